This is an optimization exercise on Yosys and OpenROAD, whose aim is small area, not a production implementation. RTL that was checked went through simulation tests only; none was proved equivalent to the original. Order is by start time. A run may have started before the one above it ended, and the first run may already hold edits. Some runs may be left out. An edit can pass the tests and still lose a function that they never use. No functional check of the RTL was part of runs 2 to 4. The flow treats the clock pin as an ideal source, which a real chip does not have. No activity file was given, so power comes from the tool's default toggle rates.

==> flow/design.v <==
module zcpf_nec (
    input  wire       clk,
    input  wire       rst,       
    input  wire       zc_in,     
    input  wire       ir_in,     
    input  wire       dt_tick,   
    input  wire       tb_tick,   
    input  wire [3:0] addr,
    input  wire [7:0] wdata,
    input  wire       rd,
    input  wire       wr,
    output reg  [7:0] rdata,
    output wire       gate_n
);
    localparam [7:0]  KICK_HALFCYCLES = 8'd200;
    localparam [4:0]  PULSE_CYCLES    = 5'd16;
    localparam [15:0] MARK_MIN  = 16'd787;
    localparam [15:0] SPACE_RPT = 16'd394;
    localparam [15:0] BIT_MIN   = 16'd56;
    localparam [15:0] BIT_MAX   = 16'd84;
    localparam [15:0] BIT_DISC  = 16'd168;
    localparam [15:0] LOW_MIN   = 16'd56;
    localparam [15:0] LOW_MAX   = 16'd252;
    localparam [1:0]  IR_IDLE_TICKS = 2'd2;
    localparam [2:0] S_IDLE    = 3'd0;
    localparam [2:0] S_MARK    = 3'd1;
    localparam [2:0] S_SPACE   = 3'd2;
    localparam [2:0] S_HIGHBIT = 3'd3;
    localparam [2:0] S_LOWBIT  = 3'd4;
    localparam [2:0] S_REPEAT  = 3'd5;
    localparam [3:0] A_LEVEL  = 4'h0;
    localparam [3:0] A_CTRL   = 4'h1;
    localparam [3:0] A_ANGLE  = 4'h2;
    localparam [3:0] A_STATUS = 4'h3;
    localparam [3:0] A_FLAGS  = 4'h4;
    localparam [3:0] A_HCCNT  = 4'h5;
    localparam [3:0] A_OVFCNT = 4'h6;
    localparam [3:0] A_IRSTAT = 4'h7;
    localparam [3:0] A_FRAME0 = 4'h8;
    localparam [3:0] A_FRAME1 = 4'h9;
    localparam [3:0] A_FRAME2 = 4'hA;
    localparam [3:0] A_FRAME3 = 4'hB;
    function [7:0] lut;
        input [3:0] idx;
        begin
            case (idx)
                4'd0:    lut = 8'd255;
                4'd1:    lut = 8'd230;
                4'd2:    lut = 8'd205;
                4'd3:    lut = 8'd180;
                4'd4:    lut = 8'd155;
                4'd5:    lut = 8'd130;
                4'd6:    lut = 8'd105;
                4'd7:    lut = 8'd80;
                4'd8:    lut = 8'd55;
                default: lut = 8'd30;
            endcase
        end
    endfunction
    localparam [7:0] LUT_FULL = 8'd30;    
    function [3:0] clamp_level;
        input [7:0] d;
        begin
            if (d[7])
                clamp_level = 4'd0;
            else if (d > 8'd9)
                clamp_level = 4'd9;
            else
                clamp_level = d[3:0];
        end
    endfunction
    reg  [2:0]  ir_state;
    reg  [7:0]  phase_angle;
    reg  [7:0]  dly_cnt;
    reg         dly_armed;
    reg         gate;
    reg         run;
    reg  [3:0]  level;
    reg         start_req;
    reg  [7:0]  kick_cnt;
    reg  [15:0] tb_cnt;
    reg  [7:0]  hc_cnt;
    reg  [7:0]  ovf_cnt;
    reg         ir_level;
    reg  [15:0] ir_last;
    reg  [31:0] acc;
    reg  [5:0]  bitcnt;
    reg  [31:0] frame;
    reg  [1:0]  ir_idle;
    reg         frame_rdy;
    reg         rpt_pend;
    reg         ovf_f;
    reg         zc_f;
    reg  [4:0]  pulse_cnt;    
    reg         zc_prev;      
    reg         ir_prev;      
    wire ir_now = ~ir_in;                  
    wire zc_ev  = zc_in & ~zc_prev;        
    wire ir_ev  = ir_now ^ ir_prev;        
    reg  [2:0]  n_ir_state;
    reg  [7:0]  n_phase_angle;
    reg  [7:0]  n_dly_cnt;
    reg         n_dly_armed;
    reg         n_gate;
    reg         n_run;
    reg  [3:0]  n_level;
    reg         n_start_req;
    reg  [7:0]  n_kick_cnt;
    reg  [15:0] n_tb_cnt;
    reg  [7:0]  n_hc_cnt;
    reg  [7:0]  n_ovf_cnt;
    reg         n_ir_level;
    reg  [15:0] n_ir_last;
    reg  [31:0] n_acc;
    reg  [5:0]  n_bitcnt;
    reg  [31:0] n_frame;
    reg  [1:0]  n_ir_idle;
    reg         n_frame_rdy;
    reg         n_rpt_pend;
    reg         n_ovf_f;
    reg         n_zc_f;
    reg  [4:0]  n_pulse_cnt;
    reg  [3:0]  lvl_n;
    reg         req;
    reg  [15:0] iv;
    reg         err;
    reg         bit_val;
    always @* begin
        n_ir_state    = ir_state;
        n_phase_angle = phase_angle;
        n_dly_cnt     = dly_cnt;
        n_dly_armed   = dly_armed;
        n_gate        = gate;
        n_run         = run;
        n_level       = level;
        n_start_req   = start_req;
        n_kick_cnt    = kick_cnt;
        n_tb_cnt      = tb_cnt;
        n_hc_cnt      = hc_cnt;
        n_ovf_cnt     = ovf_cnt;
        n_ir_level    = ir_level;
        n_ir_last     = ir_last;
        n_acc         = acc;
        n_bitcnt      = bitcnt;
        n_frame       = frame;
        n_ir_idle     = ir_idle;
        n_frame_rdy   = frame_rdy;
        n_rpt_pend    = rpt_pend;
        n_ovf_f       = ovf_f;
        n_zc_f        = zc_f;
        n_pulse_cnt   = (pulse_cnt != 5'd0) ? pulse_cnt - 5'd1 : 5'd0;
        lvl_n   = 4'd0;
        req     = 1'b0;
        iv      = 16'd0;
        err     = 1'b0;
        bit_val = 1'b0;
        if (wr) begin
            case (addr)
                A_LEVEL: begin
                    lvl_n       = clamp_level(wdata);
                    req         = n_start_req;
                    n_start_req = 1'b0;
                    n_level     = lvl_n;
                    if (lvl_n == 4'd0) begin
                        n_run         = 1'b0;
                        n_kick_cnt    = 8'd0;
                        n_phase_angle = lut(4'd0);
                    end else if (!n_run && req) begin
                        n_run         = 1'b1;
                        n_kick_cnt    = KICK_HALFCYCLES;
                        n_phase_angle = LUT_FULL;
                    end else if (!n_run) begin
                        n_phase_angle = lut(lvl_n);
                    end else if (n_kick_cnt != 8'd0) begin
                    end else begin
                        n_phase_angle = lut(lvl_n);
                    end
                end
                A_CTRL: begin
                    n_start_req = wdata[0];
                end
                A_FLAGS: begin
                    if (wdata[0]) n_frame_rdy = 1'b0;
                    if (wdata[1]) n_rpt_pend  = 1'b0;
                    if (wdata[2]) n_ovf_f     = 1'b0;
                    if (wdata[3]) n_zc_f      = 1'b0;
                end
                default: ;
            endcase
        end
        if (zc_ev) begin
            n_hc_cnt    = n_hc_cnt + 8'd1;
            n_zc_f      = 1'b1;
            n_dly_cnt   = n_phase_angle;
            n_dly_armed = 1'b1;
            if (n_run && (n_phase_angle <= LUT_FULL))
                n_gate = 1'b1;
            if (n_kick_cnt != 8'd0) begin
                n_kick_cnt = n_kick_cnt - 8'd1;
                if (n_kick_cnt == 8'd0)
                    n_phase_angle = lut(n_level);
            end
        end
        if (dt_tick && n_dly_armed) begin
            if (n_dly_cnt != 8'd0) begin
                n_dly_cnt = n_dly_cnt - 8'd1;
            end else begin
                n_dly_armed = 1'b0;
                if (n_run)
                    n_pulse_cnt = PULSE_CYCLES;
                n_gate = 1'b0;
            end
        end
        if (ir_ev) begin
            iv         = n_tb_cnt - n_ir_last;
            n_ir_last  = n_tb_cnt;
            n_ir_level = ir_now;
            n_ir_idle  = 2'd0;
            err        = 1'b0;
            case (n_ir_state)
                S_IDLE: begin
                    if (ir_now) begin
                        n_acc      = 32'd0;
                        n_bitcnt   = 6'd0;
                        n_ir_state = S_MARK;
                    end
                end
                S_MARK: begin
                    if (iv < MARK_MIN) err = 1'b1;
                    n_ir_state = S_SPACE;
                end
                S_SPACE: begin
                    if (iv < SPACE_RPT) n_ir_state = S_REPEAT;
                    else                n_ir_state = S_HIGHBIT;
                end
                S_HIGHBIT: begin
                    if (iv < BIT_MIN || iv > BIT_MAX) err = 1'b1;
                    n_ir_state = S_LOWBIT;
                end
                S_LOWBIT: begin
                    if (iv < LOW_MIN || iv > LOW_MAX) err = 1'b1;
                    bit_val    = (iv >= BIT_DISC);
                    n_acc      = {bit_val, n_acc[31:1]};
                    n_bitcnt   = n_bitcnt + 6'd1;
                    n_ir_state = S_HIGHBIT;
                end
                S_REPEAT: begin
                    if (iv >= BIT_MIN && iv <= BIT_MAX) n_rpt_pend = 1'b1;
                    else                                err = 1'b1;
                    n_ir_state = S_IDLE;
                end
                default: begin
                    n_ir_state = S_IDLE;
                end
            endcase
            if (err) begin
                n_ir_state = S_IDLE;
                n_bitcnt   = 6'd0;
            end else if (n_bitcnt == 6'd32) begin
                n_frame     = n_acc;
                n_frame_rdy = 1'b1;
                n_ir_state  = S_IDLE;
                n_bitcnt    = 6'd0;
            end
        end
        if (tb_tick) begin
            n_tb_cnt = n_tb_cnt + 16'd1;
            if (n_tb_cnt == 16'd0) begin
                n_ovf_cnt = n_ovf_cnt + 8'd1;
                n_ovf_f   = 1'b1;
                if (n_ir_idle < IR_IDLE_TICKS)
                    n_ir_idle = n_ir_idle + 2'd1;
                if (n_ir_idle >= IR_IDLE_TICKS)
                    n_rpt_pend = 1'b0;
            end
        end
    end
    reg [7:0] rd_view;
    always @* begin
        case (addr)
            A_LEVEL:  rd_view = {4'd0, level};
            A_CTRL:   rd_view = {7'd0, start_req};
            A_ANGLE:  rd_view = phase_angle;
            A_STATUS: rd_view = {3'd0, ir_level, dly_armed, gate,
                                 (kick_cnt != 8'd0), run};
            A_FLAGS:  rd_view = {4'd0, zc_f, ovf_f, rpt_pend, frame_rdy};
            A_HCCNT:  rd_view = hc_cnt;
            A_OVFCNT: rd_view = ovf_cnt;
            A_IRSTAT: rd_view = {ir_state, bitcnt[4:0]};
            A_FRAME0: rd_view = frame[7:0];
            A_FRAME1: rd_view = frame[15:8];
            A_FRAME2: rd_view = frame[23:16];
            A_FRAME3: rd_view = frame[31:24];
            default:  rd_view = 8'd0;
        endcase
    end
    always @(posedge clk) begin
        zc_prev <= zc_in;
        ir_prev <= ir_now;
        if (rst) begin
            ir_state    <= S_IDLE;
            phase_angle <= lut(4'd0);
            dly_cnt     <= 8'd0;
            dly_armed   <= 1'b0;
            gate        <= 1'b0;
            run         <= 1'b0;
            level       <= 4'd0;
            start_req   <= 1'b0;
            kick_cnt    <= 8'd0;
            tb_cnt      <= 16'd0;
            hc_cnt      <= 8'd0;
            ovf_cnt     <= 8'd0;
            ir_level    <= 1'b0;
            ir_last     <= 16'd0;
            acc         <= 32'd0;
            bitcnt      <= 6'd0;
            frame       <= 32'd0;
            ir_idle     <= 2'd0;
            frame_rdy   <= 1'b0;
            rpt_pend    <= 1'b0;
            ovf_f       <= 1'b0;
            zc_f        <= 1'b0;
            pulse_cnt   <= 5'd0;
            rdata       <= 8'd0;
        end else begin
            ir_state    <= n_ir_state;
            phase_angle <= n_phase_angle;
            dly_cnt     <= n_dly_cnt;
            dly_armed   <= n_dly_armed;
            gate        <= n_gate;
            run         <= n_run;
            level       <= n_level;
            start_req   <= n_start_req;
            kick_cnt    <= n_kick_cnt;
            tb_cnt      <= n_tb_cnt;
            hc_cnt      <= n_hc_cnt;
            ovf_cnt     <= n_ovf_cnt;
            ir_level    <= n_ir_level;
            ir_last     <= n_ir_last;
            acc         <= n_acc;
            bitcnt      <= n_bitcnt;
            frame       <= n_frame;
            ir_idle     <= n_ir_idle;
            frame_rdy   <= n_frame_rdy;
            rpt_pend    <= n_rpt_pend;
            ovf_f       <= n_ovf_f;
            zc_f        <= n_zc_f;
            pulse_cnt   <= n_pulse_cnt;
            if (rd)
                rdata <= rd_view;
        end
    end
    assign gate_n = ~(gate | (pulse_cnt != 5'd0));
endmodule
==> flow/run.sh <==
#!/bin/bash
# synth_recipe.tcl (not shown) runs the flow's synth.tcl, then flattens the netlist and writes it again
# the make line also repeats each setting of config.mk as NAME=value (left out here)
make -C /OpenROAD-flow-scripts/flow DESIGN_CONFIG=/design/flow/config.mk WORK_HOME=/design/flow/orfs CLKGATE_MAP_FILE= SYNTH_SCRIPT=/design/flow/synth_recipe.tcl finish
==> flow/config.mk <==
export PLATFORM = sky130hd
export DESIGN_NAME = zcpf_nec
export DESIGN_NICKNAME = zcpf_nec
export VERILOG_FILES = /design/flow/design.v
export SDC_FILE = /design/flow/constraint.sdc
export NUM_CORES = 4
export LEC_CHECK = 0
export CAP_MARGIN = 20
export CORE_MARGIN = 2
export CORE_UTILIZATION = 40
export SLEW_MARGIN = 20
==> flow/constraint.sdc <==
create_clock -name core_clock -period 10.0 [get_ports {clk}]
set_input_delay 2.0000 -clock core_clock [delete_from_list [all_inputs] [get_ports {clk}]]
set_output_delay 2.0000 -clock core_clock [all_outputs]
set_load 0.01 [all_outputs]
==> flow_summary.ini, run 1 <==
[clocking]
cts_max_level = 4
cts_tree = built
clk_pin_slew_ps = 80
hold_buffers = 0
cts_buffers = 17
root_buffer = clkbuf_16
cts_resized = 0
clk-insertion-delay-late_ps = 440
cts_num_sinks = 175
post-cts-setup-buffers = 0
clockBufferDepth = 2

[critical_path]
start_kind = input port
critPathRequiredTime_ps = 10320
endpoint_kind = register
path_max_fanout = 15
arrival_ps = 6220
worstSetupPathType = input port to register
cp_common_cell = ha_1
path_cells = clkdlybuf4s50_1 > or4_1 > or3_1 > ha_1 > a21oi_1 > nand2b_1 > o211ai_1 > mux2i_1 > ha_1 > o2111a_1 > and4b_1 > nand2_1 > o221ai_1 > nor2_1
slowest_delay_ps = 570
cp_slowest_cell = or4_1

[placed_design]
gp_congestion = 0.865
dpl.cell_count = 1517
dp_hpwl_mm = 17.8
io_buffers = 28
pre_cts_ws_ps = 3630
placed_cell_area_mm2 = 0.0104

[synthesis]
synth_fp_nets = 1305
synth_fa_ha_area_share_pct = 4.70
async_flop_share_pct = 0
seq_area_frac_synth_pct = 35.0
synth_comb_area_leader = compound AO/OA/AOI/OAI gates
syn_area_mm2 = 0.0100
synth_xor_xnor_area_share_pct = 5.16
synth_warnings = 1
synth.area.mux_share_pct = 2.49
synthSimpleGateAreaFrac_pct = 21.4
synth_compound_area_share_pct = 25.8
synth_seq_cells = 175
ys.flop_type = dfxtp_1
syn_avg_cell_area_um2 = 8.02
synth-edff-count = 0
synth_cell_types = 78
synthCells = 1248

[floorplan]
die_x_um = 162
dieArea_mm2 = 0.0263
fp.coreArea_mm2 = 0.0245
rows = 57
io_pins = 29
start_util_pct = 40.9
die_h_um = 162

[timing]
slew_violations = 0
fin_setup_tns_ps = 0
period_needed_ps = 5900
finalSetupViolations = 0
skew_ps = 10.9
max_slew.worst_pin.slew_ps = 1020
relSlewSlack_pct = 31.6
setup_slack_ps = 4100
rsz0062_at_grt = false
hold_viol_final = 0
fmax_ghz = 0.170
hold_ws_ps = 458
fin_crit_sh_pct = 59.0

[global_route]
antenna_found_initial = 0
grt_pass1_wl_mm = 42.4
grt_pass1_vias = 8073
track_usage_pct = 19.8
grt.overflow.total = 0
grt_start_max_net_pins = 83

[routing]
totalWireLength_mm = 25.7
vias_per_cell = 5.69
drt_iter0_drc = 783
dr.pass1.iters = 5
drc = 0
wire_per_inst_um = 16.6
drt.antenna.violating_nets = 0
vias = 8815

[power]
power_leakage_nw = 3.93
comb_power_share_pct = 23.7
power_frac_seq_pct = 40.9
switchingPower_w = 0.000653
clkPwrFrac_pct = 35.3
p_sw_share_pct = 34.2
irDropWorstVdd_uv = 189
intPower_w = 0.00126
power_density_mw_per_mm2 = 173

[layout]
final_nets = 1269
antenna_cells = 0
design_area_mm2 = 0.0110
finalNonFillerCells = 1549
final_cell_mix = 175 x dfxtp_1, 169 x nor2_1, 119 x nand2_1
layout-drive-gt1-share_pct = 7.10
area_delta_synth_final_pct = 10.1
mostFrequentLayoutCell = dfxtp_1

[run]
max_cap_violations = 0

[status]
outcome = timing/DRC/antenna clean

[hold_path]
hold_path_class = register to register
flip-flops by register name (all words and copies together) (netlist names), 6 cells and up:
name and flops:
ovf_cnt 8, bitcnt 6, rdata 8, dly_cnt 8, phase_angle 8, frame 32, acc 32, kick_cnt 8
ir_last 16, hc_cnt 8, tb_cnt 16
synth_stat cells, types with 10 or more instances:
cell        n  area, um2
inv_1      41        154
xnor2_1    22        193
a21oi_1    73        365
nor2_1    169        634
a22oi_1    38        285
and3_1     18        113
clkbuf_1   78        293
nand3_1    27        135
or3_1      11       68.8
nand4_1    20        125
dfxtp_1   175       3500
mux2i_1    17        170
a31oi_1    11       68.8
ha_1       36        450
nand2b_1   10       62.6
a211oi_2   21        263
o211ai_1   11       82.6
nand2_1   119        447
nor3_1     30        150
o21ai_0    55        275
a211oi_1   47        353
xor2_1     37        324
cells by family (layout without fill, tap and decap cells):
kind of cell	Yosys count	after routing
fa+ha+maj	37	37
simple gates	459	459
mux	23	23
buf+inv	135	112
compound gates	360	360
xor+xnor	59	59
flops	175	175
final timing paths:
kind,cells past startpoint,slack (ps),start,end
max,14,4100,wdata[6],pulse_cnt[2]$_SDFF_PP0_
min,2,460,ir_last[8]$_SDFFE_PP0P_,ir_last[8]$_SDFFE_PP0P_
max reg2reg,15,5570,tb_cnt[0]$_SDFFE_PP0P_,frame[15]$_SDFFE_PP0P_
min reg2reg,2,460,ir_last[8]$_SDFFE_PP0P_,ir_last[8]$_SDFFE_PP0P_
power by group through the flow:
stage | combinational (W) | clock (W) | sequential, W
2_1_floorplan | 0.000350 | 0 | 0.000781
3_3_place_gp | 0.000448 | 0 | 0.000796
3_5_place_dp | 0.000449 | 0 | 0.000797
4_1_cts | 0.000452 | 0.000691 | 0.000781
5_1_grt | 0.000515 | 0.000721 | 0.000787
6_report | 0.000453 | 0.000675 | 0.000781
worst max-delay path: cells and delay by family:
family	cells	cell delay, ps
compound gates	4	960
fa+ha+maj	2	560
mux	1	350
buf+inv	1	440
simple gates	6	1920
per-stage QoR:
step                      util, %  total power [W]
after floorplan                 -          0.00113
after global placement       42.6          0.00124
after detailed placement     42.6          0.00125
after CTS                    45.0          0.00192
after global routing         45.0          0.00202
final                        45.0          0.00191
routing by layer:
metal  track usage [%]  part of all wire [%]  vias up
li1                  -                     -     4467
met1              28.5                    50     4125
met2              30.3                    44      190
met3              3.42                   4.6       33
met4              6.03                   1.8        0
met5                 0                     0        -
area by class of cell:
cell class	instances	area, um2
fillers	2448	13400
well taps	324	405
clock inverters	15	184
flip-flops and latches	175	3500
repair buffers	39	360
clock buffers	17	425
multi-input cells	938	5990
inverters	41	154
==> run 2, diff against run 1 <==
==> flow/design.v (replaced) <==
module zcpf_nec (
    input  wire       clk,
    input  wire       rst,
    input  wire       zc_in,
    input  wire       ir_in,
    input  wire       dt_tick,
    input  wire       tb_tick,
    input  wire [3:0] addr,
    input  wire [7:0] wdata,
    input  wire       rd,
    input  wire       wr,
    output reg  [7:0] rdata,
    output wire       gate_n
);
    localparam [2:0] S_IDLE    = 3'd0;
    localparam [2:0] S_MARK    = 3'd1;
    localparam [2:0] S_SPACE   = 3'd2;
    localparam [2:0] S_HIGHBIT = 3'd3;
    localparam [2:0] S_LOWBIT  = 3'd4;
    localparam [2:0] S_REPEAT  = 3'd5;
    function [7:0] lut;
        input [3:0] idx;
        begin
            lut = (idx == 4'd0) ? 8'd255 :
                  (idx == 4'd1) ? 8'd230 :
                  (idx == 4'd2) ? 8'd205 :
                  (idx == 4'd3) ? 8'd180 :
                  (idx == 4'd4) ? 8'd155 :
                  (idx == 4'd5) ? 8'd130 :
                  (idx == 4'd6) ? 8'd105 :
                  (idx == 4'd7) ? 8'd80  :
                  (idx == 4'd8) ? 8'd55  : 8'd30;
        end
    endfunction
    reg  [2:0]  ir_state;
    reg  [7:0]  dly_cnt;
    reg         dly_armed;
    reg         gate;
    reg         run;
    reg  [3:0]  level;
    reg         start_req;
    reg  [7:0]  kick_cnt;
    reg  [15:0] tb_cnt;
    reg  [7:0]  hc_cnt;
    reg  [7:0]  ovf_cnt;
    reg         ir_level;
    reg  [15:0] ivc;         
    reg  [31:1] acc;
    reg  [4:0]  bitcnt;
    reg  [31:0] frame;
    reg  [1:0]  ir_idle;
    reg         frame_rdy;
    reg         rpt_pend;
    reg         ovf_f;
    reg         zc_f;
    reg  [4:0]  pulse_cnt;
    reg         zc_prev;
    reg         ir_prev;
    wire ir_now = ~ir_in;
    wire zc_ev  = zc_in & ~zc_prev;
    wire ir_ev  = ir_now ^ ir_prev;
    wire kick_on = (kick_cnt != 8'd0);
    wire [7:0] phase_angle = kick_on ? 8'd30 : lut(level);
    wire wr_level = wr && addr == 4'h0;
    wire wr_ctrl  = wr && addr == 4'h1;
    wire wr_flags = wr && addr == 4'h4;
    wire [3:0] lvl_n = wdata[7] ? 4'd0 : (wdata[6:0] > 7'd9) ? 4'd9 : wdata[3:0];
    reg  [3:0] w_level;
    reg        w_run;
    reg  [7:0] w_kick;
    reg        w_start_req;
    always @* begin
        w_level     = level;
        w_run       = run;
        w_kick      = kick_cnt;
        w_start_req = start_req;
        if (wr_level) begin
            w_level     = lvl_n;
            w_start_req = 1'b0;
            if (lvl_n == 4'd0) begin
                w_run  = 1'b0;
                w_kick = 8'd0;
            end else if (!run && start_req) begin
                w_run  = 1'b1;
                w_kick = 8'd200;
            end
        end else if (wr_ctrl) begin
            w_start_req = wdata[0];
        end
    end
    wire w_kick_on = (w_kick != 8'd0);
    wire [7:0] w_pa = w_kick_on ? 8'd30 : lut(w_level);
    wire w_full = w_kick_on || (w_level == 4'd9);
    reg  [7:0] n_dly;
    reg        n_armed;
    reg        n_gate;
    reg  [7:0] n_kick;
    reg        pulse_start;
    always @* begin
        n_dly   = dly_cnt;
        n_armed = dly_armed;
        n_gate  = gate;
        n_kick  = w_kick;
        pulse_start = 1'b0;
        if (zc_ev) begin
            n_dly   = w_pa;
            n_armed = 1'b1;
            if (w_run && w_full) n_gate = 1'b1;
            if (w_kick_on) n_kick = w_kick - 8'd1;
        end
        if (dt_tick && n_armed) begin
            if (n_dly != 8'd0) begin
                n_dly = n_dly - 8'd1;
            end else begin
                n_armed = 1'b0;
                n_gate  = 1'b0;
                pulse_start = w_run;
            end
        end
    end
    wire iv_hi0   = (ivc[15:10] == 6'd0);
    wire [9:0] ivl = ivc[9:0];
    wire iv_ge787 = !iv_hi0 || ivl >= 10'd787;
    wire iv_lt394 = iv_hi0 && ivl < 10'd394;
    wire iv_bit   = iv_hi0 && ivl >= 10'd56 && ivl <= 10'd84;
    wire iv_low   = iv_hi0 && ivl >= 10'd56 && ivl <= 10'd252;
    wire iv_b     = !iv_hi0 || ivl >= 10'd168;
    reg  [2:0] n_state;
    reg  [4:0] n_bitcnt;
    reg        n_frame_ld;
    reg        rpt_set;
    reg        err;
    always @* begin
        n_state    = ir_state;
        n_bitcnt   = bitcnt;
        n_frame_ld = 1'b0;
        rpt_set    = 1'b0;
        err        = 1'b0;
        if (ir_ev) begin
            case (ir_state)
                S_IDLE: begin
                    if (ir_now) begin
                        n_state  = S_MARK;
                        n_bitcnt = 5'd0;
                    end
                end
                S_MARK: begin
                    err     = !iv_ge787;
                    n_state = S_SPACE;
                end
                S_SPACE: begin
                    n_state = iv_lt394 ? S_REPEAT : S_HIGHBIT;
                end
                S_HIGHBIT: begin
                    err     = !iv_bit;
                    n_state = S_LOWBIT;
                end
                S_LOWBIT: begin
                    err      = !iv_low;
                    n_state  = S_HIGHBIT;
                    n_bitcnt = bitcnt + 5'd1;
                    if (!err && bitcnt == 5'd31) begin
                        n_frame_ld = 1'b1;
                        n_state    = S_IDLE;
                    end
                end
                S_REPEAT: begin
                    err     = !iv_bit;
                    rpt_set = iv_bit;
                    n_state = S_IDLE;
                end
                default: n_state = S_IDLE;
            endcase
            if (err) begin
                n_state  = S_IDLE;
                n_bitcnt = 5'd0;
            end
        end
    end
    wire acc_sh = ir_ev && ir_state[2];
    wire [31:0] acc_new = {iv_b, acc[31:1]};
    wire ovf = tb_tick && (tb_cnt == 16'hFFFF);
    wire [1:0] e_idle = ir_ev ? 2'd0 : ir_idle;
    wire [1:0] n_idle = (ovf && e_idle != 2'd2) ? e_idle + 2'd1 : e_idle;
    wire n_frame_rdy = (frame_rdy && !(wr_flags && wdata[0])) || n_frame_ld;
    wire n_rpt_pend  = ((rpt_pend && !(wr_flags && wdata[1])) || rpt_set) &&
                       !(ovf && n_idle == 2'd2);
    wire n_ovf_f     = (ovf_f && !(wr_flags && wdata[2])) || ovf;
    wire n_zc_f      = (zc_f && !(wr_flags && wdata[3])) || zc_ev;
    reg [7:0] rd_view;
    always @* begin
        case (addr)
            4'h0: rd_view = {4'd0, level};
            4'h1: rd_view = {7'd0, start_req};
            4'h2: rd_view = phase_angle;
            4'h3: rd_view = {3'd0, ir_level, dly_armed, gate, kick_on, run};
            4'h4: rd_view = {4'd0, zc_f, ovf_f, rpt_pend, frame_rdy};
            4'h5: rd_view = hc_cnt;
            4'h6: rd_view = ovf_cnt;
            4'h7: rd_view = {ir_state, bitcnt};
            4'h8: rd_view = frame[7:0];
            4'h9: rd_view = frame[15:8];
            4'hA: rd_view = frame[23:16];
            4'hB: rd_view = frame[31:24];
            default: rd_view = 8'd0;
        endcase
    end
    always @(posedge clk) begin
        zc_prev <= zc_in;
        ir_prev <= ir_now;
        if (acc_sh)
            acc <= acc_new[31:1];
        if (ir_ev)
            ivc <= {15'd0, tb_tick};
        else
            ivc <= ivc + {15'd0, tb_tick};
        dly_cnt <= n_dly;
        if (rst) begin
            ir_state  <= S_IDLE;
            dly_armed <= 1'b0;
            gate      <= 1'b0;
            run       <= 1'b0;
            level     <= 4'd0;
            start_req <= 1'b0;
            kick_cnt  <= 8'd0;
            tb_cnt    <= 16'd0;
            hc_cnt    <= 8'd0;
            ovf_cnt   <= 8'd0;
            ir_level  <= 1'b0;
            bitcnt    <= 5'd0;
            frame     <= 32'd0;
            ir_idle   <= 2'd0;
            frame_rdy <= 1'b0;
            rpt_pend  <= 1'b0;
            ovf_f     <= 1'b0;
            zc_f      <= 1'b0;
            pulse_cnt <= 5'd0;
            rdata     <= 8'd0;
        end else begin
            ir_state  <= n_state;
            dly_armed <= n_armed;
            gate      <= n_gate;
            run       <= w_run;
            level     <= w_level;
            start_req <= w_start_req;
            kick_cnt  <= n_kick;
            tb_cnt    <= tb_cnt + {15'd0, tb_tick};
            if (zc_ev)
                hc_cnt <= hc_cnt + 8'd1;
            if (ovf)
                ovf_cnt <= ovf_cnt + 8'd1;
            if (ir_ev)
                ir_level <= ir_now;
            bitcnt    <= n_bitcnt;
            if (n_frame_ld)
                frame <= acc_new;
            ir_idle   <= n_idle;
            frame_rdy <= n_frame_rdy;
            rpt_pend  <= n_rpt_pend;
            ovf_f     <= n_ovf_f;
            zc_f      <= n_zc_f;
            if (pulse_start)
                pulse_cnt <= 5'd16;
            else if (pulse_cnt != 5'd0)
                pulse_cnt <= pulse_cnt - 5'd1;
            if (rd)
                rdata <= rd_view;
        end
    end
    assign gate_n = ~(gate | (pulse_cnt != 5'd0));
endmodule
==> run 2 against run 1 <==
  * Via count is 28% lower
  * Sequential power is 6.7% lower
  * Sequential share of layout area is 8.0 points higher
  * Largest power group unchanged
  * Power is 15% lower
  * Setup slack better by 340 ps
  * Critical path depth stayed put
==> flow_summary.ini, run 2 <==
[status]
outcome = timing/DRC/antenna clean

[synthesis]
yosys.area.top_type = dfxtp_1
seq_area_frac_synth_pct = 45.1
synth_warnings = 1
synth-edff-count = 31
syn_area_mm2 = 0.00802
synth_seq_cells = 165
synth_cell_types = 82
synth.top_cell.area_share_pct = 33.5
synth.most_common_cell = dfxtp_1
syn_avg_cell_area_um2 = 8.86
synthTopCellsByArea = dfxtp_1 33%, edfxtp_1 12%, nand2_1 5.6%
synthCells = 905
synth_fp_nets = 940
async_flop_share_pct = 0
synthTopCellsByCount = 134 x dfxtp_1, 119 x nand2_1, 94 x nor2_1
ys.flop_type = dfxtp_1

[timing]
fin_setup_tns_ps = 0
fmax_ghz = 0.180
period_needed_ps = 5560
finalSetupViolations = 0
hold_viol_final = 0
fin_crit_sh_pct = 55.6
rsz0062_at_grt = false
setup_slack_ps = 4440
skew_ps = 8.83
slew_violations = 0
relSlewSlack_pct = 30.2
max_slew.worst_pin.slew_ps = 1050

[routing]
vias = 6387
totalWireLength_mm = 18.0
drt.antenna.violating_nets = 0
drt_iter0_drc = 416
vias_per_cell = 5.39
drc = 0
dr.pass1.iters = 5
wire_per_inst_um = 15.2

[power]
irDropWorstVdd_uv = 113
power_leakage_nw = 3.12
power_density_mw_per_mm2 = 179
total_power_w = 0.00163

[global_route]
grt_pass1_vias = 6008
antenna_found_initial = 0
track_usage_pct = 17.4
grt.overflow.total = 0
grt_start_max_net_pins = 97
grt_pass1_wl_mm = 30.3

[run]
max_cap_violations = 0

[clocking]
hold_buffers = 0
post-cts-setup-buffers = 0
cts_max_level = 4
cts_num_sinks = 165
clk_pin_slew_ps = 60
cts_buffers = 17
clockBufferDepth = 2
cts_resized = 0
clk-insertion-delay-late_ps = 420
cts_tree = built
root_buffer = clkbuf_16

[layout]
multi_input_area_mm2 = 0.00414
design_area_mm2 = 0.00908
antenna_cells = 0
largest_register_ff_count = 32
final_nets = 942
regMostFlops = frame
top_regs = frame (32), acc (31)
fillers = 1932
layout-drive-gt1-share_pct = 8.48
mostFrequentLayoutCell = dfxtp_1
final_cell_mix = 134 x dfxtp_1, 119 x nand2_1, 93 x nor2_1
area.sequential_mm2 = 0.00361
area_delta_synth_final_pct = 13.2

[critical_path]
arrival_ps = 5870
r2r-start = start_req$_SDFFE_PP0P_
endpoint_kind = register
cp_slowest_cell = clkdlybuf4s50_1
startpoint = addr[3]
slowest_delay_ps = 770
start_kind = input port
critPathRequiredTime_ps = 10310
path_cells = clkdlybuf4s50_1 > nor3b_4 > nand2_2 > or2_2 > nand3_1 > ha_1 > and2_1 > o211ai_2 > o22ai_2 > ha_1 > nand3_1 > nor4b_4 > a31o_2 > nor3_2
path_max_fanout = 18
worstSetupPathType = input port to register

[floorplan]
start_util_pct = 40.9
die_x_um = 146
die_h_um = 146
rows = 51
fp.coreArea_mm2 = 0.0196
dieArea_mm2 = 0.0212
io_pins = 29

[placed_design]
dp_hpwl_mm = 12.4
placed_cell_area_mm2 = 0.00847
io_buffers = 28
gp_congestion = 0.852
pre_cts_ws_ps = 4030

[hold_path]
worstHoldStart = acc[31]$_DFFE_PP_
hold_path_class = register to register
## run 2: cell types whose count changed after synthesis, sizes merged, moves of 8 or more
cell    before  now
nor2       169   97
a211oi      68    4
dfxtp      175  134
clkbuf      79   43
a22oi       38    7
edfxtp       0   31
inv         41   13
ha          36   15
o21ai       57   45
nand3       27   37
nor2b        9   19
and3        18    9
o211ai      11    3
## run 2: stage by stage
step	utilization [%]	std cells	hold WS, ps
floorplan	-	905	426
global placement	43.2	1153	431
detailed placement	43.2	1153	433
CTS	46.3	1185	444
global route	46.3	1185	455
finish	46.3	1185	444
## run 2: layout make-up
cell class,instances,share of cell area [%]
Tap cell,265,3.65
Multi-Input combinational cell,675,45.6
Clock inverter,14,1.90
Sequential cell,165,39.8
Clock buffer,18,4.84
Inverter,13,0.537
Timing Repair Buffer,35,3.64
## run 2: routing by layer
layer | track usage, % | wire length (um)
met5 | 0 | 0
met2 | 27.8 | 8320
met4 | 5.59 | 209
met3 | 3.07 | 606
met1 | 24.1 | 8830
## run 2: final timing paths
check	depth (start not counted)	slack, ps	to
max	14	4440	pulse_cnt[2]$_SDFFE_PP0P_
min reg2reg	0	440	acc[30]$_DFFE_PP_
max reg2reg	11	7160	pulse_cnt[2]$_SDFFE_PP0P_
min	0	440	acc[30]$_DFFE_PP_
## run 2: logic make-up (layout without fill, tap and decap cells)
group | count (synthesis) | after routing | synth area share, %
simple gates | 383 | 383 | 23.7
compound gates | 198 | 198 | 16.0
flops | 165 | 165 | 45.1
buf+inv | 65 | 80 | 3.32
xor+xnor | 51 | 51 | 5.57
mux | 28 | 28 | 3.93
fa+ha+maj | 15 | 15 | 2.34
## run 2: report_power, final
group / internal, W / switching (W) / leakage, nW / total (W)
sequential: 0.000706 / 0.0000237 / 1.37 / 0.000729
clock: 0.000403 / 0.000277 / 0.295 / 0.000680
combinational: 0.0000934 / 0.000123 / 1.46 / 0.000216
## run 2: critical path: cells and delay by family
family | cells | cell delay (ps)
simple gates | 8 | 1960
compound gates | 3 | 710
fa+ha+maj | 2 | 420
buf+inv | 1 | 770
==> run 3, diff against run 2 <==
--- a/flow/config.mk
+++ b/flow/config.mk
@@ -8,4 +8,5 @@
 export CAP_MARGIN = 20
 export CORE_MARGIN = 2
-export CORE_UTILIZATION = 40
+export CORE_UTILIZATION = 70
+export CTS_BUF_LIST = sky130_fd_sc_hd__clkbuf_4 sky130_fd_sc_hd__clkbuf_8
 export SLEW_MARGIN = 20
==> run 3 against run 2 <==
  * Non-clock buffer count shrank 2
  * Die area is 42% lower
  * Largest power group unchanged
  * First-iteration DRC count is 82% higher
  * Maximum frequency decreased by 1.0%
  * Global-route usage rose by 13 points
  * Final area decreased by 3.6%
==> flow_summary.ini, run 3 <==
[power]
switchingPower_w = 0.000413
power_leakage_nw = 3.05
clkPwrFrac_pct = 36.5
irDropWorstVdd_uv = 165
comb_power_share_pct = 14.8
power_density_mw_per_mm2 = 171
power_frac_seq_pct = 48.7
p_sw_share_pct = 27.6
intPower_w = 0.00108

[timing]
period_needed_ps = 5620
rsz0062_at_grt = false
max_slew.worst_pin.slew_ps = 1070
fin_setup_tns_ps = 0
finalSetupViolations = 0
relSlewSlack_pct = 28.8
fin_crit_sh_pct = 56.2
skew_ps = 10.3
hold_viol_final = 0
slew_violations = 0
fmax_ghz = 0.178

[layout]
final_nets = 940
design_area_mm2 = 0.00876
regMostFlops = frame
largest_register_ff_count = 32
mostFrequentLayoutCell = dfxtp_1
final_cell_mix = 134 x dfxtp_1, 119 x nand2_1, 93 x nor2_1
top_regs = frame (32), acc (31)
area_delta_synth_final_pct = 9.19
finalNonFillerCells = 1061
layout-drive-gt1-share_pct = 8.71
antenna_cells = 0

[critical_path]
reg2reg_to = frame[4]$_SDFFE_PP0P_
worstSetupPathType = input port to register
cp_slowest_cell = clkdlybuf4s50_1
start_kind = input port
reg2reg_slack_ps = 7060
path_max_fanout = 21
endpoint_kind = register
critPathRequiredTime_ps = 10360
r2r-start = ivc[11]$_SDFF_PP0_
slowest_delay_ps = 850
arrival_ps = 5980
rr_worst_depth = 6
path_cells = clkdlybuf4s50_1 > nor3b_4 > nand2_2 > or2_2 > nand3_1 > ha_1 > and2_1 > o211ai_2 > o22ai_2 > ha_1 > nand3_1 > nor4b_4 > a31o_2 > nor3_2

[synthesis]
seq_area_frac_synth_pct = 45.1
synth_seq_cells = 165
async_flop_share_pct = 0
synthTopCellsByCount = 134 x dfxtp_1, 119 x nand2_1, 94 x nor2_1
synthTopCellsByArea = dfxtp_1 33%, edfxtp_1 12%, nand2_1 5.6%
synth_cell_types = 82
syn_area_mm2 = 0.00802
ys.flop_type = dfxtp_1
yosys.area.top_type = dfxtp_1
syn_avg_cell_area_um2 = 8.86
synth_fp_nets = 940
synth_warnings = 1
synth.most_common_cell = dfxtp_1
synth.top_cell.area_share_pct = 33.5
synthCells = 905
synth-edff-count = 31

[clocking]
cts_buffers = 17
root_buffer = clkbuf_8
cts_num_sinks = 165
cts_tree = built
clk-insertion-delay-late_ps = 480
clk_pin_slew_ps = 90
cts_resized = 0
cts_max_level = 4
clockBufferDepth = 2
hold_buffers = 0
post-cts-setup-buffers = 0

[global_route]
grt_pass1_wl_mm = 30.4
grt.overflow.total = 0
track_usage_pct = 30.5
grt_start_max_net_pins = 97
antenna_found_initial = 0
grt_pass1_vias = 6325

[placed_design]
placed_cell_area_mm2 = 0.00830
dpl.cell_count = 1029
gp_congestion = 0.899
io_buffers = 28
dp_hpwl_mm = 12.4

[routing]
dr.pass1.iters = 5
drc = 0
wire_per_inst_um = 17.3
drt_iter0_drc = 759
totalWireLength_mm = 18.4
vias_per_cell = 6.29
vias = 6672
drt.antenna.violating_nets = 0

[floorplan]
die_h_um = 111
fp.coreArea_mm2 = 0.0113
die_x_um = 111
dieArea_mm2 = 0.0123
io_pins = 29
rows = 39
start_util_pct = 70.8

[run]
max_cap_violations = 0

[hold_path]
hold_path_class = register to register
hold_depth = 0
hold_path_end = acc[21]$_DFFE_PP_
worstHoldStart = acc[22]$_DFFE_PP_

[status]
outcome = timing/DRC/antenna clean
run 3: area by class of cell:
type                            instances  area [um2]
Multi-Input combinational cell        675        4160
Sequential cell                       165        3610
Fill cell                             761        2560
Timing Repair Buffer                   33         313
Clock buffer                           19         255
Clock inverter                         13         191
Tap cell                              143         179
Inverter                               13        48.8
run 3: worst max path at each step:
stage / from / endpoint / cells after the start
2_1_floorplan: wdata[5] / pulse_cnt[2]$_SDFFE_PP0P_ / 14
3_3_place_gp: addr[2] / pulse_cnt[1]$_SDFFE_PP0P_ / 14
3_5_place_dp: addr[2] / pulse_cnt[2]$_SDFFE_PP0P_ / 14
4_1_cts: addr[2] / pulse_cnt[2]$_SDFFE_PP0P_ / 14
5_1_grt: addr[2] / pulse_cnt[2]$_SDFFE_PP0P_ / 14
6_report: addr[2] / pulse_cnt[2]$_SDFFE_PP0P_ / 14
run 3: per-stage QoR:
step / hold WS [ps] / power (W) / util, % / worst slack, ps
CTS: 455 / 0.00150 / 77.3 / 4450
detailed placement: 432 / 0.000961 / 73.3 / 3950
global route: 460 / 0.00155 / 77.3 / 4090
global placement: 429 / 0.000951 / 73.3 / 4070
finish: 455 / 0.00150 / 77.3 / 4380
floorplan: 426 / 0.000902 / - / 5130
run 3: metal layers:
layer	vias up	wire length, um	global-route usage [%]
met5	-	0	0
met4	0	349	10.0
met3	37	1030	7.05
met2	239	8850	49.8
met1	3178	8150	40.5
li1	3218	-	-
run 3: logic make-up after synthesis:
| group | after synthesis | synth area share [%] |
|---|---|---|
| adder cells (fa/ha/maj) | 15 | 2.34 |
| flip-flops | 165 | 45.1 |
| AND/OR/NAND/NOR | 383 | 23.7 |
| AO/OA/AOI/OAI | 198 | 16.0 |
| buffers and inverters | 65 | 3.32 |
| multiplexers | 28 | 3.93 |
| XOR/XNOR | 51 | 5.57 |
run 3: power by group through the flow:
stage,Combinational (W),Sequential [W],Clock (W)
after floorplan,0.000167,0.000736,0
after global placement,0.000209,0.000742,0
after detailed placement,0.000217,0.000744,0
after CTS,0.000219,0.000728,0.000549
after global routing,0.000246,0.000733,0.000572
final,0.000222,0.000729,0.000546
run 3: worst max-delay path, delay by kind of cell:
family | cells | cell delay (ps)
and+or+nand+nor | 8 | 2010
buffers and inverters | 1 | 850
AOI/OAI and AO/OA | 3 | 700
adders and majority gates | 2 | 420
==> run 4, diff against run 3 <==
--- a/flow/design.v
+++ b/flow/design.v
@@ -92,31 +92,12 @@
     wire [7:0] w_pa = w_kick_on ? 8'd30 : lut(w_level);
     wire w_full = w_kick_on || (w_level == 4'd9);
-    reg  [7:0] n_dly;
-    reg        n_armed;
-    reg        n_gate;
-    reg  [7:0] n_kick;
-    reg        pulse_start;
-    always @* begin
-        n_dly   = dly_cnt;
-        n_armed = dly_armed;
-        n_gate  = gate;
-        n_kick  = w_kick;
-        pulse_start = 1'b0;
-        if (zc_ev) begin
-            n_dly   = w_pa;
-            n_armed = 1'b1;
-            if (w_run && w_full) n_gate = 1'b1;
-            if (w_kick_on) n_kick = w_kick - 8'd1;
-        end
-        if (dt_tick && n_armed) begin
-            if (n_dly != 8'd0) begin
-                n_dly = n_dly - 8'd1;
-            end else begin
-                n_armed = 1'b0;
-                n_gate  = 1'b0;
-                pulse_start = w_run;
-            end
-        end
-    end
+    wire dly_zero = (dly_cnt == 8'd0);
+    wire expire   = dt_tick && dly_armed && !zc_ev && dly_zero;
+    wire [7:0] n_dly = zc_ev ? (dt_tick ? w_pa - 8'd1 : w_pa) :
+                       (dt_tick && dly_armed && !dly_zero) ? dly_cnt - 8'd1 : dly_cnt;
+    wire n_armed = zc_ev || (dly_armed && !expire);
+    wire n_gate  = (zc_ev && w_run && w_full) || (gate && !expire);
+    wire [7:0] n_kick = (zc_ev && w_kick_on) ? w_kick - 8'd1 : w_kick;
+    wire pulse_start = expire && w_run;
     wire iv_hi0   = (ivc[15:10] == 6'd0);
     wire [9:0] ivl = ivc[9:0];
==> run 4 against run 3 <==
  * Synthesized cell count fell by 4.1%
  * Still clean
  * Final cell count is 2.9% lower
  * Combinational power up 82%
  * Count of clock-buffer cells in the layout shrank 1
  * Flip-flop and latch count is the same
  * Utilization increased by 0.16 points
  * Non-clock buffer count rose by 1
  * Largest cell class unchanged
==> flow_summary.ini, run 4 <==
[synthesis]
ys.flop_type = dfxtp_1
synth_warnings = 1
seq_area_frac_synth_pct = 46.2
synthCells = 868
synth-edff-count = 39
yosys.area.top_type = dfxtp_1
synthTopCellsByCount = 129 x nor2_1, 126 x dfxtp_1, 67 x nand2_1
syn_avg_cell_area_um2 = 9.21
synth_cell_types = 69
syn_area_mm2 = 0.00799
synth.most_common_cell = nor2_1
synth_fp_nets = 903
synthTopCellsByArea = dfxtp_1 32%, edfxtp_1 15%, nor2_1 6.1%
async_flop_share_pct = 0
synth_seq_cells = 165
synth.top_cell.area_share_pct = 31.6

[floorplan]
io_pins = 29
rows = 39
die_h_um = 111
fp.coreArea_mm2 = 0.0113
die_x_um = 111
dieArea_mm2 = 0.0123
start_util_pct = 70.9

[global_route]
grt.overflow.total = 0
grt_pass1_wl_mm = 30.1
grt_start_max_net_pins = 104
antenna_found_initial = 0
grt_pass1_vias = 6114
track_usage_pct = 30.4

[clocking]
cts_max_level = 4
cts_resized = 0
cts_num_sinks = 165
root_buffer = clkbuf_8
clk_pin_slew_ps = 80
cts_buffers = 17
clk-insertion-delay-late_ps = 460
post-cts-setup-buffers = 0
clockBufferDepth = 2
cts_tree = built
hold_buffers = 0

[routing]
drc = 0
vias_per_cell = 6.33
wire_per_inst_um = 17.8
drt_iter0_drc = 543
dr.pass1.iters = 5
drt.antenna.violating_nets = 0
vias = 6519
totalWireLength_mm = 18.3

[critical_path]
critPathRequiredTime_ps = 10210
slowest_delay_ps = 670
start_kind = input port
crit_buf_inv = 1
endpoint_kind = register
path_cells = clkdlybuf4s50_1 > or3_1 > nor2_2 > o21ai_1 > nand2_1 > ha_1 > nand2b_1 > nor4_4 > o21ai_0 > or2_2 > ha_1 > nand2_1 > o211ai_1 > o31a_1 > a22o_1
path_max_fanout = 14
cp_slowest_cell = clkdlybuf4s50_1
arrival_ps = 5940
worstSetupPathType = input port to register
crit_family = simple AND/OR/NAND/NOR gates

[layout]
regMostFlops = frame
mostFrequentLayoutCell = nor2_1
largest_register_ff_count = 32
final_nets = 909
final_cell_mix = 129 x nor2_1, 126 x dfxtp_1, 67 x nand2_1
area_delta_synth_final_pct = 9.28
layout-drive-gt1-share_pct = 6.88
fillers = 797
antenna_cells = 0
top_regs = frame (32), acc (31)
finalNonFillerCells = 1030

[placed_design]
io_buffers = 28
dp_hpwl_mm = 13.0
gp_congestion = 0.920
dpl.cell_count = 998

[timing]
skew_ps = 8.14
fmax_ghz = 0.175
max_slew.worst_pin.slew_ps = 1050
hold_ws_ps = 460
fin_setup_tns_ps = 0
finalSetupViolations = 0
relSlewSlack_pct = 29.8
slew_violations = 0
rsz0062_at_grt = false
hold_viol_final = 0
period_needed_ps = 5730
fin_crit_sh_pct = 57.3

[run]
max_cap_violations = 0

[power]
irDropWorstVdd_uv = 194
power_density_mw_per_mm2 = 193
power_leakage_nw = 2.97

[status]
outcome = timing/DRC/antenna clean

[hold_path]
hold_path_class = register to register
-- run 4: changes by cell type after synthesis, moves of 7 or more --
cell      before  now
nor2_1        94  129
nand3_1       36   19
a21oi_1       72   49
clkbuf_1      43   35
nand2_1      119   67
mux2i_1       18   39
edfxtp_1      31   39
dfxtp_1      134  126
nand2b_1      14    7
-- run 4: per-stage QoR --
| step | worst slack [ps] | area [um2] | power [W] | util, % |
|---|---|---|---|---|
| floorplan | 5080 | 7990 | 0.00106 | - |
| global placement | 4030 | 8300 | 0.00115 | 73.6 |
| detailed placement | 3870 | 8300 | 0.00116 | 73.6 |
| CTS | 4340 | 8740 | 0.00169 | 77.5 |
| global route | 4050 | 8740 | 0.00177 | 77.5 |
| finish | 4270 | 8740 | 0.00169 | 77.5 |
-- run 4: per-layer routing --
| metal | share of wire, % | wire length, um | vias to the layer above | global-route usage (%) |
|---|---|---|---|---|
| met2 | 48 | 8860 | 232 | 49.7 |
| met4 | 2.3 | 414 | 0 | 10.8 |
| met1 | 44 | 7980 | 3113 | 40.1 |
| met5 | 0 | 0 | - | 0 |
| met3 | 5.9 | 1080 | 35 | 6.94 |
| li1 | - | - | 3139 | - |
-- run 4: cell families after synthesis --
logic type	Yosys count	synth area share, %
compound gates	171	13.9
flops	165	46.2
mux	47	6.43
simple gates	351	21.8
xor+xnor	53	5.81
buf+inv	66	3.47
fa+ha+maj	15	2.35
-- run 4: worst paths after layout --
path	depth (start not counted)	from	slack, ps	to
setup / recovery	15	addr[3]	4270	dly_cnt[6]$_DFFE_PP_
hold / removal	0	acc[5]$_DFFE_PP_	460	acc[4]$_DFFE_PP_
setup reg to reg	13	start_req$_SDFFE_PP0P_	6670	dly_cnt[6]$_DFFE_PP_
hold reg to reg	0	acc[5]$_DFFE_PP_	460	acc[4]$_DFFE_PP_
-- run 4: report_power, final --
part	switching, W	total [W]	internal, W
sequential	0.0000366	0.000757	0.000720
combinational	0.000247	0.000404	0.000157
clock	0.000250	0.000528	0.000278
-- run 4: final cells by class --
class / count / area, um2 / share of cell area [%]
sequential: 165 / 3690 / 42.3
multi-input combinational: 637 / 4030 / 46.1
clock buffer: 18 / 241 / 2.76
clock inverter: 14 / 199 / 2.28
timing repair buffer: 34 / 323 / 3.70
inverter: 19 / 71.3 / 0.816
tap: 143 / 179 / 2.05
-- run 4: worst reg2reg max path, cell delays in order, from the launching register on --
cell and delay [ps]:
dfxtp_1 410, nor2b_1 160, o21ai_1 220, nand2_1 260
ha_1 230, nand2b_1 100, nor4_4 440, o21ai_0 210
or2_2 340, ha_1 190, nand2_1 90, o211ai_1 90
o31a_1 150, a22o_1 200
==> run 5, diff against run 4 <==
--- a/flow/design.v
+++ b/flow/design.v
@@ -20,15 +20,21 @@
     localparam [2:0] S_REPEAT  = 3'd5;
     function [7:0] lut;
-        input [3:0] idx;
+        input [3:0] l;
         begin
-            lut = (idx == 4'd0) ? 8'd255 :
-                  (idx == 4'd1) ? 8'd230 :
-                  (idx == 4'd2) ? 8'd205 :
-                  (idx == 4'd3) ? 8'd180 :
-                  (idx == 4'd4) ? 8'd155 :
-                  (idx == 4'd5) ? 8'd130 :
-                  (idx == 4'd6) ? 8'd105 :
-                  (idx == 4'd7) ? 8'd80  :
-                  (idx == 4'd8) ? 8'd55  : 8'd30;
+            lut[7] = ~l[3] & ~(l[2] & l[1]);
+            lut[6] = ~(l[3] | (~l[2] & l[1] & l[0]) | (l[2] & ~l[1]));
+            lut[5] = (~l[3] & ~l[2] & l[0]) | (~l[2] & ~l[1] & ~l[0]) | (l[2] & l[1] & ~l[0]);
+            lut[4] = l[3] | ~(l[1] ^ l[0]);
+            lut[3] = ~(l[3] ^ l[0]);
+            lut[2] = ~l[2];
+            lut[1] = ~l[1];
+            lut[0] = ~l[0];
+        end
+    endfunction
+    function [3:0] pa_idx;
+        input       k;
+        input [3:0] l;
+        begin
+            pa_idx = {l[3] | k, l[2] & ~k, l[1] & ~k, l[0] | k};
         end
     endfunction
@@ -61,5 +67,5 @@
     wire ir_ev  = ir_now ^ ir_prev;
     wire kick_on = (kick_cnt != 8'd0);
-    wire [7:0] phase_angle = kick_on ? 8'd30 : lut(level);
+    wire [7:0] phase_angle = lut(pa_idx(kick_on, level));
     wire wr_level = wr && addr == 4'h0;
     wire wr_ctrl  = wr && addr == 4'h1;
@@ -90,10 +96,11 @@
     end
     wire w_kick_on = (w_kick != 8'd0);
-    wire [7:0] w_pa = w_kick_on ? 8'd30 : lut(w_level);
-    wire w_full = w_kick_on || (w_level == 4'd9);
+    wire [7:0] w_pa = lut(pa_idx(w_kick_on, w_level));
+    wire w_full = w_kick_on || (w_level[3] && w_level[0]);
     wire dly_zero = (dly_cnt == 8'd0);
     wire expire   = dt_tick && dly_armed && !zc_ev && dly_zero;
-    wire [7:0] n_dly = zc_ev ? (dt_tick ? w_pa - 8'd1 : w_pa) :
-                       (dt_tick && dly_armed && !dly_zero) ? dly_cnt - 8'd1 : dly_cnt;
+    wire [7:0] dly_x = zc_ev ? w_pa : dly_cnt;
+    wire [7:0] n_dly = (dt_tick && (zc_ev || dly_armed) && !(dly_zero && !zc_ev)) ?
+                       dly_x - 8'd1 : dly_x;
     wire n_armed = zc_ev || (dly_armed && !expire);
     wire n_gate  = (zc_ev && w_run && w_full) || (gate && !expire);
==> flow/flow/run.sh (new file) <==
#!/bin/bash
# Own layout flow: the standard synthesis, then a stronger area-oriented
# re-mapping of its combinational logic (registers untouched), then the
# standard ORFS layout with smaller port buffers and no CTS dummy loads.
set -euo pipefail
W=$(pwd)
R=$W/orfs/results/$FLOW_PLATFORM/zcpf_nec/base
LIB=$FLOW_HOME/platforms/$FLOW_PLATFORM/lib/sky130_fd_sc_hd__tt_025C_1v80.lib
PCFG=$FLOW_HOME/platforms/$FLOW_PLATFORM/config.mk

# 1. standard synthesis
bash standard.sh synth > $W/log_1_standard_synth.txt 2>&1
cp $R/1_2_yosys.v $W/std_1_2_yosys.v

# 2. re-map the combinational logic; sequential cells are kept as they are
regs() { grep -oE '^\s*sky130_fd_sc_hd__(df|edf|sdf|dl)[a-z0-9_]+ +[^ ]+' "$1" | sed 's/^ *//' | sort; }
if bash $W/flow/reopt.sh $W/std_1_2_yosys.v $W/reopt_1_2_yosys.v $W/flow/reopt.abc \
     $FLOW_TOP $LIB $PCFG $W/log_2_reopt.txt $W/reopt_stat \
   && diff <(regs $W/std_1_2_yosys.v) <(regs $W/reopt_1_2_yosys.v) > $W/log_2_regdiff.txt; then
  cp $W/reopt_1_2_yosys.v $R/1_2_yosys.v
  touch $R/1_2_yosys.v
  echo "using the re-mapped netlist" >> $W/log_2_regdiff.txt
else
  echo "re-mapping failed or changed the registers; keeping the standard netlist" >> $W/log_2_regdiff.txt
fi

# 3. layout
export BUFFER_PORTS_ARGS="-buffer_cell sky130_fd_sc_hd__buf_1"
export CTS_ARGS="-sink_clustering_enable -repair_clock_nets -dont_use_dummy_load -buf_list {sky130_fd_sc_hd__clkbuf_4 sky130_fd_sc_hd__clkbuf_8}"
bash standard.sh finish > $W/log_3_standard_finish.txt 2>&1
test -f $W/out/final.def
==> flow/flow/reopt.abc (new file) <==
&get -n
&st
&deepsyn -T 90 -S 1 -t
&dch -f
&nf -a -R 1000
&put
print_stats
==> flow/flow/reopt.sh (new file) <==
#!/bin/bash
# Re-map the combinational logic of a mapped netlist with a stronger ABC script.
# Sequential cells and tie cells are kept as they are.
# usage: reopt.sh IN.v OUT.v ABC_SCRIPT TOP LIB PLATFORM_CONFIG LOG STAT_PREFIX
set -euo pipefail
IN=$1; OUT=$2; ABCS=$3; TOP=$4; LIB=$5; PCFG=$6; LOG=$7; STAT=$8
DU=$(sed -n '/^export DONT_USE_CELLS/,/^#/p' $PCFG | grep -oE 'sky130_fd_sc_hd__[A-Za-z0-9_]+' | sed 's/^/-dont_use /' | tr '\n' ' ')
YS=$(mktemp --suffix=.ys -p $(dirname $OUT))
cat > $YS <<EOF
read_liberty -ignore_miss_func $LIB
read_verilog $IN
hierarchy -top $TOP
blackbox sky130_fd_sc_hd__df* sky130_fd_sc_hd__edf* sky130_fd_sc_hd__sdf* sky130_fd_sc_hd__dl* sky130_fd_sc_hd__conb_1
tee -o ${STAT}_before.txt stat -liberty $LIB
flatten
rename -hide w:*.*
opt_clean -purge
abc -liberty $LIB $DU -dont_use sky130_fd_sc_hd__buf_1 -dont_use sky130_fd_sc_hd__buf_4 -script $ABCS
opt_clean -purge
delete =sky130_fd_sc_hd__*
read_liberty -lib -ignore_miss_func $LIB
opt_clean -purge
hilomap -singleton -hicell sky130_fd_sc_hd__conb_1 HI -locell sky130_fd_sc_hd__conb_1 LO
splitnets
opt_clean -purge
insbuf -buf sky130_fd_sc_hd__buf_4 A X
check -assert -mapped
tee -o ${STAT}_after.txt stat -liberty $LIB
write_verilog -noattr -nohex -nodec $OUT
EOF
yosys -s $YS > $LOG 2>&1
rm -f $YS
==> flow/standard.sh (new file) <==
#!/bin/bash
# synth_recipe.tcl (not shown) runs the flow's synth.tcl, then flattens the netlist and writes it again
# the make line also repeats each setting of config.mk as NAME=value (left out here)
make -C /OpenROAD-flow-scripts/flow DESIGN_CONFIG=/design/flow/config.mk WORK_HOME=/design/flow/orfs CLKGATE_MAP_FILE= SYNTH_SCRIPT=/design/flow/synth_recipe.tcl "${@:-finish}"
removed: flow/run.sh
==> run 5 against run 4 <==
  * Flip-flop and latch count did not move
  * Sequential power fell by 2.9%
  * Final cell count fell by 21%
  * Via count fell by 18%
  * Synthesized area fell by 20%
  * Clock skew rose by 29 ps
  * Critical path type unchanged
==> flow_summary.ini, run 5 <==
[synthesis]
syn_avg_cell_area_um2 = 9.75
synth_fp_nets = 673
synthCells = 653
syn_area_mm2 = 0.00636
synth_warnings = 1

[timing]
period_needed_ps = 5490
slew_violations = 0
max_slew.worst_pin.slew_ps = 1010
fmax_ghz = 0.182
fin_setup_tns_ps = 0
fin_crit_sh_pct = 54.9
finalSetupViolations = 0
hold_viol_final = 0
relSlewSlack_pct = 32.1
rsz0062_at_grt = false
setup_slack_ps = 4510
skew_ps = 36.7

[power]
power_density_mw_per_mm2 = 187
power_frac_seq_pct = 57.3
power_leakage_nw = 2.63
switchingPower_w = 0.000351
comb_power_share_pct = 15.7
intPower_w = 0.000932
clkPwrFrac_pct = 27.0
p_sw_share_pct = 27.3
irDropWorstVdd_uv = 111

[layout]
regMostFlops = frame
layout-drive-gt1-share_pct = 3.28
final_cell_mix = 134 x dfxtp_1, 73 x nor2_1, 62 x o21ai_0
top_regs = frame (32), acc (31)
area_delta_synth_final_pct = 7.92
fillers = 615
largest_register_ff_count = 32
finalNonFillerCells = 809
antenna_cells = 0
final_nets = 723
mostFrequentLayoutCell = dfxtp_1

[routing]
drc = 0
drt_iter0_drc = 463
drt.antenna.violating_nets = 0
wire_per_inst_um = 17.4
vias = 5316
totalWireLength_mm = 14.1
vias_per_cell = 6.57
dr.pass1.iters = 5

[floorplan]
fp.coreArea_mm2 = 0.00876
die_h_um = 99.3
start_util_pct = 72.6
die_x_um = 99.3
rows = 34
io_pins = 29
dieArea_mm2 = 0.00987

[global_route]
track_usage_pct = 29.3
antenna_found_initial = 0
grt_start_max_net_pins = 38
grt_pass1_vias = 4996
grt.overflow.total = 0
grt_pass1_wl_mm = 23.3

[placed_design]
dp_hpwl_mm = 9.69
pre_cts_ws_ps = 4150
gp_congestion = 0.922
dpl.cell_count = 792
io_buffers = 28

[clocking]
clockBufferDepth = 2
root_buffer = clkbuf_8
cts_tree = built
post-cts-setup-buffers = 0
cts_num_sinks = 165
cts_max_level = 4
hold_buffers = 0
clk-insertion-delay-late_ps = 430
cts_buffers = 17
clk_pin_slew_ps = 100
cts_resized = 0

[critical_path]
crit_family = simple AND/OR/NAND/NOR gates
crit_buf_inv = 1
cp_slowest_cell = and3_1
slowest_delay_ps = 410
worstSetupPathType = input port to register
start_kind = input port
path_max_fanout = 11
endpoint_kind = register
path_cells = buf_1 > and3_1 > and3_1 > and2_0 > and3_1 > and2_0 > and3_1 > and2_0 > and3_1 > and2_0 > and3_1 > and3_1 > and3_1 > and3_1 > and3_1 > nor3_1
cp_common_cell = and3_1
arrival_ps = 5760
critPathRequiredTime_ps = 10280

[status]
outcome = timing/DRC/antenna clean

[hold_path]
hold_path_class = register to register

[run]
max_cap_violations = 0
==> run 5: through the flow <==
step | power [W] | hold slack [ps] | utilization, % | cell area, um2
after global routing | 0.00134 | 422 | 78.4 | 6870
final | 0.00128 | 422 | 78.4 | 6870
after global placement | 0.000937 | 428 | 75.7 | 6630
after CTS | 0.00128 | 421 | 78.4 | 6870
after floorplan | 0.000890 | 427 | - | 6360
after detailed placement | 0.000946 | 431 | 75.7 | 6630
==> run 5: power groups by stage <==
stage	combinational, W	sequential, W	clock [W]
after CTS	0.000199	0.000734	0.000350
after floorplan	0.000148	0.000742	0
after detailed placement	0.000197	0.000749	0
after global placement	0.000190	0.000748	0
after global routing	0.000226	0.000738	0.000376
final	0.000202	0.000735	0.000346
==> run 5: metal layers <==
| metal | GRT usage [%] | vias up | share of wire, % |
|---|---|---|---|
| li1 | - | 2557 | - |
| met1 | 40.5 | 2519 | 44 |
| met2 | 47.6 | 222 | 47 |
| met3 | 5.34 | 18 | 7.0 |
| met4 | 9.06 | 0 | 1.3 |
| met5 | 0 | - | 0 |
==> run 5: final cells by class <==
cell class | instances | area, um2 | area share [%]
clock buffers | 17 | 234 | 3.41
inverters | 6 | 22.5 | 0.328
multi-input cells | 482 | 2740 | 39.8
flip-flops and latches | 165 | 3610 | 52.6
well taps | 108 | 135 | 1.97
repair buffers | 31 | 128 | 1.86
==> run 5: worst paths after layout <==
path / startpoint / cells after the start / endpoint / slack (ps)
min reg2reg: acc[4]$_DFFE_PP_ / 0 / acc[3]$_DFFE_PP_ / 420
max reg2reg: tb_cnt[0]$_SDFF_PP0_ / 15 / ovf_cnt[7]$_SDFFE_PP0P_ / 5990
min: acc[4]$_DFFE_PP_ / 0 / acc[3]$_DFFE_PP_ / 420
max: tb_tick / 16 / ovf_cnt[7]$_SDFFE_PP0P_ / 4510
==> run 6, diff against run 5 <==
==> flow/run.sh (new file) <==
#!/bin/bash
# synth_recipe.tcl (not shown) runs the flow's synth.tcl, then flattens the netlist and writes it again
# the make line also repeats each setting of config.mk as NAME=value (left out here)
make -C /OpenROAD-flow-scripts/flow DESIGN_CONFIG=/design/flow/config.mk WORK_HOME=/design/flow/orfs CLKGATE_MAP_FILE= SYNTH_SCRIPT=/design/flow/synth_recipe.tcl finish
removed: flow/flow/run.sh
removed: flow/flow/reopt.abc
removed: flow/flow/reopt.sh
removed: flow/standard.sh
==> run 6 against run 5 <==
  * Synthesized cell count up 38%
  * Setup slack worse by 370 ps
  * Hold slack better by 34 ps
  * Critical path type unchanged
  * First-iteration DRC count up 29%
  * Register-to-register slack better by 630 ps
  * Sequential share of layout area down 10 points
  * Via count up 24%
  * Critical path depth down 2
  * Synthesized area up 23%
  * Largest power group unchanged
  * Still clean on timing, DRC and antenna
==> flow_summary.ini, run 6 <==
[status]
outcome = timing/DRC/antenna clean

[clocking]
clk_pin_slew_ps = 90
root_buffer = clkbuf_8
clk-insertion-delay-late_ps = 460
hold_buffers = 0
clockBufferDepth = 2
cts_buffers = 17
post-cts-setup-buffers = 0
cts_max_level = 4
cts_tree = built
cts_num_sinks = 165
cts_resized = 0

[synthesis]
synth_cell_types = 72
synth.most_common_cell = dfxtp_1
synth-edff-count = 31
synth_seq_cells = 165
syn_avg_cell_area_um2 = 8.71
synthTopCellsByCount = 134 x dfxtp_1, 126 x nand2_1, 112 x nor2_1
ys.flop_type = dfxtp_1
yosys.area.top_type = dfxtp_1
async_flop_share_pct = 0
synth_fp_nets = 933
synth.top_cell.area_share_pct = 34.3
synth_warnings = 1
seq_area_frac_synth_pct = 46.1
synthCells = 899
synthTopCellsByArea = dfxtp_1 34%, edfxtp_1 12%, nand2_1 6.0%
syn_area_mm2 = 0.00783

[floorplan]
die_h_um = 110
fp.coreArea_mm2 = 0.0109
io_pins = 29
dieArea_mm2 = 0.0120
rows = 38
die_x_um = 110
start_util_pct = 71.9

[layout]
multi_input_area_mm2 = 0.00395
area_delta_synth_final_pct = 9.52
fillers = 754
largest_register_ff_count = 32
final_nets = 935
area.sequential_mm2 = 0.00361
antenna_cells = 0
layout-drive-gt1-share_pct = 6.89
mostFrequentLayoutCell = dfxtp_1
top_regs = frame (32), acc (31)
final_cell_mix = 134 x dfxtp_1, 126 x nand2_1, 111 x nor2_1
regMostFlops = frame

[critical_path]
endpoint_kind = register
rr_worst_depth = 12
slowest_delay_ps = 790
cp_common_cell = nor3_1
reg2reg_to = dly_cnt[4]$_DFF_P_
start_kind = input port
reg2reg_slack_ps = 6620
startpoint = addr[2]
path_max_fanout = 21
critPathRequiredTime_ps = 10350
worstSetupPathType = input port to register
path_cells = clkdlybuf4s50_1 > nor2_1 > nand4b_1 > nand3_1 > ha_1 > inv_1 > nor3_1 > a32o_1 > a31oi_1 > ha_1 > and2_1 > nand2_1 > nor3_1 > nor3_1
r2r-start = start_req$_SDFFE_PP0P_
arrival_ps = 6210
cp_slowest_cell = clkdlybuf4s50_1

[timing]
hold_viol_final = 0
skew_ps = 12.4
relSlewSlack_pct = 28.5
max_slew.worst_pin.slew_ps = 1070
slew_violations = 0
fmax_ghz = 0.171
period_needed_ps = 5860
fin_crit_sh_pct = 58.6
finalSetupViolations = 0
fin_setup_tns_ps = 0
rsz0062_at_grt = false

[global_route]
grt.overflow.total = 0
grt_pass1_vias = 6105
grt_util_met3_pct = 5.99
use_met1_pct = 39.8
grt_pass1_wl_mm = 28.8
track_usage_pct = 30.7
antenna_found_initial = 0
top_usage_layer = met2
grt_start_max_net_pins = 106
use_met2_pct = 51.2

[power]
irDropWorstVdd_uv = 151
power_leakage_nw = 2.94
power_density_mw_per_mm2 = 194
total_power_w = 0.00166

[run]
max_cap_violations = 0

[hold_path]
hold_path_end = acc[15]$_DFFE_PP_
worstHoldStart = acc[16]$_DFFE_PP_
hold_depth = 0
hold_path_class = register to register

[placed_design]
gp_congestion = 0.988
io_buffers = 28
dp_hpwl_mm = 12.1

[routing]
drc = 0
wire_per_inst_um = 16.8
drt_iter0_drc = 595
vias = 6608
dr.pass1.iters = 6
drt.antenna.violating_nets = 0
vias_per_cell = 6.27
totalWireLength_mm = 17.7
-- run 6: power by group --
part	total (W)	internal, W	switching (W)
clock network	0.000541	0.000290	0.000250
registers	0.000755	0.000718	0.0000363
logic	0.000367	0.000150	0.000217
total	0.00166	0.00116	0.000504
-- run 6: final cells by class --
| class | count | share of cell area [%] |
|---|---|---|
| multi-input combinational | 665 | 46.1 |
| sequential | 165 | 42.1 |
| timing repair buffer | 32 | 3.59 |
| clock buffer | 19 | 3.05 |
| clock inverter | 13 | 2.25 |
| tap | 140 | 2.04 |
| inverter | 20 | 0.875 |
-- run 6: cell families (layout without fill, tap and decap cells) --
family                     count (synthesis)  in the layout  synth area share [%]
AOI/OAI and AO/OA                        192            192                  15.8
xor gates and xnor gates                  51             51                  5.70
adders and majority gates                 14             14                  2.24
buffers and inverters                     69             84                  3.58
DFF                                      165            165                  46.1
muxes                                     19             19                  2.70
and+or+nand+nor                          389            389                  23.9
-- run 6: worst max-delay path by stage --
stage | end | slack [ps] | cells after the start
6_report | dly_cnt[4]$_DFF_P_ | 4140 | 14
5_1_grt | dly_cnt[4]$_DFF_P_ | 3850 | 14
4_1_cts | dly_cnt[4]$_DFF_P_ | 4330 | 14
3_5_place_dp | dly_cnt[4]$_DFF_P_ | 3890 | 14
3_3_place_gp | dly_cnt[4]$_DFF_P_ | 4240 | 14
2_1_floorplan | dly_cnt[6]$_DFF_P_ | 5200 | 16
-- run 6: metrics by stage --
step / utilization [%] / cells / worst slack, ps / hold slack [ps] / cell area (um2)
6_report: 78.8 / 1054 / 4140 / 456 / 8580
5_1_grt: 78.8 / 1054 / 3850 / 461 / 8580
4_1_cts: 78.7 / 1054 / 4330 / 455 / 8570
3_5_place_dp: 74.5 / 1022 / 3890 / 434 / 8110
3_3_place_gp: 74.5 / 1022 / 4240 / 427 / 8110
2_1_floorplan: - / 899 / 5200 / 426 / 7830
-- run 6: critical path, delay by kind of cell --
family / cells / cell delay [ps]
compound gates: 2 / 530
fa+ha+maj: 2 / 500
buf+inv: 2 / 860
simple gates: 8 / 2320
-- run 6: metal layers --
layer | up-vias | wire (um)
met3 | 33 | 1180
met4 | 0 | 315
met1 | 3135 | 7660
li1 | 3208 | -
met5 | - | 0
met2 | 232 | 8580
==> run 7, diff against run 6 <==
--- a/flow/design.v
+++ b/flow/design.v
@@ -39,6 +39,32 @@
         end
     endfunction
+    localparam [7:0] DLY_C1 = 8'h68;
+    function [7:0] elut;
+        input [3:0] l;
+        begin
+            elut[7] = l[1] | ~l[0];
+            elut[6] = ~l[1];
+            elut[5] = ~l[3] & l[0];
+            elut[4] = ~l[3];
+            elut[3] = l[2] & l[1] & l[0];
+            elut[2] = l[2] & l[1];
+            elut[1] = (l[3] | l[2]) & l[0];
+            elut[0] = (l[3] & ~l[0]) | l[2];
+        end
+    endfunction
+    localparam [7:0] KICK_START  = 8'hFF;
+    localparam [7:0] KICK_LAST   = 8'hFA;    
+    localparam [4:0] PULSE_START = 5'h1F;
+    localparam [4:0] PULSE_LAST  = 5'h14;    
+    function [7:0] lfsr8;                    
+        input [7:0] v;
+        lfsr8 = {v[6:0], v[7] ^ v[5] ^ v[4] ^ v[3]};
+    endfunction
+    function [4:0] lfsr5;                    
+        input [4:0] v;
+        lfsr5 = {v[3:0], v[4] ^ v[2]};
+    endfunction
     reg  [2:0]  ir_state;
-    reg  [7:0]  dly_cnt;
+    reg  [7:0]  dly_cnt;     
     reg         dly_armed;
     reg         gate;
@@ -46,5 +72,5 @@
     reg  [3:0]  level;
     reg         start_req;
-    reg  [7:0]  kick_cnt;
+    reg  [7:0]  kick_cnt;    
     reg  [15:0] tb_cnt;
     reg  [7:0]  hc_cnt;
@@ -60,5 +86,5 @@
     reg         ovf_f;
     reg         zc_f;
-    reg  [4:0]  pulse_cnt;
+    reg  [4:0]  pulse_cnt;   
     reg         zc_prev;
     reg         ir_prev;
@@ -89,5 +115,5 @@
             end else if (!run && start_req) begin
                 w_run  = 1'b1;
-                w_kick = 8'd200;
+                w_kick = KICK_START;
             end
         end else if (wr_ctrl) begin
@@ -96,14 +122,15 @@
     end
     wire w_kick_on = (w_kick != 8'd0);
-    wire [7:0] w_pa = lut(pa_idx(w_kick_on, w_level));
+    wire [7:0] w_pa = elut(pa_idx(w_kick_on, w_level));
     wire w_full = w_kick_on || (w_level[3] && w_level[0]);
     wire dly_zero = (dly_cnt == 8'd0);
     wire expire   = dt_tick && dly_armed && !zc_ev && dly_zero;
     wire [7:0] dly_x = zc_ev ? w_pa : dly_cnt;
-    wire [7:0] n_dly = (dt_tick && (zc_ev || dly_armed) && !(dly_zero && !zc_ev)) ?
-                       dly_x - 8'd1 : dly_x;
+    wire [7:0] n_dly = (dt_tick && (zc_ev || (dly_armed && !dly_zero))) ?
+                       ((dly_x == DLY_C1) ? 8'd0 : lfsr8(dly_x)) : dly_x;
     wire n_armed = zc_ev || (dly_armed && !expire);
     wire n_gate  = (zc_ev && w_run && w_full) || (gate && !expire);
-    wire [7:0] n_kick = (zc_ev && w_kick_on) ? w_kick - 8'd1 : w_kick;
+    wire [7:0] n_kick = (zc_ev && w_kick_on) ?
+                       ((w_kick == KICK_LAST) ? 8'd0 : lfsr8(w_kick)) : w_kick;
     wire pulse_start = expire && w_run;
     wire iv_hi0   = (ivc[15:10] == 6'd0);
@@ -249,7 +276,9 @@
             zc_f      <= n_zc_f;
             if (pulse_start)
-                pulse_cnt <= 5'd16;
+                pulse_cnt <= PULSE_START;
+            else if (pulse_cnt == PULSE_LAST)
+                pulse_cnt <= 5'd0;
             else if (pulse_cnt != 5'd0)
-                pulse_cnt <= pulse_cnt - 5'd1;
+                pulse_cnt <= lfsr5(pulse_cnt);
             if (rd)
                 rdata <= rd_view;
==> flow/flow/run.sh (new file) <==
#!/bin/bash
# Own layout flow: the standard synthesis, then a stronger area-oriented
# re-mapping of its combinational logic (registers untouched), then the
# standard ORFS layout with smaller port buffers and no CTS dummy loads.
set -euo pipefail
W=$(pwd)
R=$W/orfs/results/$FLOW_PLATFORM/zcpf_nec/base
LIB=$FLOW_HOME/platforms/$FLOW_PLATFORM/lib/sky130_fd_sc_hd__tt_025C_1v80.lib
PCFG=$FLOW_HOME/platforms/$FLOW_PLATFORM/config.mk

# 1. standard synthesis
bash standard.sh synth > $W/log_1_standard_synth.txt 2>&1
cp $R/1_2_yosys.v $W/std_1_2_yosys.v

# 2. re-map the combinational logic; sequential cells are kept as they are
regs() { grep -oE '^\s*sky130_fd_sc_hd__(df|edf|sdf|dl)[a-z0-9_]+ +[^ ]+' "$1" | sed 's/^ *//' | sort; }
if bash $W/flow/reopt.sh $W/std_1_2_yosys.v $W/reopt_1_2_yosys.v $W/flow/reopt.abc \
     $FLOW_TOP $LIB $PCFG $W/log_2_reopt.txt $W/reopt_stat \
   && diff <(regs $W/std_1_2_yosys.v) <(regs $W/reopt_1_2_yosys.v) > $W/log_2_regdiff.txt; then
  cp $W/reopt_1_2_yosys.v $R/1_2_yosys.v
  touch $R/1_2_yosys.v
  echo "using the re-mapped netlist" >> $W/log_2_regdiff.txt
else
  echo "re-mapping failed or changed the registers; keeping the standard netlist" >> $W/log_2_regdiff.txt
fi

# 3. layout
export BUFFER_PORTS_ARGS="-buffer_cell sky130_fd_sc_hd__buf_1"
export CTS_ARGS="-sink_clustering_enable -repair_clock_nets -dont_use_dummy_load -sink_clustering_size 40 -sink_clustering_max_diameter 150 -buf_list {sky130_fd_sc_hd__clkbuf_8}"
bash standard.sh finish > $W/log_3_standard_finish.txt 2>&1
test -f $W/out/final.def
==> flow/flow/reopt.abc (new file) <==
&get -n
&st
&deepsyn -T 90 -S 1 -t
&dch -f
&nf -a -R 1000
&put
print_stats
==> flow/flow/reopt.sh (new file) <==
#!/bin/bash
# Re-map the combinational logic of a mapped netlist with a stronger ABC script.
# Sequential cells and tie cells are kept as they are.
# usage: reopt.sh IN.v OUT.v ABC_SCRIPT TOP LIB PLATFORM_CONFIG LOG STAT_PREFIX
set -euo pipefail
IN=$1; OUT=$2; ABCS=$3; TOP=$4; LIB=$5; PCFG=$6; LOG=$7; STAT=$8
DU=$(sed -n '/^export DONT_USE_CELLS/,/^#/p' $PCFG | grep -oE 'sky130_fd_sc_hd__[A-Za-z0-9_]+' | sed 's/^/-dont_use /' | tr '\n' ' ')
YS=$(mktemp --suffix=.ys -p $(dirname $OUT))
cat > $YS <<EOF
read_liberty -ignore_miss_func $LIB
read_verilog $IN
hierarchy -top $TOP
blackbox sky130_fd_sc_hd__df* sky130_fd_sc_hd__edf* sky130_fd_sc_hd__sdf* sky130_fd_sc_hd__dl* sky130_fd_sc_hd__conb_1
tee -o ${STAT}_before.txt stat -liberty $LIB
flatten
rename -hide w:*.*
opt_clean -purge
abc -liberty $LIB $DU -dont_use sky130_fd_sc_hd__buf_1 -dont_use sky130_fd_sc_hd__buf_4 -script $ABCS
opt_clean -purge
delete =sky130_fd_sc_hd__*
read_liberty -lib -ignore_miss_func $LIB
opt_clean -purge
hilomap -singleton -hicell sky130_fd_sc_hd__conb_1 HI -locell sky130_fd_sc_hd__conb_1 LO
splitnets
opt_clean -purge
insbuf -buf sky130_fd_sc_hd__buf_4 A X
check -assert -mapped
tee -o ${STAT}_after.txt stat -liberty $LIB
write_verilog -noattr -nohex -nodec $OUT
EOF
yosys -s $YS > $LOG 2>&1
rm -f $YS
==> flow/standard.sh (new file) <==
#!/bin/bash
# synth_recipe.tcl (not shown) runs the flow's synth.tcl, then flattens the netlist and writes it again
# the make line also repeats each setting of config.mk as NAME=value (left out here)
make -C /OpenROAD-flow-scripts/flow DESIGN_CONFIG=/design/flow/config.mk WORK_HOME=/design/flow/orfs CLKGATE_MAP_FILE= SYNTH_SCRIPT=/design/flow/synth_recipe.tcl "${@:-finish}"
removed: flow/run.sh
==> run 7 against run 6 <==
  * Still clean
  * Register-to-register slack got worse by 740 ps
  * Sequential power down 6.2%
  * Count of clock-buffer cells in the layout shrank 2
  * Power decreased by 31%
  * Global-route usage is 0.41 points higher
  * Clock power shrank 36%
  * Largest power group unchanged
==> flow_summary.ini, run 7 <==
[layout]
final_cell_mix = 134 x dfxtp_1, 72 x nor2_1, 51 x a21oi_1
mostFrequentLayoutCell = dfxtp_1
largest_register_ff_count = 32
final_nets = 716
fin_util_pct = 78.7
area_delta_synth_final_pct = 8.03
layout-drive-gt1-share_pct = 3.60
antenna_cells = 0
top_regs = frame (32), acc (31)
regMostFlops = frame
fillers = 595

[timing]
fmax_ghz = 0.175
hold_ws_ps = 429
rsz0062_at_grt = false
fin_crit_sh_pct = 57.1
max_slew.worst_pin.slew_ps = 1170
slew_violations = 0
finalSetupViolations = 0
hold_viol_final = 0
fin_setup_tns_ps = 0
period_needed_ps = 5710
skew_ps = 32.5
relSlewSlack_pct = 21.6

[clocking]
hold_buffers = 0
cts_max_level = 4
cts_tree = built
post-cts-setup-buffers = 0
clk_pin_slew_ps = 90
root_buffer = clkbuf_8
clockBufferDepth = 2
cts_buffers = 17
cts_num_sinks = 165
cts_resized = 0
clk-insertion-delay-late_ps = 440

[critical_path]
rr_worst_depth = 15
path_max_fanout = 10
path_cells = buf_1 > nor3_1 > nand2_1 > or4_1 > or4_1 > o21ai_0 > o21ai_0 > nor2_1 > nand2_1 > o21ai_0 > xor2_1 > xnor2_1 > o21ai_0
reg2reg_to = ovf_cnt[6]$_SDFFE_PP0P_
endpoint_kind = register
arrival_ps = 5980
cp_common_cell = o21ai_0
endpoint = dly_cnt[0]$_DFF_P_
crit_family = simple AND/OR/NAND/NOR gates
crit_cells = 13
reg2reg_slack_ps = 5880
startpoint = addr[0]
cp_slowest_cell = nor3_1
r2r-start = tb_cnt[0]$_SDFF_PP0_
crit_buf_inv = 1
worstSetupPathType = input port to register
slowest_delay_ps = 930
critPathRequiredTime_ps = 10270
start_kind = input port

[global_route]
grt_start_max_net_pins = 58
grt.overflow.total = 0
grt_pass1_vias = 5074
antenna_found_initial = 0
grt_pass1_wl_mm = 24.3
track_usage_pct = 31.1

[routing]
drt.antenna.violating_nets = 0
drc = 0
vias = 5309
vias_per_cell = 6.62
totalWireLength_mm = 14.7
drt_iter0_drc = 446
wire_per_inst_um = 18.4
dr.pass1.iters = 10

[run]
max_cap_violations = 0

[floorplan]
dieArea_mm2 = 0.00990
die_h_um = 99.5
fp.coreArea_mm2 = 0.00876
die_x_um = 99.5
io_pins = 29
start_util_pct = 72.9
rows = 34

[placed_design]
dp_hpwl_mm = 10.4
gp_congestion = 0.931
io_buffers = 28

[synthesis]
syn_avg_cell_area_um2 = 9.90
synthCells = 645
syn_area_mm2 = 0.00638
synth_warnings = 1
synth_fp_nets = 665

[power]
power_leakage_nw = 2.47
power_density_mw_per_mm2 = 166
irDropWorstVdd_uv = 125
total_power_w = 0.00114

[hold_path]
hold_path_class = register to register

[status]
outcome = timing/DRC/antenna clean
run 7: metrics by stage:
stage	setup slack, ps	cell area, um2	cells
2_1_floorplan	4820	6380	645
5_1_grt	3980	6900	802
3_3_place_gp	4280	6660	785
4_1_cts	4450	6900	802
6_report	4290	6900	802
3_5_place_dp	4010	6660	785
run 7: how the worst min path moves through the flow:
stage | from | endpoint | slack [ps] | cells after the start
floorplan | pulse_cnt[0]$_SDFFE_PP0P_ | pulse_cnt[1]$_SDFFE_PP0P_ | 410 | 2
global placement | pulse_cnt[1]$_SDFFE_PP0P_ | pulse_cnt[2]$_SDFFE_PP0P_ | 430 | 2
detailed placement | acc[17]$_DFFE_PP_ | acc[16]$_DFFE_PP_ | 430 | 0
CTS | acc[15]$_DFFE_PP_ | acc[14]$_DFFE_PP_ | 430 | 0
global route | acc[15]$_DFFE_PP_ | acc[14]$_DFFE_PP_ | 450 | 0
finish | acc[15]$_DFFE_PP_ | acc[14]$_DFFE_PP_ | 430 | 0
run 7: layer usage:
layer | vias to the layer above | part of all wire (%) | GRT usage (%)
met5 | - | 0 | 0
met4 | 0 | 3.6 | 14.1
met3 | 54 | 7.5 | 6.96
met2 | 242 | 48 | 51.2
met1 | 2488 | 41 | 39.5
li1 | 2525 | - | -
run 7: layout make-up:
class | instances | area (um2) | area share, %
Clock buffer | 17 | 234 | 3.39
Inverter | 14 | 52.6 | 0.762
Multi-Input combinational cell | 466 | 2730 | 39.5
Sequential cell | 165 | 3610 | 52.4
Tap cell | 108 | 135 | 1.96
Timing Repair Buffer | 32 | 136 | 1.98
run 7: power by group:
group	switching (W)	leakage, nW	total, W	internal (W)
clock	0.000197	0.122	0.000348	0.000150
combinational	0.0000567	0.987	0.0000889	0.0000321
sequential	0.0000161	1.37	0.000708	0.000692
total	0.000270	2.47	0.00114	0.000874
==> run 8, diff against run 7 <==
==> flow/flow/run.sh (replaced) <==
#!/bin/bash
# Own layout flow: the standard synthesis, then a stronger area-oriented
# re-mapping of its combinational logic (registers untouched), then the
# standard ORFS layout with smaller port buffers and no CTS dummy loads.
set -euo pipefail
W=$(pwd)
R=$W/orfs/results/$FLOW_PLATFORM/zcpf_nec/base
LIB=$FLOW_HOME/platforms/$FLOW_PLATFORM/lib/sky130_fd_sc_hd__tt_025C_1v80.lib
PCFG=$FLOW_HOME/platforms/$FLOW_PLATFORM/config.mk

# 1. standard synthesis
bash standard.sh synth > $W/log_1_standard_synth.txt 2>&1
cp $R/1_2_yosys.v $W/std_1_2_yosys.v

# 2. re-map the combinational logic; sequential cells are kept as they are.
# ABC's deepsyn is randomized: run it from several seeds in parallel and keep
# the smallest netlist that keeps the standard synthesis's registers.
regs() { grep -oE '^\s*sky130_fd_sc_hd__(df|edf|sdf|dl)[a-z0-9_]+ +[^ ]+' "$1" | sed 's/^ *//' | sort; }
SEEDS="1 7 13 21"
for S in $SEEDS; do
  sed "s/@SEED@/$S/" $W/flow/reopt.abc.in > $W/reopt_$S.abc
  bash $W/flow/reopt.sh $W/std_1_2_yosys.v $W/reopt_$S.v $W/reopt_$S.abc \
    $FLOW_TOP $LIB $PCFG $W/log_2_reopt_$S.txt $W/reopt_stat_$S &
done
wait || true
BEST=""; BESTA=""
for S in $SEEDS; do
  A=$(grep -oE "Chip area for module .*: [0-9.]+" $W/reopt_stat_${S}_after.txt 2>/dev/null | awk '{print $NF}' || true)
  if [[ -n "$A" ]] && diff <(regs $W/std_1_2_yosys.v) <(regs $W/reopt_$S.v) > /dev/null; then
    echo "seed $S: area $A" >> $W/log_2_choice.txt
    if [[ -z "$BESTA" ]] || awk "BEGIN{exit !($A < $BESTA)}"; then BEST=$S; BESTA=$A; fi
  else
    echo "seed $S: failed or changed the registers" >> $W/log_2_choice.txt
  fi
done
if [[ -n "$BEST" ]]; then
  echo "using seed $BEST ($BESTA)" >> $W/log_2_choice.txt
  cp $W/reopt_$BEST.v $R/1_2_yosys.v
  touch $R/1_2_yosys.v
else
  echo "keeping the standard netlist" >> $W/log_2_choice.txt
fi

# 3. layout
export BUFFER_PORTS_ARGS="-buffer_cell sky130_fd_sc_hd__buf_1"
export CTS_ARGS="-sink_clustering_enable -repair_clock_nets -dont_use_dummy_load -buf_list {sky130_fd_sc_hd__clkbuf_4 sky130_fd_sc_hd__clkbuf_8}"
bash standard.sh finish > $W/log_3_standard_finish.txt 2>&1
test -f $W/out/final.def
==> flow/flow/reopt.abc.in (new file) <==
&get -n
&st
&deepsyn -T 150 -S @SEED@ -t
&dch -f
&nf -a -R 1000
&put
print_stats
removed: flow/flow/reopt.abc
==> run 8 against run 7 <==
  * Critical endpoint is now ovf_cnt[7]$_SDFFE_PP0P_
  * Largest power group unchanged
  * Hold slack got worse by 1.8 ps
  * Final area barely moved
  * First-iteration DRC count rose by 2.2%
  * Count of clock-buffer cells in the layout did not move
  * Register-to-register slack barely moved
  * Global-route usage fell by 0.45 points
  * Synthesized area fell by 0.25%
  * Sequential share of layout area barely moved
==> flow_summary.ini, run 8 <==
[timing]
period_needed_ps = 5600
relSlewSlack_pct = 32.0
hold_viol_final = 0
finalSetupViolations = 0
max_slew.worst_pin.slew_ps = 1010
rsz0062_at_grt = false
fin_setup_tns_ps = 0
fin_crit_sh_pct = 56.0
skew_ps = 37.2
fmax_ghz = 0.179
slew_violations = 0

[synthesis]
synthCells = 636
synth_warnings = 1
syn_avg_cell_area_um2 = 10.0
syn_area_mm2 = 0.00637
synth_fp_nets = 656

[critical_path]
worstSetupPathType = input port to register
rr_worst_depth = 15
cp_slowest_cell = and3_1
arrival_ps = 5880
endpoint_kind = register
reg2reg_slack_ps = 5880
path_cells = buf_1 > and3_1 > and3_1 > and2_0 > and3_1 > and2_0 > and3_1 > and2_0 > and3_1 > and2_0 > and3_1 > and3_1 > and3_1 > and3_1 > and3_1 > nor3_1
path_max_fanout = 11
reg2reg_to = ovf_cnt[7]$_SDFFE_PP0P_
r2r-start = tb_cnt[0]$_SDFF_PP0_
critPathRequiredTime_ps = 10290
cp_common_cell = and3_1
start_kind = input port
slowest_delay_ps = 410

[clocking]
clockBufferDepth = 2
hold_buffers = 0
post-cts-setup-buffers = 0
cts_max_level = 4
cts_tree = built
root_buffer = clkbuf_8
cts_resized = 0
cts_num_sinks = 165
clk_pin_slew_ps = 100
clk-insertion-delay-late_ps = 450
cts_buffers = 17

[routing]
totalWireLength_mm = 14.7
drt_iter0_drc = 456
wire_per_inst_um = 18.4
drt.antenna.violating_nets = 0
drc = 0
vias = 5292
dr.pass1.iters = 8
vias_per_cell = 6.66

[layout]
largest_register_ff_count = 32
regMostFlops = frame
design_area_mm2 = 0.00690
layout-drive-gt1-share_pct = 3.78
top_regs = frame (32), acc (31)
multi_input_area_mm2 = 0.00274
final_cell_mix = 134 x dfxtp_1, 82 x nor2_1, 60 x a21oi_1
mostFrequentLayoutCell = dfxtp_1
area.sequential_mm2 = 0.00361
final_nets = 709
fillers = 596
area_delta_synth_final_pct = 8.37
antenna_cells = 0

[power]
total_power_w = 0.00120
p_sw_share_pct = 25.0
intPower_w = 0.000899
comb_power_share_pct = 9.5
irDropWorstVdd_uv = 122
power_density_mw_per_mm2 = 174
power_frac_seq_pct = 61.2
power_leakage_nw = 2.53
clkPwrFrac_pct = 29.3
switchingPower_w = 0.000299

[global_route]
grt_pass1_wl_mm = 23.9
track_usage_pct = 30.7
grt_start_max_net_pins = 62
antenna_found_initial = 0
grt_util_met3_pct = 7.10
use_met2_pct = 52.5
top_usage_layer = met2
grt.overflow.total = 0
grt_pass1_vias = 5031
use_met1_pct = 38.4

[hold_path]
worstHoldStart = acc[6]$_DFFE_PP_
hold_depth = 0
hold_path_end = acc[5]$_DFFE_PP_
hold_path_class = register to register

[floorplan]
dieArea_mm2 = 0.00988
io_pins = 29
rows = 34
die_h_um = 99.4
fp.coreArea_mm2 = 0.00876
start_util_pct = 72.7
die_x_um = 99.4

[placed_design]
placed_cell_area_mm2 = 0.00667
io_buffers = 28
gp_congestion = 0.841
dp_hpwl_mm = 10.1

[status]
outcome = timing/DRC/antenna clean

[run]
max_cap_violations = 0
## run 8: worst max-delay path, delay by kind of cell
| family | cells | cell delay [ps] |
|---|---|---|
| simple gates | 15 | 3670 |
| buf+inv | 1 | 220 |
## run 8: layer usage
metal  vias to the layer above  part of all wire, %
met2                       244                   49
met1                      2480                   41
met5                         -                    0
met3                        38                  7.7
met4                         0                  2.1
li1                       2530                    -
## run 8: how the worst max path moves through the flow
stage	start	end	slack, ps
final	tb_tick	ovf_cnt[7]$_SDFFE_PP0P_	4400
after global routing	tb_tick	ovf_cnt[7]$_SDFFE_PP0P_	4010
after CTS	tb_tick	ovf_cnt[7]$_SDFFE_PP0P_	4450
after detailed placement	tb_tick	ovf_cnt[7]$_SDFFE_PP0P_	4030
after global placement	tb_tick	ovf_cnt[7]$_SDFFE_PP0P_	4320
after floorplan	ir_in	frame[31]$_SDFFE_PP0P_	4260
## run 8: stage by stage
step | setup slack [ps] | hold WS [ps] | util (%) | instances
2_1_floorplan | 4260 | 427 | - | 636
3_3_place_gp | 4320 | 430 | 75.9 | 777
3_5_place_dp | 4030 | 438 | 76.1 | 778
4_1_cts | 4450 | 431 | 78.8 | 795
5_1_grt | 4010 | 452 | 78.8 | 795
6_report | 4400 | 427 | 78.8 | 795
## run 8: cell type report
class,count,area share (%)
Clock buffer,17,3.39
Multi-Input combinational cell,466,39.7
Timing Repair Buffer,34,2.30
Inverter,5,0.272
Sequential cell,165,52.4
Tap cell,108,1.96
## run 8: power groups by stage
stage          registers [W]  clock network [W]  logic (W)
2_1_floorplan       0.000740                  0  0.0000786
3_3_place_gp        0.000745                  0   0.000107
3_5_place_dp        0.000747                  0   0.000112
4_1_cts             0.000732           0.000357   0.000113
5_1_grt             0.000737           0.000380   0.000128
6_report            0.000733           0.000351   0.000114
==> run 9, diff against run 8 <==
--- a/flow/design.v
+++ b/flow/design.v
@@ -54,5 +54,5 @@
     endfunction
     localparam [7:0] KICK_START  = 8'hFF;
-    localparam [7:0] KICK_LAST   = 8'hFA;    
+    localparam [7:0] KICK_RUN    = 8'hF4;    
     localparam [4:0] PULSE_START = 5'h1F;
     localparam [4:0] PULSE_LAST  = 5'h14;    
@@ -69,5 +69,4 @@
     reg         dly_armed;
     reg         gate;
-    reg         run;
     reg  [3:0]  level;
     reg         start_req;
@@ -76,5 +75,4 @@
     reg  [7:0]  hc_cnt;
     reg  [7:0]  ovf_cnt;
-    reg         ir_level;
     reg  [15:0] ivc;         
     reg  [31:1] acc;
@@ -92,5 +90,6 @@
     wire zc_ev  = zc_in & ~zc_prev;
     wire ir_ev  = ir_now ^ ir_prev;
-    wire kick_on = (kick_cnt != 8'd0);
+    wire run     = (kick_cnt != 8'd0);
+    wire kick_on = run && (kick_cnt != KICK_RUN);
     wire [7:0] phase_angle = lut(pa_idx(kick_on, level));
     wire wr_level = wr && addr == 4'h0;
@@ -99,10 +98,8 @@
     wire [3:0] lvl_n = wdata[7] ? 4'd0 : (wdata[6:0] > 7'd9) ? 4'd9 : wdata[3:0];
     reg  [3:0] w_level;
-    reg        w_run;
     reg  [7:0] w_kick;
     reg        w_start_req;
     always @* begin
         w_level     = level;
-        w_run       = run;
         w_kick      = kick_cnt;
         w_start_req = start_req;
@@ -111,8 +108,6 @@
             w_start_req = 1'b0;
             if (lvl_n == 4'd0) begin
-                w_run  = 1'b0;
                 w_kick = 8'd0;
             end else if (!run && start_req) begin
-                w_run  = 1'b1;
                 w_kick = KICK_START;
             end
@@ -121,5 +116,6 @@
         end
     end
-    wire w_kick_on = (w_kick != 8'd0);
+    wire w_run     = (w_kick != 8'd0);
+    wire w_kick_on = w_run && (w_kick != KICK_RUN);
     wire [7:0] w_pa = elut(pa_idx(w_kick_on, w_level));
     wire w_full = w_kick_on || (w_level[3] && w_level[0]);
@@ -131,6 +127,5 @@
     wire n_armed = zc_ev || (dly_armed && !expire);
     wire n_gate  = (zc_ev && w_run && w_full) || (gate && !expire);
-    wire [7:0] n_kick = (zc_ev && w_kick_on) ?
-                       ((w_kick == KICK_LAST) ? 8'd0 : lfsr8(w_kick)) : w_kick;
+    wire [7:0] n_kick = (zc_ev && w_kick_on) ? lfsr8(w_kick) : w_kick;
     wire pulse_start = expire && w_run;
     wire iv_hi0   = (ivc[15:10] == 6'd0);
@@ -141,9 +136,14 @@
     wire iv_low   = iv_hi0 && ivl >= 10'd56 && ivl <= 10'd252;
     wire iv_b     = !iv_hi0 || ivl >= 10'd168;
+    wire st_idle  = (ir_state == S_IDLE);
+    wire st_mark  = !ir_state[2] && !ir_state[1] && ir_state[0];
+    wire st_space = ir_state[1] && !ir_state[0];
+    wire st_high  = ir_state[1] && ir_state[0];
+    wire st_low   = ir_state[2] && !ir_state[0];
+    wire st_rep   = ir_state[2] && ir_state[0];
     reg  [2:0] n_state;
     reg  [4:0] n_bitcnt;
     reg        n_frame_ld;
     reg        rpt_set;
-    reg        err;
     always @* begin
         n_state    = ir_state;
@@ -151,43 +151,21 @@
         n_frame_ld = 1'b0;
         rpt_set    = 1'b0;
-        err        = 1'b0;
         if (ir_ev) begin
-            case (ir_state)
-                S_IDLE: begin
-                    if (ir_now) begin
-                        n_state  = S_MARK;
-                        n_bitcnt = 5'd0;
-                    end
-                end
-                S_MARK: begin
-                    err     = !iv_ge787;
-                    n_state = S_SPACE;
-                end
-                S_SPACE: begin
-                    n_state = iv_lt394 ? S_REPEAT : S_HIGHBIT;
-                end
-                S_HIGHBIT: begin
-                    err     = !iv_bit;
-                    n_state = S_LOWBIT;
-                end
-                S_LOWBIT: begin
-                    err      = !iv_low;
-                    n_state  = S_HIGHBIT;
-                    n_bitcnt = bitcnt + 5'd1;
-                    if (!err && bitcnt == 5'd31) begin
-                        n_frame_ld = 1'b1;
-                        n_state    = S_IDLE;
-                    end
-                end
-                S_REPEAT: begin
-                    err     = !iv_bit;
-                    rpt_set = iv_bit;
-                    n_state = S_IDLE;
-                end
-                default: n_state = S_IDLE;
-            endcase
-            if (err) begin
-                n_state  = S_IDLE;
-                n_bitcnt = 5'd0;
+            if (st_idle) begin
+                if (ir_now) n_state = S_MARK;
+            end else if (st_mark) begin
+                n_state = iv_ge787 ? S_SPACE : S_IDLE;
+            end else if (st_space) begin
+                n_state = iv_lt394 ? S_REPEAT : S_HIGHBIT;
+            end else if (st_high) begin
+                n_state = iv_bit ? S_LOWBIT : S_IDLE;
+                if (!iv_bit) n_bitcnt = 5'd0;
+            end else if (st_low) begin
+                n_bitcnt = iv_low ? bitcnt + 5'd1 : 5'd0;
+                n_state  = (iv_low && bitcnt != 5'd31) ? S_HIGHBIT : S_IDLE;
+                n_frame_ld = iv_low && bitcnt == 5'd31;
+            end else begin
+                n_state = S_IDLE;
+                rpt_set = iv_bit;
             end
         end
@@ -196,9 +174,12 @@
     wire [31:0] acc_new = {iv_b, acc[31:1]};
     wire ovf = tb_tick && (tb_cnt == 16'hFFFF);
-    wire [1:0] e_idle = ir_ev ? 2'd0 : ir_idle;
-    wire [1:0] n_idle = (ovf && e_idle != 2'd2) ? e_idle + 2'd1 : e_idle;
+    wire ir_seen = !(ir_idle[1] && ir_idle[0]);
+    wire [1:0] n_idle;
+    assign n_idle[1] = !ir_ev && (ir_idle[1] || (ovf && ir_idle[0]));
+    assign n_idle[0] = ir_ev ? ovf : (ir_idle[1] ? ir_idle[0] : (ir_idle[0] ^ ovf));
+    wire rpt_clr = ovf && !ir_ev && (ir_idle[1] || ir_idle[0]);
+    wire ir_level = ir_prev && ir_seen;
     wire n_frame_rdy = (frame_rdy && !(wr_flags && wdata[0])) || n_frame_ld;
-    wire n_rpt_pend  = ((rpt_pend && !(wr_flags && wdata[1])) || rpt_set) &&
-                       !(ovf && n_idle == 2'd2);
+    wire n_rpt_pend  = ((rpt_pend && !(wr_flags && wdata[1])) || rpt_set) && !rpt_clr;
     wire n_ovf_f     = (ovf_f && !(wr_flags && wdata[2])) || ovf;
     wire n_zc_f      = (zc_f && !(wr_flags && wdata[3])) || zc_ev;
@@ -235,5 +216,4 @@
             dly_armed <= 1'b0;
             gate      <= 1'b0;
-            run       <= 1'b0;
             level     <= 4'd0;
             start_req <= 1'b0;
@@ -242,8 +222,7 @@
             hc_cnt    <= 8'd0;
             ovf_cnt   <= 8'd0;
-            ir_level  <= 1'b0;
             bitcnt    <= 5'd0;
             frame     <= 32'd0;
-            ir_idle   <= 2'd0;
+            ir_idle   <= 2'd3;
             frame_rdy <= 1'b0;
             rpt_pend  <= 1'b0;
@@ -256,5 +235,4 @@
             dly_armed <= n_armed;
             gate      <= n_gate;
-            run       <= w_run;
             level     <= w_level;
             start_req <= w_start_req;
@@ -265,6 +243,4 @@
             if (ovf)
                 ovf_cnt <= ovf_cnt + 8'd1;
-            if (ir_ev)
-                ir_level <= ir_now;
             bitcnt    <= n_bitcnt;
             if (n_frame_ld)
--- a/flow/flow/run.sh
+++ b/flow/flow/run.sh
@@ -19,5 +19,5 @@
 SEEDS="1 7 13 21"
 for S in $SEEDS; do
-  sed "s/@SEED@/$S/" $W/flow/reopt.abc.in > $W/reopt_$S.abc
+  sed "s/@SEED@/$S/; s/@SEED2@/$((S + 50))/" $W/flow/reopt.abc.in > $W/reopt_$S.abc
   bash $W/flow/reopt.sh $W/std_1_2_yosys.v $W/reopt_$S.v $W/reopt_$S.abc \
     $FLOW_TOP $LIB $PCFG $W/log_2_reopt_$S.txt $W/reopt_stat_$S &
==> flow/flow/reopt.abc.in (replaced) <==
&get -n
&st
&deepsyn -J 200 -S @SEED@ -t
&dch -f
&nf -a -p -F 10 -A 10 -C 32 -R 1000
&st
&deepsyn -J 200 -S @SEED2@ -t
&dch -f
&nf -a -p -F 10 -A 10 -C 32 -R 1000
&put
print_stats
==> run 9 against run 8 <==
  * Non-clock buffer count is 1 higher
  * Highest routed layer unchanged
  * Still clean on timing, DRC and antenna
  * Power is 7.9% lower
  * Final cell count is 1.0% higher
  * Utilization is 0.49 points lower
==> flow_summary.ini, run 9 <==
[clocking]
clockBufferDepth = 2
cts_buffers = 17
hold_buffers = 0
cts_tree = built
cts_max_level = 4
post-cts-setup-buffers = 0
clk_pin_slew_ps = 90
cts_num_sinks = 163
clk-insertion-delay-late_ps = 440
cts_resized = 0
root_buffer = clkbuf_8

[layout]
area.sequential_mm2 = 0.00357
multi_input_area_mm2 = 0.00268
layout-drive-gt1-share_pct = 3.60
regMostFlops = frame
largest_register_ff_count = 32
final_cell_mix = 132 x dfxtp_1, 72 x a21oi_1, 62 x o21ai_0
final_nets = 717
fin_util_pct = 78.3
mostFrequentLayoutCell = dfxtp_1
fillers = 560
area_delta_synth_final_pct = 8.45
top_regs = frame (32), acc (31)
antenna_cells = 0

[critical_path]
rr_worst_depth = 14
worstSetupPathType = input port to register
critPathRequiredTime_ps = 10290
endpoint_kind = register
arrival_ps = 5690
path_max_fanout = 9
reg2reg_to = frame[12]$_SDFFE_PP0P_
endpoint = ovf_cnt[7]$_SDFFE_PP0P_
r2r-start = ivc[11]$_SDFF_PN0_
reg2reg_slack_ps = 6060
start_kind = input port
startpoint = tb_tick

[placed_design]
io_buffers = 28
gp_congestion = 0.880
dp_hpwl_mm = 10.0
pre_cts_ws_ps = 4170

[run]
max_cap_violations = 0

[floorplan]
die_h_um = 98.8
die_x_um = 98.8
dieArea_mm2 = 0.00977
rows = 34
fp.coreArea_mm2 = 0.00872
io_pins = 29
start_util_pct = 72.2

[global_route]
grt_pass1_vias = 4939
grt_start_max_net_pins = 38
track_usage_pct = 30.4
antenna_found_initial = 0
grt_pass1_wl_mm = 23.9
grt.overflow.total = 0

[routing]
drt_iter0_drc = 489
totalWireLength_mm = 14.3
dr.pass1.iters = 6
drt.antenna.violating_nets = 0
vias = 5332
vias_per_cell = 6.64
drc = 0
wire_per_inst_um = 17.8

[synthesis]
synth_warnings = 1
synth_fp_nets = 663
syn_avg_cell_area_um2 = 9.79
syn_area_mm2 = 0.00629
synthCells = 643

[timing]
max_slew.worst_pin.slew_ps = 872
fin_crit_sh_pct = 54.0
relSlewSlack_pct = 41.7
rsz0062_at_grt = false
slew_violations = 0
hold_viol_final = 0
period_needed_ps = 5400
fmax_ghz = 0.185
finalSetupViolations = 0
fin_setup_tns_ps = 0
skew_ps = 36.3
setup_slack_ps = 4600

[power]
irDropWorstVdd_uv = 118
power_density_mw_per_mm2 = 162
power_leakage_nw = 2.59

[hold_path]
hold_path_class = register to register

[status]
outcome = timing/DRC/antenna clean
run 9: power by group:
part | total, W | switching (W) | internal (W)
combinational | 0.0000683 | 0.0000446 | 0.0000237
sequential | 0.000688 | 0.0000104 | 0.000678
clock | 0.000347 | 0.000197 | 0.000150
total | 0.00110 | 0.000252 | 0.000852
run 9: how the worst min path moves through the flow:
stage,from,to,depth (start not counted)
floorplan,frame[31]$_SDFFE_PP0P_,frame[31]$_SDFFE_PP0P_,2
global placement,acc[11]$_DFFE_PP_,acc[10]$_DFFE_PP_,0
detailed placement,acc[9]$_DFFE_PP_,acc[8]$_DFFE_PP_,0
CTS,acc[28]$_DFFE_PP_,acc[27]$_DFFE_PP_,0
global route,acc[28]$_DFFE_PP_,acc[27]$_DFFE_PP_,0
finish,acc[28]$_DFFE_PP_,acc[27]$_DFFE_PP_,0
run 9: cell type report:
class | instances | share of cell area [%]
clock buffers | 17 | 3.43
multi-input cells | 467 | 39.2
flip-flops and latches | 163 | 52.4
inverters | 13 | 0.715
well taps | 108 | 1.98
repair buffers | 35 | 2.27
run 9: through the flow:
stage	power, W	cell area [um2]	std cells	hold WS (ps)
finish	0.00110	6830	803	437
global route	0.00114	6830	803	453
CTS	0.00111	6820	802	438
detailed placement	0.000769	6580	785	434
global placement	0.000766	6580	785	428
floorplan	0.000742	6290	643	426
run 9: critical path: stages:
cell	delay [ps]
buf_1	210
and3_1	240
and2_0	230
and3_1	260
and3_1	200
and2_0	230
and3_1	210
and2_0	230
and3_1	220
and2_0	260
and3_1	380
and3_1	290
and3_1	260
and3_1	250
and3_1	180
nor3_1	50
run 9: per-layer routing:
metal	up-vias	routed length, um	track usage (%)
met5	-	0	0
met4	0	187	8.11
met3	23	1340	7.02
met2	271	6520	46.6
met1	2506	6280	43.9
li1	2532	-	-
==> run 10, diff against run 9 <==
--- a/flow/flow/run.sh
+++ b/flow/flow/run.sh
@@ -17,11 +17,15 @@
 # the smallest netlist that keeps the standard synthesis's registers.
 regs() { grep -oE '^\s*sky130_fd_sc_hd__(df|edf|sdf|dl)[a-z0-9_]+ +[^ ]+' "$1" | sed 's/^ *//' | sort; }
-SEEDS="1 7 13 21"
-for S in $SEEDS; do
+SEEDS="1 7 13 21 3 31 42 77"
+run_seed() {
+  local S=$1
   sed "s/@SEED@/$S/; s/@SEED2@/$((S + 50))/" $W/flow/reopt.abc.in > $W/reopt_$S.abc
   bash $W/flow/reopt.sh $W/std_1_2_yosys.v $W/reopt_$S.v $W/reopt_$S.abc \
-    $FLOW_TOP $LIB $PCFG $W/log_2_reopt_$S.txt $W/reopt_stat_$S &
-done
-wait || true
+    $FLOW_TOP $LIB $PCFG $W/log_2_reopt_$S.txt $W/reopt_stat_$S || true
+}
+for S in 1 7 13 21; do run_seed $S & done
+wait
+for S in 3 31 42 77; do run_seed $S & done
+wait
 BEST=""; BESTA=""
 for S in $SEEDS; do
==> flow/config.mk (replaced) <==
export PLATFORM = sky130hd
export DESIGN_NAME = zcpf_nec
export DESIGN_NICKNAME = zcpf_nec
export VERILOG_FILES = /design/flow/design.v
export SDC_FILE = /design/flow/constraint.sdc
export NUM_CORES = 4
export LEC_CHECK = 0
export CAP_MARGIN = 5
export CORE_MARGIN = 2
export CORE_UTILIZATION = 70
export GPL_TIMING_DRIVEN = 0
export SLEW_MARGIN = 5
==> run 10 against run 9 <==
  * Critical path depth up 1
  * Die area down 0.27%
  * Still clean
  * Final cell count up 0.62%
  * Global-route usage up 1.0 points
  * Largest power group unchanged
  * Final area down 0.48%
  * Synthesized cell count up 1.4%
  * Flip-flop and latch count unchanged
  * Setup slack worse by 160 ps
  * Hold slack better by 16 ps
==> flow_summary.ini, run 10 <==
[critical_path]
worstSetupPathType = input port to register
endpoint_kind = register
critPathRequiredTime_ps = 10300
path_max_fanout = 8
start_kind = input port
arrival_ps = 5860

[layout]
final_cell_mix = 132 x dfxtp_1, 76 x nor2_1, 67 x a21oi_1
design_area_mm2 = 0.00679
antenna_cells = 0
top_regs = frame (32), acc (31)
fillers = 625
area_delta_synth_final_pct = 8.23
regMostFlops = frame
final_nets = 722
layout-drive-gt1-share_pct = 3.29
mostFrequentLayoutCell = dfxtp_1
largest_register_ff_count = 32

[clocking]
cts_buffers = 17
cts_num_sinks = 163
root_buffer = clkbuf_8
hold_buffers = 0
cts_resized = 0
cts_max_level = 4
clockBufferDepth = 2
clk_pin_slew_ps = 80
cts_tree = built
clk-insertion-delay-late_ps = 450
post-cts-setup-buffers = 0

[floorplan]
fp.coreArea_mm2 = 0.00872
dieArea_mm2 = 0.00974
die_h_um = 98.7
rows = 34
start_util_pct = 72.0
die_x_um = 98.7
io_pins = 29

[timing]
fmax_ghz = 0.180
fin_setup_tns_ps = 0
skew_ps = 41.4
period_needed_ps = 5560
fin_crit_sh_pct = 55.6
slew_violations = 0
max_slew.worst_pin.slew_ps = 1140
relSlewSlack_pct = 23.5
rsz0062_at_grt = false
finalSetupViolations = 0
hold_viol_final = 0

[routing]
vias = 5368
vias_per_cell = 6.64
drt_iter0_drc = 490
drc = 0
dr.pass1.iters = 5
drt.antenna.violating_nets = 0
wire_per_inst_um = 18.5
totalWireLength_mm = 14.9

[placed_design]
placed_cell_area_mm2 = 0.00656
gp_congestion = 0.941
io_buffers = 28
dp_hpwl_mm = 10.2

[power]
power_density_mw_per_mm2 = 179
irDropWorstVdd_uv = 163
power_leakage_nw = 2.53

[global_route]
track_usage_pct = 31.4
grt_pass1_wl_mm = 24.2
grt_start_max_net_pins = 34
antenna_found_initial = 0
grt.overflow.total = 0
grt_pass1_vias = 4971

[synthesis]
synthCells = 652
syn_area_mm2 = 0.00628
syn_avg_cell_area_um2 = 9.63
synth_warnings = 1
synth_fp_nets = 672

[run]
max_cap_violations = 0

[status]
outcome = timing/DRC/antenna clean

[hold_path]
hold_path_class = register to register
-- run 10: routing by layer --
| metal | global-route usage, % | wire length [um] | vias to the layer above | part of all wire, % |
|---|---|---|---|---|
| li1 | - | - | 2551 | - |
| met2 | 49.3 | 6830 | 248 | 46 |
| met5 | 0 | 0 | - | 0 |
| met4 | 13.8 | 543 | 0 | 3.6 |
| met3 | 8.30 | 1280 | 50 | 8.6 |
| met1 | 41.4 | 6260 | 2519 | 42 |
-- run 10: critical path, stage by stage --
cell and delay, ps:
buf_1 220, and3_1 240, and2_0 240, and3_1 260, and3_1 210, and2_0 260, and3_1 220, and2_0 230
and3_1 220, and2_0 220, and3_1 370, and3_1 240, and2_0 240, and3_1 220, and2_0 240, and3_1 180
nor3_1 40
-- run 10: where the power goes --
part	internal (W)	switching (W)	leakage (nW)
clock network	0.000150	0.000202	0.122
registers	0.000691	0.0000231	1.43
logic	0.0000524	0.0000966	0.976
-- run 10: final cells by class --
cell class | count | area, um2 | area share (%)
inverter | 12 | 45.0 | 0.663
tap | 108 | 135 | 1.99
multi-input combinational | 477 | 2670 | 39.2
sequential | 163 | 3570 | 52.6
timing repair buffer | 31 | 140 | 2.06
clock buffer | 17 | 234 | 3.44
-- run 10: per-stage QoR --
step | total power [W] | hold WS [ps] | utilization (%) | setup slack, ps | cells
floorplan | 0.000828 | 426 | - | 4180 | 652
global placement | 0.000866 | 429 | 74.7 | 2570 | 788
detailed placement | 0.000873 | 435 | 75.2 | 4030 | 791
CTS | 0.00121 | 453 | 77.9 | 4480 | 808
global route | 0.00126 | 465 | 77.9 | 4020 | 808
finish | 0.00122 | 452 | 77.9 | 4440 | 808
-- run 10: worst paths after layout --
check	startpoint	endpoint	slack (ps)	cells after the start
max	tb_tick	ovf_cnt[7]$_SDFFE_PP0P_	4440	17
min reg2reg	acc[30]$_DFFE_PP_	acc[29]$_DFFE_PP_	450	0
max reg2reg	tb_cnt[0]$_SDFF_PP0_	ovf_cnt[7]$_SDFFE_PP0P_	5900	16
min	acc[30]$_DFFE_PP_	acc[29]$_DFFE_PP_	450	0
==> run 11, diff against run 10 <==
--- a/flow/config.mk
+++ b/flow/config.mk
@@ -8,5 +8,5 @@
 export CAP_MARGIN = 5
 export CORE_MARGIN = 2
-export CORE_UTILIZATION = 70
+export CORE_UTILIZATION = 80
 export GPL_TIMING_DRIVEN = 0
 export SLEW_MARGIN = 5
==> run 11 against run 10 <==
  * Critical endpoint is now ovf_cnt[6]$_SDFFE_PP0P_
  * Sequential share of layout area is essentially flat
  * Wire length increased by 14%
  * Sequential power barely moved
  * Final cell count decreased by 0.74%
  * Via count is 8.3% higher
==> flow_summary.ini, run 11 <==
[timing]
fmax_ghz = 0.169
fin_crit_sh_pct = 59.2
hold_viol_final = 0
slew_violations = 0
rsz0062_at_grt = false
setup_slack_ps = 4080
period_needed_ps = 5920
relSlewSlack_pct = 19.7
skew_ps = 32.3
max_slew.worst_pin.slew_ps = 1200
fin_setup_tns_ps = 0
finalSetupViolations = 0

[clocking]
clk-insertion-delay-late_ps = 440
root_buffer = clkbuf_8
cts_tree = built
cts_resized = 0
cts_num_sinks = 163
clk_pin_slew_ps = 90
clockBufferDepth = 2
hold_buffers = 0
cts_max_level = 4
cts_buffers = 17
post-cts-setup-buffers = 0

[critical_path]
start_kind = input port
cp_slowest_cell = and3_1
slowest_delay_ps = 380
critPathRequiredTime_ps = 10360
path_cells = buf_1 > and3_1 > and2_0 > and3_1 > and3_1 > and2_0 > and3_1 > and2_0 > and3_1 > and2_0 > and3_1 > and3_1 > and2_0 > and3_1 > and2_0 > o21ai_0 > a21oi_1
crit_buf_inv = 1
cp_common_cell = and3_1
endpoint_kind = register
arrival_ps = 6280
worstSetupPathType = input port to register
reg2reg_slack_ps = 5590
path_max_fanout = 8
rr_worst_depth = 16
r2r-start = tb_cnt[0]$_SDFF_PP0_
crit_family = simple AND/OR/NAND/NOR gates
reg2reg_to = ovf_cnt[6]$_SDFFE_PP0P_

[power]
power_density_mw_per_mm2 = 180
total_power_w = 0.00122
power_leakage_nw = 2.53
irDropWorstVdd_uv = 148

[routing]
vias_per_cell = 7.25
wire_per_inst_um = 21.2
drt.antenna.violating_nets = 0
totalWireLength_mm = 17.0
dr.pass1.iters = 8
drc = 0
vias = 5813
drt_iter0_drc = 755

[floorplan]
io_pins = 29
die_x_um = 92.6
die_h_um = 92.6
rows = 32
start_util_pct = 82.1
dieArea_mm2 = 0.00857
fp.coreArea_mm2 = 0.00765

[placed_design]
io_buffers = 28
gp_congestion = 0.988
dp_hpwl_mm = 11.3
pre_cts_ws_ps = 3860
dpl.cell_count = 785

[synthesis]
syn_avg_cell_area_um2 = 9.63
syn_area_mm2 = 0.00628
synthCells = 652
synth_warnings = 1
synth_fp_nets = 672

[layout]
antenna_cells = 0
top_regs = frame (32), acc (31)
finalNonFillerCells = 802
final_nets = 722
mostFrequentLayoutCell = dfxtp_1
regMostFlops = frame
area_delta_synth_final_pct = 8.17
layout-drive-gt1-share_pct = 3.29
largest_register_ff_count = 32
final_cell_mix = 132 x dfxtp_1, 76 x nor2_1, 67 x a21oi_1

[global_route]
antenna_found_initial = 0
grt_start_max_net_pins = 34
grt_pass1_wl_mm = 27.0
grt_pass1_vias = 5452
track_usage_pct = 40.8
grt.overflow.total = 0

[run]
max_cap_violations = 0

[hold_path]
hold_depth = 0
hold_path_class = register to register
hold_path_end = acc[30]$_DFFE_PP_
worstHoldStart = acc[31]$_DFFE_PP_

[status]
outcome = timing/DRC/antenna clean
==> run 11: stage by stage <==
step / instance area [um2] / utilization, % / hold WS, ps
global route: 6790 / 88.8 / 451
global placement: 6510 / 85.1 / 429
finish: 6790 / 88.8 / 442
CTS: 6790 / 88.8 / 447
floorplan: 6280 / - / 426
detailed placement: 6560 / 85.7 / 439
==> run 11: worst max-delay path by stage <==
stage,start,to,slack (ps),cells after the start
2_1_floorplan,ir_in,frame[0]$_SDFFE_PP0P_,4180,9
3_3_place_gp,ir_in,frame[25]$_SDFFE_PP0P_,2610,10
3_5_place_dp,tb_tick,ovf_cnt[7]$_SDFFE_PP0P_,3860,17
4_1_cts,tb_tick,ovf_cnt[6]$_SDFFE_PP0P_,4110,17
5_1_grt,tb_tick,ovf_cnt[6]$_SDFFE_PP0P_,3720,17
6_report,tb_tick,ovf_cnt[6]$_SDFFE_PP0P_,4080,17
==> run 11: layout make-up <==
class                           count  area, um2
Sequential cell                   163       3570
Multi-Input combinational cell    477       2670
Fill cell                         380        858
Clock buffer                       17        234
Timing Repair Buffer               31        144
Tap cell                          102        128
Inverter                           12       45.0
==> run 11: layer usage <==
| layer | up-vias | track usage, % | routed length (um) |
|---|---|---|---|
| li1 | 2551 | - | - |
| met1 | 2685 | 49.1 | 6070 |
| met2 | 469 | 68.9 | 8230 |
| met3 | 108 | 10.3 | 1780 |
| met4 | 0 | 18.9 | 890 |
| met5 | - | 0 | 0 |
==> run 11: where the power goes <==
part | total, W | switching (W) | internal [W]
registers | 0.000715 | 0.0000239 | 0.000692
clock network | 0.000351 | 0.000201 | 0.000150
logic | 0.000156 | 0.000104 | 0.0000524
total | 0.00122 | 0.000328 | 0.000894
==> run 12, diff against run 11 <==
--- a/flow/flow/run.sh
+++ b/flow/flow/run.sh
@@ -2,5 +2,6 @@
 # Own layout flow: the standard synthesis, then a stronger area-oriented
 # re-mapping of its combinational logic (registers untouched), then the
-# standard ORFS layout with smaller port buffers and no CTS dummy loads.
+# standard ORFS layout with smaller port buffers, no CTS dummy loads and
+# clock buffers downsized where the clock slew allows.
 set -euo pipefail
 W=$(pwd)
@@ -48,4 +49,5 @@
 # 3. layout
 export BUFFER_PORTS_ARGS="-buffer_cell sky130_fd_sc_hd__buf_1"
+export POST_CTS_TCL=$W/flow/post_cts.tcl
 export CTS_ARGS="-sink_clustering_enable -repair_clock_nets -dont_use_dummy_load -buf_list {sky130_fd_sc_hd__clkbuf_4 sky130_fd_sc_hd__clkbuf_8}"
 bash standard.sh finish > $W/log_3_standard_finish.txt 2>&1
==> flow/flow/downsize.tcl (new file) <==
# Downsize clock tree buffers to a smaller clock buffer where every register
# clock pin below them keeps a slew under the given limit (in the placement
# estimate). Register clock pins are those of all_registers.
proc my_downsize_clock_buffers { small limit } {
  set block [ord::get_db_block]
  set sm [[ord::get_db] findMaster $small]
  set clkpins [get_pins -of [all_registers] -filter "name==CLK"]
  set n 0
  foreach inst [$block getInsts] {
    set m [[$inst getMaster] getName]
    if {![string match "sky130_fd_sc_hd__clkbuf_*" $m] || $m eq $small} continue
    set old [$inst getMaster]
    $inst swapMaster $sm
    estimate_parasitics -placement
    set mx 0
    foreach p $clkpins { set s [get_property $p slew_max]; if {$s > $mx} {set mx $s} }
    if {$mx > $limit} {
      $inst swapMaster $old
    } else {
      incr n
    }
  }
  estimate_parasitics -placement
  puts "clock downsize: $n buffers to $small"
}
==> flow/flow/post_cts.tcl (new file) <==
# ORFS POST_CTS hook: clock buffers that can be smaller are made smaller,
# keeping every register clock pin's slew under 110 ps (placement estimate,
# with the clock propagated through the tree).
source [file join [file dirname [info script]] downsize.tcl]
set my_clk [lindex [all_clocks] 0]
set my_was_propagated [get_property $my_clk is_propagated]
puts "clock propagated before downsizing: $my_was_propagated"
set_propagated_clock [all_clocks]
my_downsize_clock_buffers sky130_fd_sc_hd__clkbuf_4 0.110
if { !$my_was_propagated } { unset_propagated_clock [all_clocks] }
--- a/flow/config.mk
+++ b/flow/config.mk
@@ -8,5 +8,5 @@
 export CAP_MARGIN = 5
 export CORE_MARGIN = 2
-export CORE_UTILIZATION = 80
+export CORE_UTILIZATION = 70
 export GPL_TIMING_DRIVEN = 0
 export SLEW_MARGIN = 5
==> run 12 against run 11 <==
  * Hold slack got worse by 23 ps
  * Final area fell by 0.92%
  * Flip-flop and latch count unchanged
  * Still clean
  * Critical path type unchanged
  * Critical endpoint is now ovf_cnt[7]$_SDFFE_PP0P_
  * Synthesized area unchanged
  * Largest power group unchanged
==> flow_summary.ini, run 12 <==
[layout]
final_cell_mix = 132 x dfxtp_1, 76 x nor2_1, 67 x a21oi_1
largest_register_ff_count = 32
regMostFlops = frame
layout-drive-gt1-share_pct = 3.29
area_delta_synth_final_pct = 7.18
finalNonFillerCells = 809
top_regs = frame (32), acc (31)
mostFrequentLayoutCell = dfxtp_1
final_nets = 722
design_area_mm2 = 0.00673

[routing]
drt.antenna.violating_nets = 0
routed.top_layer = met4
drt_iter0_drc = 560
vias = 5322
wl_met2_mm = 6.70
wl_met1_mm = 6.22
wire_per_inst_um = 18.3
totalWireLength_mm = 14.8
dr.pass1.iters = 8
met3_length_mm = 1.27
vias_per_cell = 6.58
drc = 0

[critical_path]
path_cells = buf_1 > and3_1 > and2_0 > and3_1 > and3_1 > and2_0 > and3_1 > and2_0 > and3_1 > and2_0 > and3_1 > and3_1 > and2_0 > and3_1 > and2_0 > and3_1 > nor3_1
cp_slowest_cell = and3_1
arrival_ps = 5860
worstSetupPathType = input port to register
r2r-start = tb_cnt[0]$_SDFF_PP0_
critPathRequiredTime_ps = 10390
path_max_fanout = 8
endpoint_kind = register
crit_family = simple AND/OR/NAND/NOR gates
startpoint = tb_tick
slowest_delay_ps = 370
start_kind = input port
reg2reg_slack_ps = 5860
crit_buf_inv = 1
cp_common_cell = and3_1

[timing]
max_slew.worst_pin.slew_ps = 1160
slew_violations = 0
fin_setup_tns_ps = 0
hold_viol_final = 0
period_needed_ps = 5460
fmax_ghz = 0.183
rsz0062_at_grt = false
finalSetupViolations = 0
skew_ps = 40.3
fin_crit_sh_pct = 54.6
relSlewSlack_pct = 22.4

[placed_design]
gp_congestion = 0.941
io_buffers = 28
dpl.cell_count = 791
placed_cell_area_mm2 = 0.00656
dp_hpwl_mm = 10.2

[synthesis]
synthCells = 652
synth_fp_nets = 672
synth_warnings = 1
syn_area_mm2 = 0.00628
syn_avg_cell_area_um2 = 9.63

[clocking]
clk-insertion-delay-late_ps = 560
cts_tree = built
clk_pin_slew_ps = 110
cts_num_sinks = 163

[floorplan]
rows = 34
dieArea_mm2 = 0.00974
start_util_pct = 72.0
fp.coreArea_mm2 = 0.00872
die_x_um = 98.7
die_h_um = 98.7
io_pins = 29

[global_route]
grt_start_max_net_pins = 34
grt.overflow.total = 0
grt_pass1_vias = 4994
antenna_found_initial = 0
track_usage_pct = 31.4
grt_pass1_wl_mm = 24.2

[run]
max_cap_violations = 0

[hold_path]
hold_path_class = register to register
worstHoldStart = acc[13]$_DFFE_PP_

[power]
total_power_w = 0.00116
power_leakage_nw = 2.50
irDropWorstVdd_uv = 151
power_density_mw_per_mm2 = 173

[status]
outcome = timing/DRC/antenna clean
## run 12: changes by cell type in the layout (fill, tap and decap cells not counted)
cell	change
clkbuf_8	-11
clkbuf_4	+11
buf_4	+1
diode_2	+1
buf_6	-1
## run 12: per-stage QoR
| step | setup WS (ps) | hold slack [ps] | utilization (%) |
|---|---|---|---|
| floorplan | 4180 | 426 | - |
| global placement | 2570 | 429 | 74.7 |
| detailed placement | 4030 | 435 | 75.2 |
| global route | 4110 | 442 | 77.1 |
| finish | 4540 | 419 | 77.1 |
## run 12: layer usage
metal	GRT usage [%]	vias to the layer above
met5	0	-
met4	14.0	0
met3	8.51	62
met2	49.2	246
met1	41.2	2461
li1	-	2553
## run 12: power breakdown
part | leakage (nW) | internal (W) | total (W) | switching (W)
registers | 1.43 | 0.000691 | 0.000714 | 0.0000233
clock network | 0.0938 | 0.000103 | 0.000298 | 0.000195
logic | 0.976 | 0.0000524 | 0.000149 | 0.0000963
total | 2.50 | 0.000846 | 0.00116 | 0.000314
## run 12: final timing paths
path | endpoint | cells after the start
max | ovf_cnt[7]$_SDFFE_PP0P_ | 17
min | acc[12]$_DFFE_PP_ | 0
max reg2reg | ovf_cnt[7]$_SDFFE_PP0P_ | 16
min reg2reg | acc[12]$_DFFE_PP_ | 0
## run 12: final cells by class
cell class	instances	area (um2)
Sequential cell	163	3570
Multi-Input combinational cell	477	2670
Fill cell	643	1990
Clock buffer	17	165
Timing Repair Buffer	31	140
Tap cell	108	135
Inverter	12	45.0
Antenna cell	1	2.50

[separate check: timing with driven ports]
How much do the figures lean on ideal ports? The routed layouts below were timed once more, with nothing changed but the port constraints.
Step 1 sets driving cells, clkbuf_16 on the clock port and buf_2 on the other inputs (assumed; they add their load-dependent delay and slew).
Step 2 adds t to the input delays and takes it off the output delays; t is the mean of the earliest and latest rising clock arrival at the registers after step 1. Input paths then give back, and output paths get back, about the clock's delay inside the block.
Three values: ideal, step 1, step 2; two values: the first two.
| run | t, ns | slack for setup (ns) | worst hold slack (ns) | worst setup path at the end | cell pins on the clock port's net |
|---|---|---|---|---|---|
| run 1 | 0.483 | 4.101 / 4.130 / 3.647 | 0.458 / 0.458 / 0.458 | input to register | 1 |
| run 2 | 0.463 | 4.439 / 4.431 / 3.968 | 0.444 / 0.444 / 0.444 | input to register | 1 |
| run 3 | 0.510 | 4.383 / 4.381 / 3.872 | 0.455 / 0.455 / 0.455 | input to register | 1 |
| run 4 | 0.489 | 4.275 / 4.289 / 3.800 | 0.460 / 0.460 / 0.460 | input to register | 1 |
| run 5 | 0.450 | 4.514 / 4.530 / 4.080 | 0.422 / 0.422 / 0.422 | input to register | 1 |
| run 6 | 0.492 | 4.140 / 4.156 / 3.664 | 0.456 / 0.456 / 0.456 | input to register | 1 |
| run 7 | 0.456 | 4.292 / 4.302 / 3.846 | 0.429 / 0.429 / 0.429 | input to register | 1 |
| run 8 | 0.464 | 4.405 / 4.418 / 3.954 | 0.427 / 0.427 / 0.427 | input to register | 1 |
| run 9 | 0.458 | 4.600 / 4.615 / 4.158 | 0.437 / 0.437 / 0.437 | input to register | 1 |
| run 10 | 0.463 | 4.439 / 4.452 / 3.989 | 0.452 / 0.452 / 0.452 | input to register | 1 |
| run 11 | 0.464 | 4.081 / 4.091 / 3.627 | 0.442 / 0.442 / 0.442 | input to register | 1 |
| run 12 | 0.574 | 4.536 / 4.549 / 3.975 | 0.419 / 0.419 / 0.419 | input to register | 1 |
After both steps every run listed still meets setup and hold. For run 12, which loses most, drivers alone change the setup slack by +0.013 ns; drivers and shift together by -0.561 ns.
